This is an optimization exercise on Yosys and OpenROAD, whose aim is small area, a short achievable clock period and few clock cycles, not a production implementation.
Where RTL was checked, it was by simulation tests only, not by an equivalence proof against the original.
Runs are listed by start time; runs that overlapped did not see each other's results, and the first one shown may already differ from the original design.
Not every run is shown, and edits may drop behaviour that the tests do not exercise.
The RTL of runs 2, 3, 7, 10, 12, 14 and 15 was laid out without a check of its function.

<file path="flow/design.v">
module btc_framer (
    input  wire         clk,
    input  wire         rst,
    input  wire         cmd_valid,
    output wire         cmd_ready,
    input  wire         cmd_op,
    input  wire [7:0]   cmd_byte,
    output reg          pkt_valid,
    output reg          pkt_is_state,
    output reg  [143:0] pkt_data,
    output wire [6:0]   rb_cnt
);
    localparam C = 64;
    localparam S_IDLE = 1'b0;
    localparam S_SCAN = 1'b1;
    reg [8*C-1:0] rb;
    reg [6:0]     cnt;
    reg           state;
    reg [5:0]     idx;       
    assign cmd_ready = (state == S_IDLE);
    assign rb_cnt    = cnt;
    wire [8*C-1:0] win_full = rb >> {idx, 3'b000};
    wire [143:0]   win      = win_full[143:0];
    wire is_state_hdr = (win[8*0 +: 8] == 8'hAA) && (win[8*1 +: 8] == 8'h55);
    wire is_event_hdr = (win[8*0 +: 8] == 8'hBB) && (win[8*1 +: 8] == 8'h66);
    wire [6:0] remain = cnt - {1'b0, idx};
    reg [7:0] state_sum;
    integer k;
    always @(*) begin
        state_sum = 8'd0;
        for (k = 2; k <= 14; k = k + 1)
            state_sum = state_sum + win[8*k +: 8];
    end
    wire state_ok = is_state_hdr && (remain >= 7'd18) && (state_sum == win[8*15 +: 8]);
    wire event_ok = is_event_hdr && (remain >= 7'd4)  && (win[8*2 +: 8] == win[8*3 +: 8]);
    wire accept   = state_ok || event_ok;
    wire [6:0] consumed = {1'b0, idx} + (state_ok ? 7'd18 : 7'd4);
    wire last_pos = ({1'b0, idx} + 7'd2 >= cnt);
    always @(posedge clk) begin
        if (rst) begin
            state     <= S_IDLE;
            cnt       <= 7'd0;
            idx       <= 6'd0;
            pkt_valid <= 1'b0;
        end else begin
            pkt_valid <= 1'b0;
            case (state)
                S_IDLE: begin
                    if (cmd_valid) begin
                        if (cmd_op == 1'b0) begin
                            if (cnt == C) begin
                                rb <= {cmd_byte, rb[8*C-1:8]};
                            end else begin
                                rb[8*cnt[5:0] +: 8] <= cmd_byte;
                                cnt <= cnt + 7'd1;
                            end
                        end else begin
                            idx <= 6'd0;
                            if (cnt >= 7'd2)
                                state <= S_SCAN;
                        end
                    end
                end
                S_SCAN: begin
                    if (cnt < 7'd2) begin
                        state <= S_IDLE;
                    end else if (accept) begin
                        pkt_valid    <= 1'b1;
                        pkt_is_state <= state_ok;
                        pkt_data     <= state_ok ? win : {112'd0, win[31:0]};
                        rb           <= rb >> {consumed, 3'b000};
                        cnt          <= cnt - consumed;
                        idx          <= 6'd0;
                    end else if (last_pos) begin
                        state <= S_IDLE;
                    end else begin
                        idx <= idx + 6'd1;
                    end
                end
            endcase
        end
    end
endmodule
</file>
<file path="flow/run.sh">
#!/bin/bash
# synth_recipe.tcl (not shown) runs the flow's synth.tcl, then flattens the netlist and writes it again
# the make line also repeats each setting of config.mk as NAME=value (left out here)
make -C /OpenROAD-flow-scripts/flow DESIGN_CONFIG=/design/flow/config.mk WORK_HOME=/design/flow/orfs CLKGATE_MAP_FILE= SYNTH_SCRIPT=/design/flow/synth_recipe.tcl finish
</file>
<file path="flow/config.mk">
export PLATFORM = sky130hd
export DESIGN_NAME = btc_framer
export DESIGN_NICKNAME = btc_framer
export VERILOG_FILES = /design/flow/design.v
export SDC_FILE = /design/flow/constraint.sdc
export NUM_CORES = 4
export LEC_CHECK = 0
export CAP_MARGIN = 30
export CORE_MARGIN = 2
export CORE_UTILIZATION = 40
export SLEW_MARGIN = 20
</file>
<file path="flow/constraint.sdc">
create_clock -name core_clock -period 14.0 [get_ports {clk}]
set_input_delay 2.8000 -clock core_clock [delete_from_list [all_inputs] [get_ports {clk}]]
set_output_delay 2.8000 -clock core_clock [all_outputs]
set_load 0.01 [all_outputs]
</file>
==> results of run 1 <==
==> placed cells by master, fill, tap and decap left out, drive strengths merged, types with 30 or more instances in the layout <==
master	synthesis	routed
nand2	2203	2203
mux2i	1304	1304
o21ai	1273	1273
nor2	887	887
mux4	827	827
edfxtp	657	657
a21oi	564	564
buf	375	456
o22ai	433	433
mux2	235	235
clkdlybuf4s50	0	157
a211oi	140	140
o211ai	137	137
clkbuf	826	113
nor2b	107	107
nand3	80	80
inv	75	80
fa	72	72
a22oi	66	66
nor3	60	60
o221ai	49	49
and2	46	46
ha	45	45
a31oi	40	40
clkinv	1	36
diode	0	35
o31ai	35	35
a21boi	31	31
xnor2	31	31
a211o	30	30
==> worst max-delay path: cells and delay by family, from the launching register on <==
kind                       cells  cell delay, ns
muxes                          3            0.79
buffers and inverters          6            1.48
adders and majority gates      8            3.30
DFF                            1            0.85
xor gates and xnor gates       2            0.87
AOI/OAI and AO/OA             10            2.82
and+or+nand+nor                7            2.69
==> path summary, 6_finish.rpt <==
path / start / end / slack [ns] / cells past startpoint
max: idx[1] / rb[231] / 0.96 / 36
min: cnt[6] / cnt[6] / 0.69 / 3
max reg2reg: idx[1] / rb[231] / 0.96 / 36
min reg2reg: cnt[6] / cnt[6] / 0.69 / 3
==> area by class of cell <==
cell class	instances	area (um2)	share of cell area (%)
timing repair buffer	614	6200	6.06
inverter	76	324	0.317
clock inverter	63	649	0.635
antenna	35	87.6	0.0856
tap	3043	3810	3.72
multi-input combinational	8963	68700	67.1
clock buffer	112	2530	2.47
sequential	672	20100	19.6
==> kinds of logic after synthesis <==
logic type | Yosys count
and+or+nand+nor | 3459
xor gates and xnor gates | 54
AOI/OAI and AO/OA | 2967
buffers and inverters | 1277
adders and majority gates | 117
DFF | 672
muxes | 2366
==> sequential cells by signal, summed over array words and instances, names as in the netlist <==
| signal | flops |
|---|---|
| cnt | 7 |
| idx | 6 |
| pkt_data | 144 |
| pkt_is_state | 1 |
| pkt_valid | 1 |
| rb | 512 |
| state | 1 |
==> metal layers <==
layer | GRT usage (%) | wire length [um]
met1 | 56.0 | 198000
met2 | 59.3 | 214000
met3 | 18.4 | 84000
met4 | 29.0 | 41100
met5 | 0 | 89
==> Yosys cell counts, types with 23 or more instances <==
master    number  area share (%)
buf_2        100            0.54
o22ai_1      433             2.9
o221ai_1      49            0.46
nor2_1       886             3.6
nand2_1     2203             8.9
a31oi_1       40            0.27
mux2i_1     1304              14
mux4_2       795              19
inv_1         72            0.29
a21boi_0      31            0.25
a21oi_1      562             3.0
o211ai_1     137             1.1
nor3_1        60            0.32
mux2_2       222             2.7
o21ai_0     1267             6.8
a22oi_1       66            0.53
fa_1          72             1.5
nor2b_1      107            0.72
buf_1        230            0.92
and2_1        44            0.29
edfxtp_1     657              21
ha_1          45            0.60
o22a_1        29            0.27
clkbuf_1     826             3.3
nand3_1       80            0.43
mux4_1        32            0.90
xnor2_1       31            0.29
and3_1        23            0.15
a211o_1       30            0.28
a211oi_1     140             1.1
o31ai_1       35            0.28
==> stage by stage <==
stage	hold slack [ns]	setup TNS, ns	cells
after floorplan	0.564	-1949.40	10900
after global placement	0.673	0	13300
after detailed placement	0.685	0	13400
after CTS	0.694	0	13500
after global routing	0.746	0	13500
final	0.691	0	13600
==> impl_metrics.tcl, run 1 <==
set metrics [dict create \
    crit_top_cell "fa_1" \
    setup_viol 0 \
    synth_compound_area_share_pct 18.7 \
    cts-root-buf "clkbuf_16" \
    maxCapViolCount 0 \
    placed_area_um2 98800 \
    core_area_um2 233000 \
    initial_utilization_pct 40.2 \
    routedWlPerCell_um 39.5 \
    worst_ep_required_time_ns 14.63 \
    synth.area.mux_share_pct 36.9 \
    cts.clk_slew.worst_paths_ns 0.06 \
    dieArea_um2 237000 \
    synth_seq_cells 672 \
    clk-insertion-delay-late_ns 0.83 \
    grt_first_pass_wirelength_mm 735 \
    numClockSinks 672 \
    rows 177 \
    avgViaCountPerCell 7.24 \
    syn_area_um2 93400 \
    async_reset_ff_share_pct 0 \
    drt.antenna.violating_nets 0 \
    track_usage_pct 43.7 \
    die_h_um 487 \
    cts_tree "done" \
    layout.nets 10600 \
    tightest_slew_ns 1.19 \
    synth_comb_area_leader "multiplexers" \
    grt_max_degree 230 \
    place.detailed.hpwl_mm 378 \
    rsz0062_at_grt "false" \
    cp_slowest_stage_delay_ns 0.90 \
    synth_area_per_cell_um2 8.56 \
    start_kind "flip-flop" \
    period_needed_ns 13.04 \
    dr.first_iter.drc_count 16300 \
    cts_resized 0 \
    port_buffers 165 \
    synth-simple-area-share_pct 14.7 \
    nFillCells 22800 \
    fp.dieW_um 487 \
    path_class "reg -> reg" \
    synth_xor_area_share_pct 0.550 \
    fin_area_um2 102000 \
    synth_flop_cell "edfxtp_1" \
    h-tree-depth 3 \
    cts_buffers 94 \
    critPathCaptureType "flip-flop" \
    min_path_type "reg -> reg" \
    place_congestion 1.08 \
    max_freq_mhz 76.7 \
    postCtsSetupRepairBufs 0 \
    synthAdderAreaFrac_pct 2.15 \
    layout-drive-gt1-share_pct 16.8 \
    finalClockSkew_ns 0.0492 \
    synth_edf_count 657 \
    ys_seq_area_share_pct 21.4 \
    netlist_instances 10900 \
    grt_pass1_vias 89600 \
    period_share_pct 93.2 \
    clk_path_buf_depth 3 \
    first_pass_iters 7 \
    grt-ovfl-total 0 \
    pre_cts_ws_ns 1.55 \
    critPathMaxFanout 39 \
    grt_antenna_before_repair 41 \
    drc_errors 0 \
    ys_types 84 \
    num_io_pins 166 \
    vias 98400 \
    maxSlewViolCount 0 \
    slew-limit-headroom_pct 20.2 \
    synthToLayoutAreaGrowth_pct 9.52 \
    cp.arrival_ns 13.67 \
    fin_util_pct 44.0 \
    yosys_warnings 1 \
    postCtsHoldBufs 0 \
    outcome "finished clean" \
    wirelength_mm 537 \
    setup_slack_ns 0.957 \
    hold_viol_final 0 \
    worst_path_max_delay_cell "nand3_1" \
]
Testbench counts, summed over its fixed seeds: cycles 61,764.
Power of run 1 is not shown: the default activity estimate is doubtful for this run.
==> run 2, diff against run 1 <==
==> flow/design.v (replaced) <==
module btc_framer (
    input  wire         clk,
    input  wire         rst,
    input  wire         cmd_valid,
    output wire         cmd_ready,
    input  wire         cmd_op,
    input  wire [7:0]   cmd_byte,
    output reg          pkt_valid,
    output reg          pkt_is_state,
    output wire [143:0] pkt_data,
    output wire [6:0]   rb_cnt
);
    localparam C = 64;
    reg [8*C-1:0] d;         
    reg [C-1:3]   flag;      
    reg [6:0]     cnt;
    reg           busy;      
    reg [7:0]     wsum;      
    reg [3:0]     ing;       
    reg [127:0]   pd;        
    assign cmd_ready = ~busy;
    assign rb_cnt    = cnt;
    assign pkt_data  = {pd, pkt_is_state ? 16'h55AA : 16'h66BB};
    wire ingest = cmd_valid & ~cmd_op & ~busy;
    wire drain  = cmd_valid &  cmd_op & ~busy;
    wire any = |flag;
    reg [5:0] s;
    integer j;
    always @(*) begin
        s = 6'd0;
        for (j = 3; j < C; j = j + 1)
            if (flag[j]) s = j;
    end
    wire [8*(C+17)-1:0] ext = {d, 136'd0};
    wire [8*(C+17)-1:0] ysh = ext >> {s, 3'b000};
    wire [143:0]        y   = ysh[143:0];
    wire                is_st = ~y[8*17+4];    
    wire [127:0] pwin;
    genvar g;
    generate
        for (g = 2; g < 18; g = g + 1) begin : gp
            if (g < 4)
                assign pwin[8*(g-2) +: 8] = y[8*(17-g) +: 8];
            else
                assign pwin[8*(g-2) +: 8] = y[8*(17-g) +: 8] & {8{is_st}};
        end
    endgenerate
    wire [6:0]  newcnt = {1'b0, s} - (is_st ? 7'd17 : 7'd3);
    wire [63:0] therm  = (64'd1 << s) - 64'd1;               
    wire [63:0] keep   = is_st ? (therm >> 17) : (therm >> 3);
    wire [C-1:3] flag_left = flag & keep[C-1:3];
    wire ev_ok = (d[8*2 +: 8] == 8'hBB) && (d[8*1 +: 8] == 8'h66) &&
                 (d[8*0 +: 8] == cmd_byte) && (cnt >= 7'd3);
    wire st_ok = (d[8*16 +: 8] == 8'hAA) && (d[8*15 +: 8] == 8'h55) &&
                 (wsum == d[8*1 +: 8]) && (cnt >= 7'd17);
    wire [C-1:3] flag_sh;
    generate
        for (g = 3; g < C; g = g + 1) begin : gf
            if (g == 3)
                assign flag_sh[g] = ev_ok;
            else if (g == 17)
                assign flag_sh[g] = flag[g-1] | st_ok;
            else
                assign flag_sh[g] = flag[g-1];
        end
    endgenerate
    wire dispatch = (drain | busy) & any;
    always @(posedge clk) begin
        pd           <= pwin;
        pkt_is_state <= is_st;
        if (ingest)
            d <= {d[8*C-9:0], cmd_byte};
        if (rst) begin
            cnt       <= 7'd0;
            flag      <= {(C-3){1'b0}};
            busy      <= 1'b0;
            pkt_valid <= 1'b0;
            wsum      <= 8'd0;
            ing       <= 4'd0;
        end else begin
            pkt_valid <= dispatch;
            if (ingest) begin
                flag <= flag_sh;
                if (cnt != C) cnt <= cnt + 7'd1;
                wsum <= wsum + ((ing > 4'd1) ? d[8*1 +: 8] : 8'd0)
                             - ((ing == 4'd15) ? d[8*14 +: 8] : 8'd0);
                if (ing != 4'd15) ing <= ing + 4'd1;
            end else if (dispatch) begin
                flag <= flag_left;
                cnt  <= newcnt;
                busy <= |flag_left;
            end
        end
    end
endmodule
==> impl_metrics.tcl, run 2 <==
set metrics [dict create \
    start_kind "flip-flop" \
    initial_utilization_pct 40.3 \
    synth_seq_cells 709 \
    port_buffers 155 \
    cp.arrival_ns 7.83 \
    synth_edf_count 498 \
    numClockSinks 709 \
    first_pass_iters 8 \
    place.detailed.hpwl_mm 108 \
    worst_ep_required_time_ns 14.57 \
    min_path_type "reg -> reg" \
    layout-drive-gt1-share_pct 6.04 \
    grt_first_pass_wirelength_mm 237 \
    cts.clk_slew.worst_paths_ns 0.06 \
    cts_tree "done" \
    place_congestion 0.954 \
    synth_flop_cell "edfxtp_1" \
    grt_max_degree 163 \
    top_regs "d: 498 flops, pd: 128 flops, flag: 61 flops" \
    maxCapViolCount 0 \
    fp.dieW_um 343 \
    yosys.area.top_type "edfxtp_1" \
    finalClockSkew_ns 0.0455 \
    num_io_pins 166 \
    syn_area_um2 46000 \
    synth_top_cells_by_count "nand2_1, mux2i_1, edfxtp_1" \
    clk_path_buf_depth 3 \
    netlist_instances 4991 \
    synth.area.mux_share_pct 22.2 \
    postCtsSetupRepairBufs 0 \
    cts_buffers 81 \
    largest_register_ffs 498 \
    r2r-start "flag[3]" \
    synth_compound_area_share_pct 15.0 \
    worst_path_max_delay_cell "buf_4" \
    final_common_cell "nand2_1" \
    synth.most_common_cell "nand2_1" \
    hold_start "d[393]" \
    hold_viol_final 0 \
    die_h_um 343 \
    max_freq_mhz 138 \
    core_area_um2 114000 \
    vias 39100 \
    cts-root-buf "clkbuf_16" \
    slew-limit-headroom_pct 27.9 \
    rows 124 \
    layout.nets 4903 \
    synthToLayoutAreaGrowth_pct 11.4 \
    path_class "reg -> reg" \
    setup_slack_ns 6.74 \
    regMostFlops "d" \
    critPathCaptureType "flip-flop" \
    synth_comb_area_leader "multiplexers" \
    clk-insertion-delay-late_ns 0.68 \
    synth_xor_area_share_pct 0.590 \
    synthAdderAreaFrac_pct 0.783 \
    postCtsHoldBufs 0 \
    yosys_warnings 1 \
    cp_slowest_stage_delay_ns 0.86 \
    crit_start "flag[3]" \
    track_usage_pct 26.1 \
    avgViaCountPerCell 6.07 \
    drt.antenna.violating_nets 0 \
    async_reset_ff_share_pct 0 \
    synth_top_area_share_pct 32.5 \
    rsz0062_at_grt "false" \
    outcome "finished clean" \
    period_needed_ns 7.26 \
    synth_area_per_cell_um2 9.22 \
    wirelength_mm 158 \
    pre_cts_ws_ns 6.91 \
    h-tree-depth 3 \
    final_cell_mix "nand2_1, mux2i_1, edfxtp_1" \
    synth_area_leaders "edfxtp_1, mux2i_1, dfxtp_1" \
    critPathMaxFanout 63 \
    grt_pass1_vias 36500 \
    period_share_pct 51.9 \
    routedWlPerCell_um 24.4 \
    grt_antenna_before_repair 7 \
    synth-simple-area-share_pct 15.3 \
    grt-ovfl-total 0 \
    dr.first_iter.drc_count 4591 \
    ys_seq_area_share_pct 41.7 \
    maxSlewViolCount 0 \
    drc_errors 0 \
    crit_chain "inv_1, o31a_1, o211ai_1, nand4_1, a31oi_4, buf_4, buf_4, mux2i_1, mux4_2, nor3_4, nor4b_4, a21oi_4, inv_2, ha_1, a211oi_1, nand2_1, a21oi_1, xnor2_1, o32ai_1, a211oi_1" \
    ys_types 90 \
    final.setup.tns_ns 0 \
    setup_viol 0 \
    dieArea_um2 118000 \
    cts_resized 0 \
    tightest_slew_ns 1.08 \
]
[run 2: cell count changes after synthesis, moves of 367 or more]
cell	previous run	this run
o21ai_0	1267	186
nor2_1	886	430
clkbuf_1	826	251
o22ai_1	433	24
nand2_1	2203	941
mux2i_1	1304	937
mux4_2	795	28
[run 2: kinds of logic after synthesis]
group / Yosys count
AO/OA/AOI/OAI: 1048
XOR/XNOR: 31
adder cells (fa/ha/maj): 24
buffers and inverters: 497
flip-flops: 709
multiplexers: 981
other: 2
AND/OR/NAND/NOR: 1699
[run 2: metrics by stage]
step / hold slack (ns) / std cells / util [%] / cell area [um2]
after floorplan: 0.424 / 4999 / - / 46000
after global placement: 0.452 / 6288 / 42.3 / 48300
after detailed placement: 0.460 / 6292 / 42.3 / 48400
after CTS: 0.462 / 6443 / 44.8 / 51200
after global routing: 0.481 / 6447 / 44.9 / 51300
final: 0.454 / 6449 / 44.9 / 51300
[run 2: worst max-delay path, delay by kind of cell (launching register included)]
family	cells	cell delay, ns
compound gates	8	2.30
xor+xnor	1	0.15
fa+ha+maj	1	0.47
buf+inv	4	2.26
mux	2	0.84
flops	1	0.43
simple gates	4	0.64
[run 2: cell type report]
type | count | area [um2]
well taps | 1512 | 1890
diodes | 2 | 5.00
clock inverters | 44 | 464
multi-input cells | 3793 | 24900
inverters | 52 | 218
flip-flops and latches | 709 | 19200
fillers | 11100 | 62900
repair buffers | 230 | 2260
clock buffers | 107 | 2350
[run 2: path summary, 6_finish.rpt]
path         slack [ns]  cells past startpoint     end
min reg2reg        0.45                      0  d[401]
min                0.45                      0  d[401]
max                6.74                     20  cnt[5]
max reg2reg        6.74                     20  cnt[5]
[run 2: metal layers]
layer	routed length, um	track usage (%)
met1	72300	38.7
met3	11800	3.25
met5	13	0
met4	5330	8.94
met2	68000	38.9
Power of run 2 is not shown: the default activity estimate is doubtful for this run.
==> run 3, diff against run 2 <==
==> flow/design.v (replaced) <==
module btc_framer (
    input  wire         clk,
    input  wire         rst,
    input  wire         cmd_valid,
    output wire         cmd_ready,
    input  wire         cmd_op,
    input  wire [7:0]   cmd_byte,
    output reg          pkt_valid,
    output reg          pkt_is_state,
    output wire [143:0] pkt_data,
    output wire [6:0]   rb_cnt
);
    localparam C = 64;
    reg [8*C-1:0] d;         
    reg [C-1:3]   flag;      
    reg [6:0]     cnt;       
    reg           ready;
    reg           again;     
    reg           c_v, c_op;
    reg [7:0]     c_b;
    reg [7:0]     wsum;      
    reg [3:0]     ing;       
    reg           nxt_ok;    
    reg [5:0]     nxt_s;     
    reg           nxt_st;    
    reg [127:0]   pd;        
    reg           pkt_is_ev;
    assign cmd_ready = ready;
    assign rb_cnt    = cnt;
    assign pkt_data  = {pd, 1'b0, 1'b1, pkt_is_ev, pkt_is_state, 1'b0, 1'b1, pkt_is_ev, pkt_is_state,
                            1'b1, 1'b0, 1'b1, pkt_is_ev, 1'b1, 1'b0, 1'b1, pkt_is_ev};
    wire acc      = cmd_valid & ready;
    wire x_ing    = c_v & ~c_op;
    wire x_drn    = c_v &  c_op;
    wire dispatch = (x_drn | again) & nxt_ok;
    wire [8*(C+17)-1:0] ext = {d, 136'd0};
    wire [8*(C+17)-1:0] ysh = ext >> {nxt_s, 3'b000};
    wire [127:0]        y   = ysh[127:0];
    wire [127:0] pwin;
    genvar g;
    generate
        for (g = 2; g < 18; g = g + 1) begin : gp
            if (g < 4)
                assign pwin[8*(g-2) +: 8] = y[8*(17-g) +: 8];
            else
                assign pwin[8*(g-2) +: 8] = y[8*(17-g) +: 8] & {8{nxt_st}};
        end
    endgenerate
    wire [6:0]   newcnt = {1'b0, nxt_s} - (nxt_st ? 7'd17 : 7'd3);
    wire [63:0]  therm  = (64'd1 << nxt_s) - 64'd1;           
    wire [63:0]  keep   = nxt_st ? (therm >> 17) : (therm >> 3);
    wire [C-1:3] flag_left = flag & keep[C-1:3];
    wire         more = |flag_left;
    wire ev_ok = (d[8*2 +: 8] == 8'hBB) && (d[8*1 +: 8] == 8'h66) &&
                 (d[8*0 +: 8] == c_b) && (cnt >= 7'd4);
    wire st_ok = (d[8*16 +: 8] == 8'hAA) && (d[8*15 +: 8] == 8'h55) &&
                 (wsum == d[8*1 +: 8]) && (cnt >= 7'd18);
    reg [C-1:3] flag_nx;
    reg [C-1:3] st_nx;
    integer j;
    always @(*) begin
        for (j = 3; j < C; j = j + 1) begin
            if (x_ing) begin
                flag_nx[j] = (j == 3) ? ev_ok : (j == 17) ? (flag[j-1] | st_ok) : flag[j-1];
                st_nx[j]   = ~d[8*(j-1)+4];
            end else begin
                flag_nx[j] = flag[j];
                st_nx[j]   = ~d[8*j+4];
            end
        end
    end
    reg [C-1:3] above, hot;
    reg [5:0]   s_nx;
    reg         t_nx;
    always @(*) begin
        above[C-1] = 1'b0;
        for (j = C-2; j >= 3; j = j - 1) above[j] = above[j+1] | flag_nx[j+1];
        hot  = flag_nx & ~above;
        s_nx = 6'd0;
        t_nx = 1'b0;
        for (j = 3; j < C; j = j + 1) begin
            s_nx = s_nx | ({6{hot[j]}} & j[5:0]);
            t_nx = t_nx | (hot[j] & st_nx[j]);
        end
    end
    wire any_nx = |flag_nx;
    always @(posedge clk) begin
        pd           <= pwin;
        pkt_is_state <= nxt_st;
        pkt_is_ev    <= ~nxt_st;
        c_op         <= cmd_op;
        c_b          <= cmd_byte;
        if (x_ing)
            d <= {d[8*C-9:0], c_b};
        nxt_s  <= s_nx;
        nxt_st <= t_nx;
        if (rst) begin
            flag      <= {(C-3){1'b0}};
            cnt       <= 7'd0;
            ready     <= 1'b1;
            again     <= 1'b0;
            c_v       <= 1'b0;
            pkt_valid <= 1'b0;
            nxt_ok    <= 1'b0;
            wsum      <= 8'd0;
            ing       <= 4'd0;
        end else begin
            c_v       <= acc;
            pkt_valid <= dispatch;
            again     <= 1'b0;
            if (dispatch) begin
                flag   <= flag_left;
                cnt    <= newcnt;
                nxt_ok <= 1'b0;
                ready  <= ~more;
            end else begin
                flag   <= flag_nx;
                nxt_ok <= any_nx;
                again  <= ~ready;
                ready  <= ready & ~(cmd_valid & cmd_op & any_nx);
                if (acc & ~cmd_op & (cnt != C))
                    cnt <= cnt + 7'd1;
            end
            if (x_ing) begin
                wsum <= wsum + ((ing > 4'd1) ? d[8*1 +: 8] : 8'd0)
                             - ((ing == 4'd15) ? d[8*14 +: 8] : 8'd0);
                if (ing != 4'd15) ing <= ing + 4'd1;
            end
        end
    end
endmodule
==> flow/flow/run.sh (new file) <==
#!/bin/bash
set -o pipefail
MARGIN=$(cat flow/margin.txt)
bash standard.sh SETUP_SLACK_MARGIN=$MARGIN finish > flow_make.log 2>&1
==> flow/flow/margin.txt (new file) <==
10
==> flow/standard.sh (new file) <==
#!/bin/bash
# synth_recipe.tcl (not shown) runs the flow's synth.tcl, then flattens the netlist and writes it again
# the make line also repeats each setting of config.mk as NAME=value (left out here)
make -C /OpenROAD-flow-scripts/flow DESIGN_CONFIG=/design/flow/config.mk WORK_HOME=/design/flow/orfs CLKGATE_MAP_FILE= SYNTH_SCRIPT=/design/flow/synth_recipe.tcl "${@:-finish}"
removed: flow/run.sh
==> impl_metrics.tcl, run 3 <==
set metrics [dict create \
    regMostFlops "d" \
    hold_viol_final 0 \
    core_area_um2 123000 \
    synth.most_common_cell "nand2_1" \
    period_needed_ns 4.07 \
    period_share_pct 29.1 \
    critPathCaptureType "flip-flop" \
    fp.dieW_um 356 \
    setup_viol 0 \
    vias 42300 \
    final_common_cell "nand2_1" \
    synth-simple-area-share_pct 13.4 \
    syn_area_um2 49600 \
    rows 129 \
    r2r-start "nxt_st" \
    top_regs "d: 498 flops, pd: 128 flops, flag: 61 flops" \
    grt_first_pass_wirelength_mm 264 \
    max_freq_mhz 246 \
    grt_max_degree 163 \
    yosys_warnings 1 \
    worst-r2r-cell-count 8 \
    avgViaCountPerCell 6.71 \
    outcome "finished clean" \
    fin_area_um2 55100 \
    worst_ep_required_time_ns 14.60 \
    ys_types 93 \
    fin_util_pct 44.7 \
    rsz0062_at_grt "true" \
    first_pass_iters 9 \
    maxSlewViolCount 0 \
    tightest_slew_ns 1.04 \
    slew-limit-headroom_pct 30.8 \
    clk_path_buf_depth 3 \
    synth_xor_area_share_pct 0.583 \
    largest_register_ffs 498 \
    drc_errors 0 \
    synth_comb_area_leader "multiplexers" \
    synth_area_leaders "edfxtp_1, mux4_2, dfxtp_1" \
    finalClockSkew_ns 0.0191 \
    initial_utilization_pct 40.2 \
    rrSetupSlack_ns 9.93 \
    grt_antenna_before_repair 10 \
    die_h_um 356 \
    grt_pass1_vias 38900 \
    layout.nets 4616 \
    numClockSinks 729 \
    async_reset_ff_share_pct 0 \
    synthAdderAreaFrac_pct 0.702 \
    cts_tree "done" \
    endpoint "ready" \
    ys_seq_area_share_pct 39.5 \
    min_path_type "reg -> reg" \
    place_congestion 0.965 \
    path_class "reg -> reg" \
    wirelength_mm 180 \
    maxCapViolCount 0 \
    clk-insertion-delay-late_ns 0.70 \
    nFillCells 11400 \
    track_usage_pct 27.5 \
    cts-root-buf "clkbuf_16" \
    final_cell_mix "nand2_1, edfxtp_1, mux4_2" \
    dieArea_um2 127000 \
    synth_compound_area_share_pct 15.5 \
    crit_start "nxt_st" \
    place.detailed.hpwl_mm 121 \
    synth.area.mux_share_pct 25.8 \
    routedWlPerCell_um 28.6 \
    synth_edf_count 498 \
    cp.arrival_ns 4.67 \
    synth_seq_cells 729 \
    placed_area_um2 52000 \
    drt.antenna.violating_nets 0 \
    dr.first_iter.drc_count 6365 \
    critPathMaxFanout 56 \
    h-tree-depth 3 \
    synth_top_area_share_pct 30.2 \
    cts.clk_slew.worst_paths_ns 0.07 \
    synthToLayoutAreaGrowth_pct 11.1 \
    start_kind "flip-flop" \
    synth_area_per_cell_um2 10.5 \
    worstReg2RegEnd "ready" \
    num_io_pins 166 \
    synth_flop_cell "edfxtp_1" \
    netlist_instances 4703 \
    synth_top_cells_by_count "nand2_1, edfxtp_1, mux4_2" \
    port_buffers 155 \
    yosys.area.top_type "edfxtp_1" \
    layout-drive-gt1-share_pct 21.6 \
    cts_buffers 82 \
    grt-ovfl-total 0 \
    final.setup.tns_ns 0 \
]
==> run 3: metal layers <==
layer / global-route usage (%) / vias to the layer above / wire, um
met1: 38.3 / 21000 / 70400
li1: - / 18000 / -
met4: 9.01 / 8 / 6960
met3: 8.72 / 442 / 23900
met5: 0 / - / 48
met2: 40.5 / 2808 / 78500
==> run 3: cells by family after synthesis <==
family                   after synthesis
flip-flops                           729
AO/OA/AOI/OAI                       1139
multiplexers                         738
AND/OR/NAND/NOR                     1511
adder cells (fa/ha/maj)               23
buffers and inverters                528
other                                  2
XOR/XNOR                              33
==> run 3: how the worst min path moves through the flow <==
stage | depth (start not counted) | to | startpoint | slack [ns]
final | 0 | d[4] | c_b[4] | 0.45
after global routing | 0 | d[4] | c_b[4] | 0.46
after CTS | 0 | d[494] | d[486] | 0.45
after detailed placement | 0 | d[494] | d[486] | 0.44
after global placement | 0 | d[0] | c_b[0] | 0.44
after floorplan | 0 | pkt_is_state | nxt_st | 0.40
==> run 3: metrics by stage <==
stage          setup WS [ns]  instances  hold slack (ns)
6_report                9.93       6293            0.451
5_1_grt                 9.84       6288            0.455
4_1_cts                 9.93       6283            0.448
3_5_place_dp            8.99       6119            0.437
3_3_place_gp            9.07       6111            0.438
2_1_floorplan           9.98       4711            0.401
==> run 3: timing repair <==
item,4_1_cts,5_1_grt
hold endpoints to repair,0,0
hold buffers,0,0
cloned,1,2
gates resized for setup,778,35
endpoints found under the setup margin,270,157
setup buffers,9,0
pin swaps,0,2
==> run 3: worst max-delay path: stages (launching register included) <==
cell	delay, ns
dfxtp_4	0.76
buf_4	0.72
nand2b_1	0.43
o21ai_0	0.39
o21a_1	0.37
a2111oi_2	0.34
nand3_1	0.11
or4_1	0.49
o221ai_1	0.16
==> run 3: cell type report <==
type / instances / area (um2) / area share, %
Multi-Input combinational cell: 3455 / 27900 / 50.6
Sequential cell: 729 / 19800 / 36.0
Clock buffer: 108 / 2330 / 4.22
Timing Repair Buffer: 252 / 2260 / 4.11
Tap cell: 1637 / 2050 / 3.72
Clock inverter: 46 / 462 / 0.838
Inverter: 61 / 260 / 0.473
Antenna cell: 5 / 12.5 / 0.0227
Power of run 3 is not shown: the default activity estimate is doubtful for this run.
==> run 4, diff against run 3 <==
==> flow/design.v (replaced) <==
module btc_framer (
    input  wire         clk,
    input  wire         rst,
    input  wire         cmd_valid,
    output wire         cmd_ready,
    input  wire         cmd_op,
    input  wire [7:0]   cmd_byte,
    output reg          pkt_valid,
    output reg          pkt_is_state,
    output wire [143:0] pkt_data,
    output wire [6:0]   rb_cnt
);
    localparam C = 64;
    reg [8*C-1:0] d;         
    reg [C-1:3]   flag;      
    reg [6:0]     cnt;
    reg           ready;
    reg           look;      
    reg           again;     
    reg [7:0]     wsum;      
    reg [3:0]     ing;       
    reg           nxt_ok;    
    reg [5:0]     nxt_s;     
    reg           nxt_st;    
    reg [127:0]   pd;        
    reg           pkt_is_ev;
    assign cmd_ready = ready;
    assign rb_cnt    = cnt;
    assign pkt_data  = {pd, 1'b0, 1'b1, pkt_is_ev, pkt_is_state, 1'b0, 1'b1, pkt_is_ev, pkt_is_state,
                            1'b1, 1'b0, 1'b1, pkt_is_ev, 1'b1, 1'b0, 1'b1, pkt_is_ev};
    integer j;
    wire ingest   = cmd_valid & ~cmd_op & ready;
    wire dispatch = ((cmd_valid & cmd_op & ready) | again) & nxt_ok;
    wire [8*81-1:0] e0 = {d, 136'd0};
    wire [8*47-1:0] e1 = nxt_s[5] ? e0[8*32 +: 8*47] : e0[0 +: 8*47];
    wire [8*31-1:0] e2 = nxt_s[4] ? e1[8*16 +: 8*31] : e1[0 +: 8*31];
    wire [8*24-1:0] e3 = nxt_s[3] ? e2[8*8  +: 8*24] : e2[0 +: 8*24];
    wire [8*20-1:0] e4 = nxt_s[2] ? e3[8*4  +: 8*20] : e3[0 +: 8*20];
    wire [8*18-1:0] e5 = nxt_s[1] ? e4[8*2  +: 8*18] : e4[0 +: 8*18];
    wire [127:0]    y  = nxt_s[0] ? e5[8*1  +: 8*16] : e5[0 +: 8*16];
    wire [127:0] pwin;
    genvar g;
    generate
        for (g = 2; g < 18; g = g + 1) begin : gp
            if (g < 4)
                assign pwin[8*(g-2) +: 8] = y[8*(17-g) +: 8];
            else
                assign pwin[8*(g-2) +: 8] = y[8*(17-g) +: 8] & {8{nxt_st}};
        end
    endgenerate
    wire [6:0]   cnt_inc = (cnt == C) ? cnt : cnt + 7'd1;
    wire [6:0]   newcnt  = {1'b0, nxt_s} - (nxt_st ? 7'd17 : 7'd3);
    reg  [C-1:3] keep;
    always @(*)
        for (j = 3; j < C; j = j + 1)
            keep[j] = nxt_st ? (j + 17 < nxt_s) : (j + 3 < nxt_s);
    wire [C-1:3] flag_left = flag & keep;
    wire         more = |flag_left;
    wire ev_ok = (d[8*2 +: 8] == 8'hBB) && (d[8*1 +: 8] == 8'h66) &&
                 (d[8*0 +: 8] == cmd_byte) && (cnt >= 7'd3);
    wire st_ok = (d[8*16 +: 8] == 8'hAA) && (d[8*15 +: 8] == 8'h55) &&
                 (wsum == d[8*1 +: 8]) && (cnt >= 7'd17);
    reg [C-1:3] flag_sh;
    always @(*)
        for (j = 3; j < C; j = j + 1)
            flag_sh[j] = (j == 3) ? ev_ok : (j == 17) ? (flag[j-1] | st_ok) : flag[j-1];
    reg [C-2:3] above, hot;
    reg [5:0]   p_s, p_s1;
    reg         p_t;
    always @(*) begin
        above[C-2] = 1'b0;
        for (j = C-3; j >= 3; j = j - 1) above[j] = above[j+1] | flag[j+1];
        hot  = flag[C-2:3] & ~above;
        p_s  = 6'd0;
        p_s1 = 6'd0;
        p_t  = 1'b0;
        for (j = 3; j < C-1; j = j + 1) begin
            p_s  = p_s  | ({6{hot[j]}} & j[5:0]);
            p_s1 = p_s1 | ({6{hot[j]}} & (j[5:0] + 6'd1));
            p_t  = p_t  | (hot[j] & ~d[8*j+4]);
        end
    end
    wire p_any = |flag[C-2:3];
    wire       p_hi  = |flag[C-2:16];
    wire       p_win = p_hi | (p_any & ~st_ok);
    wire [5:0] s_ing = p_win ? p_s1 : (st_ok ? 6'd17 : 6'd3);
    wire       t_ing = p_win ? p_t : st_ok;
    wire       a_ing = p_any | st_ok | ev_ok;
    wire [5:0] s_hld = flag[C-1] ? 6'd63 : p_s;
    wire       t_hld = flag[C-1] ? ~d[8*(C-1)+4] : p_t;
    wire       a_hld = p_any | flag[C-1];
    always @(posedge clk) begin
        pd           <= pwin;
        pkt_is_state <= nxt_st;
        pkt_is_ev    <= ~nxt_st;
        if (ingest)
            d <= {d[8*C-9:0], cmd_byte};
        nxt_s  <= ingest ? s_ing : s_hld;
        nxt_st <= ingest ? t_ing : t_hld;
        if (rst) begin
            flag      <= {(C-3){1'b0}};
            cnt       <= 7'd0;
            ready     <= 1'b1;
            look      <= 1'b0;
            again     <= 1'b0;
            pkt_valid <= 1'b0;
            nxt_ok    <= 1'b0;
            wsum      <= 8'd0;
            ing       <= 4'd0;
        end else begin
            pkt_valid <= dispatch;
            look      <= dispatch & more;
            again     <= look;
            ready     <= ~(dispatch & more) & ~look;
            if (ingest) begin
                flag   <= flag_sh;
                cnt    <= cnt_inc;
                nxt_ok <= a_ing;
                wsum   <= wsum + ((ing > 4'd1) ? d[8*1 +: 8] : 8'd0)
                               - ((ing == 4'd15) ? d[8*14 +: 8] : 8'd0);
                if (ing != 4'd15) ing <= ing + 4'd1;
            end else if (dispatch) begin
                flag   <= flag_left;
                cnt    <= newcnt;
                nxt_ok <= 1'b0;
            end else begin
                nxt_ok <= a_hld;
            end
        end
    end
endmodule
==> impl_metrics.tcl, run 4 <==
set metrics [dict create \
    async_reset_ff_share_pct 0 \
    synth_flop_cell "edfxtp_1" \
    cts.clk_slew.worst_paths_ns 0.07 \
    fp.dieW_um 313 \
    ys_seq_area_share_pct 50.7 \
    grt_pass1_vias 27800 \
    synth_edf_count 498 \
    synth_seq_cells 720 \
    worst_path_max_delay_cell "dfxtp_4" \
    h-tree-depth 3 \
    synth.most_common_cell "edfxtp_1" \
    crit_buf_inv 1 \
    dieArea_um2 98200 \
    r2r-start "nxt_s[4]" \
    avgViaCountPerCell 6.20 \
    worst_ep_required_time_ns 11.20 \
    layout-drive-gt1-share_pct 21.6 \
    critPathCaptureType "primary output" \
    clk-insertion-delay-late_ns 0.66 \
    endpoint "pkt_data[37]" \
    period_share_pct 28.5 \
    worst-r2r-cell-count 9 \
    postCtsHoldBufs 0 \
    path_depth 1 \
    synthToLayoutAreaGrowth_pct 14.6 \
    place.detailed.hpwl_mm 85.1 \
    grtUsageMet2_pct 37.5 \
    final_cell_mix "edfxtp_1, mux2i_1, nand2_1" \
    hold_viol_final 0 \
    routedWlPerCell_um 27.8 \
    diodes 0 \
    min_path_type "reg -> reg" \
    period_needed_ns 4.00 \
    rrSetupSlack_ns 10.15 \
    start_kind "flip-flop" \
    max_freq_mhz 250 \
    netlist_instances 3266 \
    port_buffers 155 \
    first_pass_iters 6 \
    yosys_warnings 2 \
    critPathMaxFanout 1 \
    ys_types 85 \
    grt-busiest-layer "met2" \
    rows 113 \
    syn_area_um2 38300 \
    maxCapViolCount 0 \
    tightest_slew_ns 1.00 \
    dr.first_iter.drc_count 3629 \
    holdWs_ns 0.441 \
    place_congestion 0.985 \
    final_common_cell "edfxtp_1" \
    cp.arrival_ns 1.20 \
    drc_errors 0 \
    grt_antenna_before_repair 1 \
    die_h_um 313 \
    cts_buffers 80 \
    track_usage_pct 25.6 \
    grt_use_met3_pct 6.22 \
    yosys.area.top_type "edfxtp_1" \
    cts-root-buf "clkbuf_16" \
    final.setup.tns_ns 0 \
    crit_chain "buf_6" \
    core_area_um2 94900 \
    top_regs "d: 498 flops, pd: 128 flops, flag: 61 flops" \
    grt_first_pass_wirelength_mm 189 \
    maxSlewViolCount 0 \
    crit_family "flip-flops" \
    clk_path_buf_depth 3 \
    slew-limit-headroom_pct 33.1 \
    worstReg2RegEnd "pd[31]" \
    largest_register_ffs 498 \
    drt.antenna.violating_nets 0 \
    layout.nets 3341 \
    cp_slowest_stage_delay_ns 0.41 \
    num_io_pins 166 \
    regMostFlops "d" \
    outcome "finished clean" \
    grt_max_degree 173 \
    grt-ovfl-total 0 \
    synth_area_leaders "edfxtp_1, dfxtp_1, mux4_2" \
    numClockSinks 720 \
    met1_usage_pct 36.6 \
    synth_top_area_share_pct 39.1 \
    synth_area_per_cell_um2 11.7 \
    setup_viol 0 \
    vias 28700 \
    path_class "reg -> out" \
    rsz0062_at_grt "true" \
    synth_top_cells_by_count "edfxtp_1, mux2i_1, nand2_1" \
    initial_utilization_pct 40.4 \
    finalClockSkew_ns 0.0377 \
    crit_start "pd[21]" \
    wirelength_mm 129 \
    cts_tree "done" \
]
[run 4: changes by cell type after synthesis, moves of 68 or more]
cell / previous run / this run
o2bb2ai_1: 2 / 72
clkbuf_1: 237 / 160
nand2_1: 819 / 299
a21oi_1: 264 / 158
o211ai_1: 109 / 41
mux2_2: 55 / 132
nor2_1: 331 / 210
mux4_2: 419 / 150
[run 4: cells by family (layout without fill, tap and decap cells)]
family / Yosys count / count (layout) / share of synthesized area (%)
other cells: 2 / 10 / 0.0196
mux: 594 / 594 / 20.9
buf+inv: 360 / 456 / 3.96
compound gates: 697 / 697 / 12.3
xor+xnor: 29 / 29 / 0.663
flops: 720 / 720 / 50.7
fa+ha+maj: 24 / 24 / 0.941
simple gates: 840 / 840 / 10.6
[run 4: what timing repair did]
| action | 4_1_cts | 5_1_grt |
|---|---|---|
| cloned | 14 | 1 |
| endpoints found under the setup margin | 809 | 212 |
| resized for setup | 641 | 27 |
| setup buffers | 15 | 4 |
| pin swaps | 5 | 5 |
[run 4: worst min path at each step]
| stage | slack [ns] | depth (start not counted) | from | to |
|---|---|---|---|---|
| floorplan | 0.40 | 0 | nxt_st | pkt_is_state |
| global placement | 0.42 | 0 | d[426] | d[434] |
| detailed placement | 0.43 | 0 | d[458] | d[466] |
| CTS | 0.44 | 0 | d[389] | d[397] |
| global route | 0.45 | 0 | d[456] | d[464] |
| finish | 0.44 | 0 | d[387] | d[395] |
[run 4: cell type report]
type,instances,area [um2]
Tap cell,1265,1580
Timing Repair Buffer,240,2090
Sequential cell,720,19500
Clock buffer,99,2230
Inverter,64,287
Fill cell,8612,51000
Multi-Input combinational cell,2194,17600
Timing Repair inverter,5,93.8
Clock inverter,48,559
[run 4: stage by stage]
stage	instance area [um2]	worst slack (ns)	cells	utilization, %
after floorplan	38400	8.90	3274	-
after global placement	40700	7.25	4448	42.9
after detailed placement	40700	7.23	4450	42.9
after CTS	43700	9.97	4626	46.1
after global routing	43900	9.98	4635	46.2
final	43900	10.00	4635	46.2
[run 4: per-layer routing]
layer | wire length (um) | part of all wire (%) | vias to the layer above
met5 | 0 | 0 | -
met4 | 5240 | 4.1 | 0
met3 | 13100 | 10 | 245
met2 | 55100 | 43 | 1487
met1 | 55200 | 43 | 14400
li1 | - | - | 12600
Testbench counts for the RTL of run 4, summed over its fixed seeds: cycles 40,773.
Power of run 4 is not shown: the default activity estimate is doubtful for this run.
==> run 5, diff against run 4 <==
==> flow/design.v (replaced) <==
module btc_framer (
    input  wire         clk,
    input  wire         rst,
    input  wire         cmd_valid,
    output wire         cmd_ready,
    input  wire         cmd_op,
    input  wire [7:0]   cmd_byte,
    output reg          pkt_valid,
    output reg          pkt_is_state,
    output wire [143:0] pkt_data,
    output wire [6:0]   rb_cnt
);
    localparam C = 64;
    reg [8*C-1:0] d;         
    reg [C-1:3]   flag;      
    reg [6:0]     cnt;
    reg           ready;
    reg           again;     
    reg           lost;      
    reg [7:0]     wsum;      
    reg [3:0]     ing;       
    reg           nxt_ok;    
    reg [5:0]     nxt_s;     
    reg           nxt_st;    
    reg [5:0]     nxt_sn;    
    reg           nxt_ev;    
    reg [127:0]   pd;        
    reg           pkt_is_ev;
    assign cmd_ready = ready;
    assign rb_cnt    = cnt;
    assign pkt_data  = {pd, 1'b0, 1'b1, pkt_is_ev, pkt_is_state, 1'b0, 1'b1, pkt_is_ev, pkt_is_state,
                            1'b1, 1'b0, 1'b1, pkt_is_ev, 1'b1, 1'b0, 1'b1, pkt_is_ev};
    integer j;
    wire ingest   = cmd_valid & ~cmd_op & ready;
    wire dispatch = ((cmd_valid & cmd_op & ready) | again) & nxt_ok;
    wire [8*81-1:0] e0 = {d, 136'd0};
    wire [8*47-1:0] e1 = nxt_sn[5] ? e0[0 +: 8*47] : e0[8*32 +: 8*47];
    wire [8*31-1:0] e2 = nxt_sn[4] ? e1[0 +: 8*31] : e1[8*16 +: 8*31];
    wire [8*24-1:0] e3 = nxt_sn[3] ? e2[0 +: 8*24] : e2[8*8  +: 8*24];
    wire [8*20-1:0] e4 = nxt_sn[2] ? e3[0 +: 8*20] : e3[8*4  +: 8*20];
    wire [8*18-1:0] e5 = nxt_sn[1] ? e4[0 +: 8*18] : e4[8*2  +: 8*18];
    wire [127:0]    y  = nxt_sn[0] ? e5[0 +: 8*16] : e5[8*1  +: 8*16];
    wire [127:0] pwin;
    genvar g;
    generate
        for (g = 2; g < 18; g = g + 1) begin : gp
            if (g < 4)
                assign pwin[8*(g-2) +: 8] = y[8*(17-g) +: 8];
            else
                assign pwin[8*(g-2) +: 8] = y[8*(17-g) +: 8] & {8{~nxt_ev}};
        end
    endgenerate
    wire [6:0]   cnt_inc = (cnt == C) ? cnt : cnt + 7'd1;
    wire [6:0]   newcnt  = {1'b0, nxt_s} - (nxt_st ? 7'd17 : 7'd3);
    reg  [C-1:3] keep;
    always @(*)
        for (j = 3; j < C; j = j + 1)
            keep[j] = lost | (nxt_st ? (j + 17 < nxt_s) : (j + 3 < nxt_s));
    wire [C-1:3] flag_left = flag & keep;
    wire         more = |flag_left;
    reg [C-1:3] above, hot;
    reg [5:0]   q_s;
    reg         q_t;
    always @(*) begin
        above[C-1] = 1'b0;
        for (j = C-2; j >= 3; j = j - 1) above[j] = above[j+1] | flag_left[j+1];
        hot = flag_left & ~above;
        q_s = 6'd0;
        q_t = 1'b0;
        for (j = 3; j < C; j = j + 1) begin
            q_s = q_s | ({6{hot[j]}} & j[5:0]);
            q_t = q_t | (hot[j] & ~d[8*j+4]);
        end
    end
    wire ev_ok = (d[8*2 +: 8] == 8'hBB) && (d[8*1 +: 8] == 8'h66) &&
                 (d[8*0 +: 8] == cmd_byte) && (cnt >= 7'd3);
    wire st_ok = (d[8*16 +: 8] == 8'hAA) && (d[8*15 +: 8] == 8'h55) &&
                 (wsum == d[8*1 +: 8]) && (cnt >= 7'd17);
    reg [C-1:3] flag_sh;
    always @(*)
        for (j = 3; j < C; j = j + 1)
            flag_sh[j] = (j == 3) ? ev_ok : (j == 17) ? (flag[j-1] | st_ok) : flag[j-1];
    wire       evict = nxt_ok & (nxt_s == 6'd63) & (cnt == C);
    wire       keep_old = nxt_ok & ~(st_ok & (nxt_s < 6'd16));
    wire [5:0] s_ing = keep_old ? nxt_s + 6'd1 : (st_ok ? 6'd17 : 6'd3);
    wire       t_ing = keep_old ? nxt_st : st_ok;
    wire       a_ing = (nxt_ok | st_ok | ev_ok) & ~evict;
    wire upd      = ingest | dispatch | lost;
    wire by_drain = cmd_op | again | lost;    
    always @(posedge clk) begin
        pd           <= pwin;
        pkt_is_state <= nxt_st;
        pkt_is_ev    <= nxt_ev;
        if (ingest)
            d <= {d[8*C-9:0], cmd_byte};
        if (upd) begin
            nxt_s  <= by_drain ? q_s : s_ing;
            nxt_st <= by_drain ? q_t : t_ing;
            nxt_sn <= by_drain ? ~q_s : ~s_ing;
            nxt_ev <= by_drain ? ~q_t : ~t_ing;
        end
        if (rst) begin
            flag   <= {(C-3){1'b0}};
            cnt    <= 7'd0;
            nxt_ok <= 1'b0;
        end else begin
            if (ingest | dispatch) begin
                flag <= by_drain ? flag_left : flag_sh;
                cnt  <= by_drain ? newcnt : cnt_inc;
            end
            if (upd)
                nxt_ok <= by_drain ? more : a_ing;
        end
        if (rst) begin
            wsum <= 8'd0;
            ing  <= 4'd0;
        end else if (ingest) begin
            wsum <= wsum + ((ing > 4'd1) ? d[8*1 +: 8] : 8'd0)
                         - ((ing == 4'd15) ? d[8*14 +: 8] : 8'd0);
            if (ing != 4'd15) ing <= ing + 4'd1;
        end
        pkt_valid <= ~rst & dispatch;
        again     <= ~rst & dispatch & more;
        lost      <= ~rst & ingest & evict;
        ready     <= rst | ~((dispatch & more) | (ingest & evict));
    end
endmodule
==> flow/flow/margin.txt (replaced) <==
10.3
==> impl_metrics.tcl, run 5 <==
set metrics [dict create \
    outcome "finished clean" \
    synth_flop_cell "edfxtp_1" \
    setup_viol 0 \
    hold_viol_final 0 \
    hold_start "d[377]" \
    pre_cts_ws_ns 7.55 \
    routedWlPerCell_um 24.1 \
    clk-insertion-delay-late_ns 0.65 \
    synth_area_per_cell_um2 11.2 \
    wl_met2_mm 48.8 \
    netlist_instances 3392 \
    fp.dieW_um 312 \
    largest_register_ffs 498 \
    drc_errors 0 \
    final_cell_mix "edfxtp_1, mux2i_1, nor2_1" \
    rows 113 \
    path_class "in -> reg" \
    period_needed_ns 4.03 \
    synth_seq_cells 727 \
    synth_top_cells_by_count "edfxtp_1, mux2i_1, nor2_1" \
    num_io_pins 166 \
    grt_first_pass_wirelength_mm 172 \
    critPathMaxFanout 4 \
    highest_layer "met4" \
    diodes 0 \
    r2r-start "nxt_s[0]" \
    ys_types 91 \
    endpoint "nxt_s[0]" \
    layout.nets 3561 \
    tightest_slew_ns 1.03 \
    vias 29000 \
    final.setup.tns_ns 0 \
    dr.first_iter.drc_count 3566 \
    port_buffers 155 \
    clk_path_buf_depth 3 \
    slew-limit-headroom_pct 31.2 \
    synth_area_leaders "edfxtp_1, dfxtp_1, mux2i_1" \
    period_share_pct 28.8 \
    rrSetupSlack_ns 10.15 \
    maxCapViolCount 0 \
    h-tree-depth 3 \
    syn_area_um2 38000 \
    postCtsHoldBufs 0 \
    avgViaCountPerCell 5.97 \
    start_kind "input pin" \
    grt_pass1_vias 26400 \
    nFillCells 8455 \
    layout-drive-gt1-share_pct 22.6 \
    initial_utilization_pct 40.2 \
    numClockSinks 727 \
    top_regs "d: 498 flops, pd: 128 flops, flag: 61 flops" \
    max_freq_mhz 248 \
    multi_input_area_um2 17600 \
    grt_antenna_before_repair 2 \
    place_congestion 0.919 \
    grt_max_degree 180 \
    synth.most_common_cell "edfxtp_1" \
    track_usage_pct 22.8 \
    dieArea_um2 97500 \
    ys_seq_area_share_pct 51.8 \
    route.met3.wl_mm 10.3 \
    synthToLayoutAreaGrowth_pct 19.8 \
    critPathCaptureType "flip-flop" \
    maxSlewViolCount 0 \
    cp.arrival_ns 4.41 \
    worst-r2r-cell-count 12 \
    worst_ep_required_time_ns 14.38 \
    wl_met1_mm 53.6 \
    die_h_um 312 \
    worstReg2RegEnd "nxt_sn[3]" \
    cts_buffers 81 \
    core_area_um2 94600 \
    drt.antenna.violating_nets 0 \
    yosys_warnings 2 \
    hold_depth 0 \
    setup_slack_ns 9.97 \
    synth_edf_count 512 \
    cts-root-buf "clkbuf_16" \
    min_path_type "reg -> reg" \
    finalClockSkew_ns 0.0293 \
    rsz0062_at_grt "true" \
    wirelength_mm 117 \
    regMostFlops "d" \
    place.detailed.hpwl_mm 74.2 \
    first_pass_iters 6 \
    grt-ovfl-total 0 \
    crit_start "cmd_op" \
    synth_top_area_share_pct 40.5 \
    final_common_cell "edfxtp_1" \
    seq_area_um2 19800 \
    yosys.area.top_type "edfxtp_1" \
    cts_tree "done" \
    async_reset_ff_share_pct 0 \
    cts.clk_slew.worst_paths_ns 0.06 \
]
[run 5: worst min path at each step]
stage / end / slack, ns
2_1_floorplan: pkt_is_ev / 0.35
3_3_place_gp: d[419] / 0.43
3_5_place_dp: d[418] / 0.43
4_1_cts: d[385] / 0.43
5_1_grt: d[449] / 0.44
6_report: d[385] / 0.43
[run 5: cell families after synthesis]
group                      share of synthesized area [%]
and+or+nand+nor                                     10.5
AOI/OAI and AO/OA                                   14.3
DFF                                                 51.8
muxes                                               18.0
buffers and inverters                               3.56
xor gates and xnor gates                           0.784
adders and majority gates                           1.05
other                                             0.0198
[run 5: critical path, cell delays in order]
cell and delay (ns):
buf_12 0.08, or3_4 0.17, o31ai_4 0.08, a21oi_2 0.11, o31a_1 0.24, o21ai_2 0.11, or4b_4 0.53, o31a_1 0.28
[run 5: layer usage]
| metal | track usage [%] | up-vias |
|---|---|---|
| li1 | - | 13100 |
| met1 | 35.4 | 14200 |
| met2 | 32.3 | 1482 |
| met3 | 3.54 | 258 |
| met4 | 7.47 | 0 |
| met5 | 0 | - |
[run 5: timing repair]
item                       4_1_cts  5_1_grt
hold endpoints to repair         0        0
cloned                          20       10
resized for setup              902      148
setup buffers                   52       27
setup endpoints to repair      821      499
pin swaps                       25       20
[run 5: metrics by stage]
stage / std cells / hold WS, ns / utilization [%] / area [um2]
2_1_floorplan: 3400 / 0.346 / - / 38100
3_3_place_gp: 4592 / 0.426 / 42.8 / 40500
3_5_place_dp: 4593 / 0.431 / 42.8 / 40500
4_1_cts: 4813 / 0.429 / 47.1 / 44600
5_1_grt: 4852 / 0.445 / 48.1 / 45500
6_report: 4852 / 0.428 / 48.1 / 45500
[run 5: area by class of cell]
cell class / count / share of cell area [%]
flip-flops and latches: 727 / 43.6
multi-input cells: 2337 / 38.7
well taps: 1265 / 3.48
clock buffers: 101 / 4.76
repair inverters: 5 / 0.209
repair buffers: 306 / 7.54
inverters: 64 / 0.599
clock inverters: 47 / 1.12
Testbench counts for the RTL of run 5, summed over its fixed seeds: cycles 39,570.
Power of run 5 is not shown: the default activity estimate is doubtful for this run.
==> run 6, diff against run 5 <==
==> flow/flow/margin.txt (replaced) <==
10
--- a/flow/config.mk
+++ b/flow/config.mk
@@ -7,5 +7,5 @@
 export LEC_CHECK = 0
 export CAP_MARGIN = 30
 export CORE_MARGIN = 2
-export CORE_UTILIZATION = 40
+export CORE_UTILIZATION = 60
 export SLEW_MARGIN = 20
==> impl_metrics.tcl, run 6 <==
set metrics [dict create \
    outcome "finished clean" \
    grt-ovfl-total 0 \
    rsz0062_at_grt "true" \
    crit_top_cell "o31a_1" \
    tightest_slew_ns 1.15 \
    final_common_cell "edfxtp_1" \
    place.detailed.hpwl_mm 74.6 \
    cts_buffers 76 \
    worst_ep_required_time_ns 14.37 \
    hold_depth 0 \
    r2r-start "nxt_s[0]" \
    max_freq_mhz 245 \
    critPathCaptureType "flip-flop" \
    clk-insertion-delay-late_ns 0.63 \
    top_regs "d: 498 flops, pd: 128 flops, flag: 61 flops" \
    wirelength_mm 112 \
    final_cell_mix "edfxtp_1, mux2i_1, nor2_1" \
    synth_area_per_cell_um2 11.2 \
    h-tree-depth 3 \
    largest_register_ffs 498 \
    crit_chain "buf_12, or3_4, o31ai_4, a21oi_2, o31a_1, o21ai_4, or4b_4, o31a_1" \
    avgViaCountPerCell 6.65 \
    layout-drive-gt1-share_pct 17.6 \
    crit_buf_inv 1 \
    rows 92 \
    vias 29200 \
    final.setup.tns_ns 0 \
    synth_edf_count 512 \
    worst_path_max_delay_cell "or4b_4" \
    async_reset_ff_share_pct 0 \
    grt_antenna_before_repair 4 \
    die_h_um 256 \
    routedWlPerCell_um 25.6 \
    dieArea_um2 65400 \
    nFillCells 4631 \
    path_depth 8 \
    start_kind "input pin" \
    yosys.area.top_type "edfxtp_1" \
    numClockSinks 727 \
    fp.dieW_um 256 \
    path_class "in -> reg" \
    finalClockSkew_ns 0.0215 \
    maxCapViolCount 0 \
    grt_max_degree 178 \
    synth_top_cells_by_count "edfxtp_1, mux2i_1, nor2_1" \
    grt_pass1_vias 27000 \
    slew-limit-headroom_pct 23.3 \
    setup_viol 0 \
    min_path_type "reg -> reg" \
    synth.most_common_cell "edfxtp_1" \
    rrSetupSlack_ns 10.06 \
    netlist_instances 3392 \
    cp.arrival_ns 4.46 \
    synth_top_area_share_pct 40.5 \
    ys_types 91 \
    yosys_warnings 2 \
    drc_errors 0 \
    first_pass_iters 6 \
    track_usage_pct 33.4 \
    period_share_pct 29.2 \
    grt_first_pass_wirelength_mm 169 \
    core_area_um2 62900 \
    critPathMaxFanout 4 \
    hold_start "d[438]" \
    ys_seq_area_share_pct 51.8 \
    cts_tree "done" \
    clk_path_buf_depth 3 \
    maxSlewViolCount 0 \
    dr.first_iter.drc_count 3487 \
    cp_slowest_stage_delay_ns 0.50 \
    synthToLayoutAreaGrowth_pct 14.6 \
    worstReg2RegEnd "nxt_sn[2]" \
    crit_family "compound AO/OA/AOI/OAI gates" \
    worst-r2r-cell-count 13 \
    cts.clk_slew.worst_paths_ns 0.06 \
    synth_seq_cells 727 \
    hold_viol_final 0 \
    num_io_pins 166 \
    synth_area_leaders "edfxtp_1, dfxtp_1, mux2i_1" \
    period_needed_ns 4.08 \
    drt.antenna.violating_nets 0 \
    place_congestion 0.933 \
    port_buffers 155 \
    synth_flop_cell "edfxtp_1" \
    regMostFlops "d" \
    syn_area_um2 38000 \
    postCtsHoldBufs 0 \
    layout.nets 3512 \
    hold_end "d[446]" \
    initial_utilization_pct 60.5 \
    cts-root-buf "clkbuf_16" \
]
-- run 6: cell count changes in the layout (fill, tap and decap cells not counted), sizes merged, moves of 2 or more --
cell / before / now
buf: 288 / 171
clkdlybuf4s15: 5 / 56
clkbuf: 111 / 131
clkinv: 38 / 23
clkdlybuf4s50: 0 / 8
bufbuf: 3 / 6
diode: 0 / 2
-- run 6: worst register-to-register path: cells and delay by family (launching register included) --
family | cells | cell delay, ns
adders and majority gates | 1 | 0.23
buffers and inverters | 3 | 0.58
and+or+nand+nor | 4 | 1.21
DFF | 1 | 0.53
AOI/OAI and AO/OA | 5 | 1.15
-- run 6: layer usage --
metal	track usage [%]	share of wire, %	up-vias
li1	-	-	13000
met1	50.3	43	14200
met2	48.2	43	1717
met3	7.14	11	240
met4	11.2	3.6	0
met5	0	0	-
-- run 6: layout make-up --
cell class / instances / area (um2) / area share [%]
clock inverter: 33 / 350 / 0.805
sequential: 727 / 19800 / 45.4
timing repair inverter: 4 / 68.8 / 0.158
inverter: 64 / 267 / 0.612
tap: 846 / 1060 / 2.43
timing repair buffer: 264 / 2410 / 5.54
antenna: 2 / 5.00 / 0.0115
clock buffer: 109 / 2160 / 4.95
multi-input combinational: 2336 / 17500 / 40.1
-- run 6: kinds of logic after synthesis --
logic type	synth area share (%)
AOI/OAI and AO/OA	14.3
adders and majority gates	1.05
xor gates and xnor gates	0.784
and+or+nand+nor	10.5
DFF	51.8
other	0.0198
muxes	18.0
buffers and inverters	3.56
-- run 6: stage by stage --
stage               util (%)  cell area [um2]  std cells  hold slack, ns  setup slack (ns)
floorplan                  -            38100       3400           0.346              9.04
global placement        63.6            40000       4175           0.424              7.64
detailed placement      63.6            40000       4177           0.432              7.54
CTS                     68.8            43200       4359           0.437              9.94
global route            69.3            43500       4383           0.448              9.94
finish                  69.3            43500       4385           0.442              9.92
-- run 6: how the worst max path moves through the flow --
| stage | startpoint | endpoint | slack, ns |
|---|---|---|---|
| after detailed placement | cmd_valid | d[202] | 7.54 |
| final | cmd_op | nxt_s[0] | 9.92 |
| after global placement | cmd_valid | d[458] | 7.64 |
| after global routing | cmd_op | nxt_s[0] | 9.94 |
| after floorplan | cmd_valid | d[0] | 9.04 |
| after CTS | cmd_op | nxt_s[0] | 9.94 |
-- run 6: what timing repair did --
item	4_1_cts	5_1_grt
gates resized for setup	544	97
pin swaps	8	15
setup buffers	25	20
gates cloned	15	2
setup endpoints to repair	647	98
Power of run 6 is not shown: the default activity estimate is doubtful for this run.
==> run 7, diff against run 6 <==
--- a/flow/design.v
+++ b/flow/design.v
@@ -87,6 +87,18 @@
     wire       a_ing = (nxt_ok | st_ok | ev_ok) & ~evict;
     wire upd      = ingest | dispatch | lost;
     wire by_drain = cmd_op | again | lost;    
+    wire [5:0]   nx_s;
+    wire         nx_t, nx_ok;
+    wire [C-1:3] nx_flag;
+    wire [6:0]   nx_cnt;
+    btc_framer_sel #(.W(6))   u_s    (.s(by_drain), .a(q_s),       .b(s_ing),   .y(nx_s));
+    btc_framer_sel #(.W(1))   u_t    (.s(by_drain), .a(q_t),       .b(t_ing),   .y(nx_t));
+    btc_framer_sel #(.W(1))   u_ok   (.s(by_drain), .a(more),      .b(a_ing),   .y(nx_ok));
+    btc_framer_sel #(.W(C-3)) u_flag (.s(by_drain), .a(flag_left), .b(flag_sh), .y(nx_flag));
+    btc_framer_sel #(.W(7))   u_cnt  (.s(by_drain), .a(newcnt),    .b(cnt_inc), .y(nx_cnt));
+    wire nx_ready, nx_again, nx_lost, nx_valid;
+    btc_framer_ctl u_ctl (.rst(rst), .ingest(ingest), .dispatch(dispatch), .more(more), .evict(evict),
+                          .ready(nx_ready), .again(nx_again), .lost(nx_lost), .valid(nx_valid));
     always @(posedge clk) begin
         pd           <= pwin;
         pkt_is_state <= nxt_st;
@@ -94,10 +106,10 @@
         if (ingest)
             d <= {d[8*C-9:0], cmd_byte};
         if (upd) begin
-            nxt_s  <= by_drain ? q_s : s_ing;
-            nxt_st <= by_drain ? q_t : t_ing;
-            nxt_sn <= by_drain ? ~q_s : ~s_ing;
-            nxt_ev <= by_drain ? ~q_t : ~t_ing;
+            nxt_s  <= nx_s;
+            nxt_st <= nx_t;
+            nxt_sn <= ~nx_s;
+            nxt_ev <= ~nx_t;
         end
         if (rst) begin
             flag   <= {(C-3){1'b0}};
@@ -105,11 +117,11 @@
             nxt_ok <= 1'b0;
         end else begin
             if (ingest | dispatch) begin
-                flag <= by_drain ? flag_left : flag_sh;
-                cnt  <= by_drain ? newcnt : cnt_inc;
+                flag <= nx_flag;
+                cnt  <= nx_cnt;
             end
             if (upd)
-                nxt_ok <= by_drain ? more : a_ing;
+                nxt_ok <= nx_ok;
         end
         if (rst) begin
             wsum <= 8'd0;
@@ -119,9 +131,33 @@
                          - ((ing == 4'd15) ? d[8*14 +: 8] : 8'd0);
             if (ing != 4'd15) ing <= ing + 4'd1;
         end
-        pkt_valid <= ~rst & dispatch;
-        again     <= ~rst & dispatch & more;
-        lost      <= ~rst & ingest & evict;
-        ready     <= rst | ~((dispatch & more) | (ingest & evict));
+        pkt_valid <= nx_valid;
+        again     <= nx_again;
+        lost      <= nx_lost;
+        ready     <= nx_ready;
     end
 endmodule
+module btc_framer_sel #(parameter W = 1) (
+    input  wire         s,
+    input  wire [W-1:0] a,
+    input  wire [W-1:0] b,
+    output wire [W-1:0] y
+);
+    assign y = s ? a : b;
+endmodule
+module btc_framer_ctl (
+    input  wire rst,
+    input  wire ingest,
+    input  wire dispatch,
+    input  wire more,
+    input  wire evict,
+    output wire ready,
+    output wire again,
+    output wire lost,
+    output wire valid
+);
+    assign valid = ~rst & dispatch;
+    assign again = ~rst & dispatch & more;
+    assign lost  = ~rst & ingest & evict;
+    assign ready = rst | ~((dispatch & more) | (ingest & evict));
+endmodule
--- a/flow/config.mk
+++ b/flow/config.mk
@@ -7,5 +7,6 @@
 export LEC_CHECK = 0
 export CAP_MARGIN = 30
 export CORE_MARGIN = 2
-export CORE_UTILIZATION = 60
+export CORE_UTILIZATION = 40
 export SLEW_MARGIN = 20
+export SYNTH_HIERARCHICAL = 1
==> impl_metrics.tcl, run 7 <==
set metrics [dict create \
    synthToLayoutAreaGrowth_pct 13.0 \
    critPathCaptureType "flip-flop" \
    synth_compound_area_share_pct 13.2 \
    finalClockSkew_ns 0.0316 \
    rsz0062_at_grt "true" \
    clk-insertion-delay-late_ns 0.66 \
    path_class "reg -> reg" \
    crit_start "nxt_s[4]" \
    max_freq_mhz 245 \
    cp.arrival_ns 4.45 \
    synth_seq_cells 727 \
    final_cells 4802 \
    layout.nets 3496 \
    setup_slack_ns 9.92 \
    grt_pass1_vias 26500 \
    grt-ovfl-total 0 \
    track_usage_pct 22.2 \
    h-tree-depth 3 \
    crit_buf_inv 3 \
    drc_errors 0 \
    routedWlPerCell_um 23.9 \
    cts.clk_slew.worst_paths_ns 0.06 \
    synth_xor_area_share_pct 0.826 \
    vias 28000 \
    cp_slowest_stage_delay_ns 0.61 \
    hold_start "d[390]" \
    port_buffers 155 \
    place.detailed.hpwl_mm 76.6 \
    pre_cts_ws_ns 8.08 \
    regMostFlops "d" \
    die_h_um 317 \
    synth_comb_area_leader "multiplexers" \
    cts_buffers 80 \
    yosys.area.top_type "edfxtp_1" \
    wirelength_mm 115 \
    initial_utilization_pct 40.5 \
    dieArea_um2 101000 \
    crit_top_cell "buf_4" \
    synth_top_area_share_pct 39.2 \
    rows 114 \
    synth.most_common_cell "edfxtp_1" \
    core_area_um2 97000 \
    top_regs "d: 498 flops, pd: 128 flops, flag: 61 flops" \
    maxCapViolCount 0 \
    synth_top_cells_by_count "edfxtp_1, nand2_1, mux2i_1" \
    yosys_warnings 8 \
    synth.area.mux_share_pct 20.1 \
    start_kind "flip-flop" \
    final_common_cell "edfxtp_1" \
    worst_path_max_delay_cell "a21boi_1" \
    ys_seq_area_share_pct 50.1 \
    synth_area_per_cell_um2 11.5 \
    drt.antenna.violating_nets 0 \
    grt_max_degree 137 \
    numClockSinks 727 \
    period_needed_ns 4.08 \
    synth_flop_cell "edfxtp_1" \
    dp.cells 4613 \
    largest_register_ffs 498 \
    fp.dieW_um 317 \
    clk_path_buf_depth 3 \
    hold_viol_final 0 \
    final.setup.tns_ns 0 \
    ys_types 96 \
    dr.first_iter.drc_count 3443 \
    layout-drive-gt1-share_pct 20.8 \
    synth_edf_count 512 \
    place_congestion 0.949 \
    avgViaCountPerCell 5.83 \
    crit_family "compound AO/OA/AOI/OAI gates" \
    grt_first_pass_wirelength_mm 170 \
    min_path_type "reg -> reg" \
    grt_antenna_before_repair 6 \
    netlist_instances 3403 \
    crit_chain "buf_4, nor2b_1, buf_4, a31oi_1, a21boi_1, or3_1, nor4_4, buf_4, a2111oi_0, nand4_1, mux2_4" \
    worst_ep_required_time_ns 14.38 \
    cts-root-buf "clkbuf_16" \
    slew-limit-headroom_pct 29.0 \
    first_pass_iters 6 \
    final_cell_mix "edfxtp_1, nand2_1, mux2i_1" \
    r2r-start "nxt_s[4]" \
    outcome "finished clean" \
    tightest_slew_ns 1.06 \
    setup_viol 0 \
    rrSetupSlack_ns 9.92 \
    critPathMaxFanout 45 \
    syn_area_um2 39200 \
    async_reset_ff_share_pct 0 \
    period_share_pct 29.1 \
    synth_area_leaders "edfxtp_1, dfxtp_1, mux2i_1" \
    num_io_pins 166 \
    maxSlewViolCount 0 \
    cts_tree "done" \
    synth-simple-area-share_pct 9.93 \
    synthAdderAreaFrac_pct 0.982 \
    postCtsHoldBufs 0 \
]
## run 7: cell count changes after synthesis, moves of 43 or more
cell	previous run	this run
o221ai_1	11	54
a211oi_1	84	41
nand2_1	293	395
o211ai_1	91	48
nor2_1	346	207
inv_1	61	129
o21ai_0	235	138
mux2_4	0	75
## run 7: layout make-up
type / instances / area, um2
antenna: 1 / 2.50
clock buffer: 101 / 2130
clock inverter: 48 / 557
fill: 8967 / 52600
inverter: 133 / 528
multi-input combinational: 2274 / 17900
sequential: 727 / 19700
tap: 1276 / 1600
timing repair buffer: 236 / 1770
timing repair inverter: 6 / 101
## run 7: worst reg2reg max path: stages (launching register included)
cell and delay [ns]:
edfxtp_1 0.32, buf_4 0.45, nor2b_1 0.54, buf_4 0.32, a31oi_1 0.12, a21boi_1 0.61
or3_1 0.31, nor4_4 0.06, buf_4 0.17, a2111oi_0 0.40, nand4_1 0.20, mux2_4 0.31
## run 7: routing by layer
metal | share of wire (%) | track usage, % | routed length (um) | up-vias
met4 | 2.4 | 5.83 | 2770 | 2
met3 | 9.2 | 5.06 | 10600 | 178
met1 | 46 | 33.9 | 53300 | 13700
met2 | 42 | 31.6 | 48200 | 1226
li1 | - | - | - | 12900
met5 | 0.010 | 0 | 12 | -
## run 7: path summary, 6_finish.rpt
kind,to,cells after the start
worst min register to register,d[398],0
worst max-delay path,nxt_s[0],11
worst min-delay path,d[398],0
worst max register to register,nxt_s[0],11
## run 7: per-module statistics from Yosys (local to each module, per instance), excerpt
module / flip-flops and latches / cells
btc_framer_ctl: 0 / 6
btc_framer: 727 / 3312
## run 7: metrics by stage
stage | utilization (%) | area [um2] | hold WS (ns)
after CTS | 45.4 | 44100 | 0.443
after global placement | 42.8 | 41500 | 0.424
final | 45.7 | 44400 | 0.445
after global routing | 45.7 | 44300 | 0.459
after floorplan | - | 39400 | 0.388
after detailed placement | 42.8 | 41600 | 0.432
## run 7: logic make-up (layout without fill, tap and decap cells)
family	after synthesis	count (layout)
AO/OA/AOI/OAI	763	763
XOR/XNOR	37	37
adder cells (fa/ha/maj)	26	26
buffers and inverters	411	524
flip-flops	727	727
multiplexers	590	590
other	2	11
AND/OR/NAND/NOR	847	848
## run 7: repair_timing
| action | 4_1_cts | 5_1_grt |
|---|---|---|
| setup buffers | 17 | 6 |
| pin swaps | 8 | 5 |
| gates resized for setup | 653 | 32 |
| setup endpoints to repair | 658 | 443 |
| cloned | 8 | 5 |
Power of run 7 is not shown: the default activity estimate is doubtful for this run.
==> run 8, diff against run 7 <==
==> flow/design.v: back to that of run 5 <==
--- a/flow/config.mk
+++ b/flow/config.mk
@@ -9,4 +9,3 @@
 export CORE_MARGIN = 2
 export CORE_UTILIZATION = 40
 export SLEW_MARGIN = 20
-export SYNTH_HIERARCHICAL = 1
==> impl_metrics.tcl, run 8 <==
set metrics [dict create \
    synthToLayoutAreaGrowth_pct 15.2 \
    drc_errors 0 \
    layout.nets 3510 \
    rows 113 \
    async_reset_ff_share_pct 0 \
    grt-ovfl-total 0 \
    final.setup.tns_ns 0 \
    initial_utilization_pct 40.2 \
    yosys_warnings 2 \
    grt_pass1_vias 26500 \
    synth.most_common_cell "edfxtp_1" \
    place.detailed.hpwl_mm 75.0 \
    nFillCells 8755 \
    cts-root-buf "clkbuf_16" \
    postCtsHoldBufs 0 \
    first_pass_iters 6 \
    numClockSinks 727 \
    largest_register_ffs 498 \
    synth_area_per_cell_um2 11.2 \
    seq_area_um2 19700 \
    diodes 0 \
    cts_tree "done" \
    start_kind "input pin" \
    core_area_um2 94600 \
    port_buffers 155 \
    clk-insertion-delay-late_ns 0.65 \
    cp.arrival_ns 4.43 \
    synth_top_cells_by_count "edfxtp_1, mux2i_1, nor2_1" \
    slew-limit-headroom_pct 19.3 \
    setup_viol 0 \
    rsz0062_at_grt "true" \
    final_cells 4801 \
    drt.antenna.violating_nets 0 \
    synth_flop_cell "edfxtp_1" \
    min_path_type "reg -> reg" \
    finalClockSkew_ns 0.0370 \
    dieArea_um2 97500 \
    multi_input_area_um2 17400 \
    cts.clk_slew.worst_paths_ns 0.06 \
    grt-busiest-layer "met1" \
    synth_seq_cells 727 \
    avgViaCountPerCell 5.91 \
    max_freq_mhz 246 \
    ys_types 91 \
    ys_seq_area_share_pct 51.8 \
    period_share_pct 29.0 \
    regMostFlops "d" \
    hold_viol_final 0 \
    synth_area_leaders "edfxtp_1, dfxtp_1, mux2i_1" \
    tightest_slew_ns 1.21 \
    grt_first_pass_wirelength_mm 172 \
    grt_max_degree 176 \
    period_needed_ns 4.06 \
    routedWlPerCell_um 24.0 \
    syn_area_um2 38000 \
    holdWs_ns 0.410 \
    clk_path_buf_depth 3 \
    maxSlewViolCount 0 \
    critPathCaptureType "flip-flop" \
    place_congestion 0.906 \
    fp.dieW_um 312 \
    synth_top_area_share_pct 40.5 \
    grt_use_met3_pct 5.45 \
    worst_ep_required_time_ns 14.37 \
    maxCapViolCount 0 \
    layout-drive-gt1-share_pct 18.0 \
    outcome "finished clean" \
    dr.first_iter.drc_count 3780 \
    critPathMaxFanout 6 \
    netlist_instances 3392 \
    dp.cells 4594 \
    wirelength_mm 115 \
    met1_usage_pct 34.5 \
    h-tree-depth 3 \
    die_h_um 312 \
    vias 28400 \
    grtUsageMet2_pct 32.3 \
    yosys.area.top_type "edfxtp_1" \
    grt_antenna_before_repair 1 \
    track_usage_pct 22.9 \
    cts_buffers 81 \
    final_cell_mix "edfxtp_1, mux2i_1, nor2_1" \
    num_io_pins 166 \
    synth_edf_count 512 \
    final_common_cell "edfxtp_1" \
    path_class "in -> reg" \
    top_regs "d: 498 flops, pd: 128 flops, flag: 61 flops" \
]
run 8: cell count changes after synthesis, sizes merged, moves of 44 or more:
cell,previous run,this run
a211oi,41,85
inv,133,63
mux2,157,58
nand2,396,294
nor2,207,346
o21ai,141,243
o221ai,56,11
run 8: cell type report:
class / instances / share of cell area [%]
multi-input cells: 2336 / 39.6
inverters: 64 / 0.609
well taps: 1265 / 3.61
clock inverters: 29 / 0.680
repair buffers: 258 / 4.98
repair inverters: 3 / 0.143
clock buffers: 119 / 5.28
flip-flops and latches: 727 / 45.0
run 8: cell families after synthesis:
logic type               synth area share (%)
multiplexers                             18.0
adder cells (fa/ha/maj)                  1.05
AO/OA/AOI/OAI                            14.3
XOR/XNOR                                0.784
AND/OR/NAND/NOR                          10.5
flip-flops                               51.8
other                                  0.0198
buffers and inverters                    3.56
run 8: critical path, stage by stage:
cell and delay, ns:
buf_6 0.12, or3_4 0.18, o31ai_1 0.08, a21oi_1 0.13
o31a_1 0.25, o21ai_2 0.11, or4b_4 0.50, o31a_1 0.26
run 8: what timing repair did:
action	4_1_cts	5_1_grt
setup endpoints to repair	672	74
resized for setup	626	83
cloned	14	4
pin swaps	10	20
setup buffers	19	19
run 8: per-layer routing:
metal / up-vias / routed length [um]
li1: 12900 / -
met1: 13900 / 52700
met2: 1319 / 48500
met3: 174 / 10900
met4: 0 / 3130
met5: - / 0
run 8: path summary, 6_finish.rpt:
path / cells after the start / slack (ns) / start / end
hold reg to reg: 0 / 0.41 / d[381] / d[389]
setup / recovery: 8 / 9.94 / cmd_op / nxt_s[0]
hold / removal: 0 / 0.41 / d[381] / d[389]
setup reg to reg: 11 / 10.03 / lost / nxt_sn[4]
run 8: per-stage QoR:
step	utilization [%]	setup WS, ns	cell area, um2
6_report	46.3	9.94	43800
5_1_grt	46.3	9.94	43800
3_3_place_gp	42.8	7.62	40500
4_1_cts	46.1	9.98	43600
3_5_place_dp	42.9	7.58	40600
2_1_floorplan	-	9.04	38100
Testbench counts for the RTL of run 8, summed over its fixed seeds: cycles 39,570.
Power of run 8 is not shown: the default activity estimate is doubtful for this run.
==> run 9, diff against run 8 <==
--- a/flow/config.mk
+++ b/flow/config.mk
@@ -8,4 +8,6 @@
 export CAP_MARGIN = 30
 export CORE_MARGIN = 2
 export CORE_UTILIZATION = 40
+export CTS_CLUSTER_DIAMETER = 80
+export CTS_CLUSTER_SIZE = 24
 export SLEW_MARGIN = 20
==> impl_metrics.tcl, run 9 <==
set metrics [dict create \
    outcome "finished clean" \
    async_reset_ff_share_pct 0 \
    cts_tree "done" \
    synth_area_leaders "edfxtp_1, dfxtp_1, mux2i_1" \
    synth_top_cells_by_count "edfxtp_1, mux2i_1, nor2_1" \
    place_congestion 0.906 \
    maxCapViolCount 0 \
    synth_flop_cell "edfxtp_1" \
    synth_area_per_cell_um2 11.2 \
    finalClockSkew_ns 0.0492 \
    period_share_pct 29.1 \
    cp_slowest_stage_delay_ns 0.53 \
    regMostFlops "d" \
    final_common_cell "edfxtp_1" \
    numClockSinks 727 \
    grt_max_degree 176 \
    max_freq_mhz 245 \
    layout-drive-gt1-share_pct 17.9 \
    layout.nets 3478 \
    crit_family "compound AO/OA/AOI/OAI gates" \
    cts.clk_slew.worst_paths_ns 0.09 \
    nFillCells 8850 \
    postCtsHoldBufs 0 \
    rsz0062_at_grt "true" \
    h-tree-depth 2 \
    clk_path_buf_depth 3 \
    pre_cts_ws_ns 7.58 \
    wirelength_mm 114 \
    crit_top_cell "o31a_1" \
    yosys.area.top_type "edfxtp_1" \
    final_cell_mix "edfxtp_1, mux2i_1, nor2_1" \
    first_pass_iters 5 \
    ys_types 91 \
    routedWlPerCell_um 24.1 \
    ys_seq_area_share_pct 51.8 \
    period_needed_ns 4.08 \
    hold_start "d[381]" \
    avgViaCountPerCell 5.97 \
    dieArea_um2 97500 \
    drc_errors 0 \
    grt_pass1_vias 26300 \
    synth_seq_cells 727 \
    endpoint "nxt_s[0]" \
    cts_buffers 43 \
    cts-root-buf "clkbuf_16" \
    worst_path_max_delay_cell "or4b_4" \
    path_class "in -> reg" \
    synth_edf_count 512 \
    maxSlewViolCount 0 \
    yosys_warnings 2 \
    path_depth 8 \
    rrSetupSlack_ns 10.07 \
    worst_ep_required_time_ns 14.37 \
    netlist_instances 3392 \
    crit_start "cmd_op" \
    place.detailed.hpwl_mm 75.0 \
    worst-r2r-cell-count 14 \
    final.setup.tns_ns 0 \
    critPathMaxFanout 3 \
    initial_utilization_pct 40.2 \
    dr.first_iter.drc_count 3792 \
    hold_viol_final 0 \
    cp.arrival_ns 4.45 \
    die_h_um 312 \
    top_regs "d: 498 flops, pd: 128 flops, flag: 61 flops" \
    grt_antenna_before_repair 3 \
    critPathCaptureType "flip-flop" \
    track_usage_pct 22.6 \
    drt.antenna.violating_nets 0 \
    setup_slack_ns 9.92 \
    tightest_slew_ns 1.02 \
    r2r-start "nxt_s[1]" \
    synthToLayoutAreaGrowth_pct 12.5 \
    clk-insertion-delay-late_ns 0.65 \
    crit_chain "buf_12, or3_4, o31ai_4, a21oi_2, o31a_1, o21ai_2, or4b_4, o31a_1" \
    min_path_type "reg -> reg" \
    port_buffers 155 \
    num_io_pins 166 \
    core_area_um2 94600 \
    setup_viol 0 \
    fp.dieW_um 312 \
    crit_buf_inv 1 \
    holdWs_ns 0.432 \
    rows 113 \
    diodes 0 \
    grt_first_pass_wirelength_mm 171 \
    slew-limit-headroom_pct 32.3 \
    synth.most_common_cell "edfxtp_1" \
    worstReg2RegEnd "nxt_sn[2]" \
    start_kind "input pin" \
    largest_register_ffs 498 \
    grt-ovfl-total 0 \
    synth_top_area_share_pct 40.5 \
    syn_area_um2 38000 \
    vias 28300 \
]
## run 9: cell count changes in the layout (fill, tap and decap cells not counted), moves of 11 or more
cell       before  now
dfxtp_2        13   32
clkbuf_1       26    9
clkinv_2       12    1
dfxtp_1       194  175
clkbuf_16      87   46
buf_2         126  141
## run 9: area by class of cell
cell class	instances	area [um2]	share of cell area, %
Timing Repair Buffer	261	2180	5.10
Clock buffer	55	1160	2.72
Inverter	64	267	0.624
Tap cell	1265	1580	3.70
Timing Repair inverter	5	85.1	0.199
Clock inverter	23	323	0.755
Sequential cell	727	19700	46.2
Multi-Input combinational cell	2337	17400	40.7
## run 9: worst min path at each step
stage,depth (start not counted),to
after floorplan,0,pkt_is_ev
after global placement,0,d[438]
after detailed placement,0,d[419]
after CTS,0,d[389]
after global routing,0,d[389]
final,0,d[389]
## run 9: kinds of logic after synthesis
kind of cell | after synthesis | share of synthesized area (%)
AOI/OAI and AO/OA | 855 | 14.3
buffers and inverters | 339 | 3.56
other | 2 | 0.0198
muxes | 529 | 18.0
adders and majority gates | 27 | 1.05
xor gates and xnor gates | 34 | 0.784
and+or+nand+nor | 879 | 10.5
DFF | 727 | 51.8
## run 9: timing repair
action | in CTS | in global routing
endpoints found under the hold margin | 0 | 0
setup buffers | 24 | 18
endpoints found under the setup margin | 672 | 55
pin swaps | 10 | 19
gates cloned | 14 | 6
resized for setup | 692 | 61
## run 9: metrics by stage
stage	cell area, um2	utilization (%)	std cells
CTS	42300	44.7	4710
global placement	40500	42.8	4593
finish	42700	45.2	4737
detailed placement	40600	42.9	4594
floorplan	38100	-	3400
global route	42700	45.2	4737
## run 9: per-layer routing
metal	up-vias	share of wire (%)	global-route usage, %
met5	-	0	0
met4	0	2.6	5.86
met3	163	8.8	3.78
met2	1316	42	32.3
met1	13900	47	35.3
li1	12900	-	-
Power of run 9 is not shown: the default activity estimate is doubtful for this run.
==> run 10, diff against run 9 <==
--- a/flow/design.v
+++ b/flow/design.v
@@ -87,6 +87,16 @@
     wire       a_ing = (nxt_ok | st_ok | ev_ok) & ~evict;
     wire upd      = ingest | dispatch | lost;
     wire by_drain = cmd_op | again | lost;    
+    wire [5:0]   nx_s  = by_drain ? q_s  : s_ing;
+    wire         nx_t  = by_drain ? q_t  : t_ing;
+    wire         nx_ok = by_drain ? more : a_ing;
+    wire [C-1:3] nx_flag;
+    wire [6:0]   nx_cnt;
+    btc_framer_sel #(.W(C-3)) u_flag (.s(by_drain), .a(flag_left), .b(flag_sh), .y(nx_flag));
+    btc_framer_sel #(.W(7))   u_cnt  (.s(by_drain), .a(newcnt),    .b(cnt_inc), .y(nx_cnt));
+    wire nx_ready, nx_again, nx_lost, nx_valid;
+    btc_framer_ctl u_ctl (.rst(rst), .ingest(ingest), .dispatch(dispatch), .more(more), .evict(evict),
+                          .ready(nx_ready), .again(nx_again), .lost(nx_lost), .valid(nx_valid));
     always @(posedge clk) begin
         pd           <= pwin;
         pkt_is_state <= nxt_st;
@@ -94,10 +104,10 @@
         if (ingest)
             d <= {d[8*C-9:0], cmd_byte};
         if (upd) begin
-            nxt_s  <= by_drain ? q_s : s_ing;
-            nxt_st <= by_drain ? q_t : t_ing;
-            nxt_sn <= by_drain ? ~q_s : ~s_ing;
-            nxt_ev <= by_drain ? ~q_t : ~t_ing;
+            nxt_s  <= nx_s;
+            nxt_st <= nx_t;
+            nxt_sn <= ~nx_s;
+            nxt_ev <= ~nx_t;
         end
         if (rst) begin
             flag   <= {(C-3){1'b0}};
@@ -105,11 +115,11 @@
             nxt_ok <= 1'b0;
         end else begin
             if (ingest | dispatch) begin
-                flag <= by_drain ? flag_left : flag_sh;
-                cnt  <= by_drain ? newcnt : cnt_inc;
+                flag <= nx_flag;
+                cnt  <= nx_cnt;
             end
             if (upd)
-                nxt_ok <= by_drain ? more : a_ing;
+                nxt_ok <= nx_ok;
         end
         if (rst) begin
             wsum <= 8'd0;
@@ -119,9 +129,33 @@
                          - ((ing == 4'd15) ? d[8*14 +: 8] : 8'd0);
             if (ing != 4'd15) ing <= ing + 4'd1;
         end
-        pkt_valid <= ~rst & dispatch;
-        again     <= ~rst & dispatch & more;
-        lost      <= ~rst & ingest & evict;
-        ready     <= rst | ~((dispatch & more) | (ingest & evict));
+        pkt_valid <= nx_valid;
+        again     <= nx_again;
+        lost      <= nx_lost;
+        ready     <= nx_ready;
     end
 endmodule
+module btc_framer_sel #(parameter W = 1) (
+    input  wire         s,
+    input  wire [W-1:0] a,
+    input  wire [W-1:0] b,
+    output wire [W-1:0] y
+);
+    assign y = s ? a : b;
+endmodule
+module btc_framer_ctl (
+    input  wire rst,
+    input  wire ingest,
+    input  wire dispatch,
+    input  wire more,
+    input  wire evict,
+    output wire ready,
+    output wire again,
+    output wire lost,
+    output wire valid
+);
+    assign valid = ~rst & dispatch;
+    assign again = ~rst & dispatch & more;
+    assign lost  = ~rst & ingest & evict;
+    assign ready = rst | ~((dispatch & more) | (ingest & evict));
+endmodule
--- a/flow/config.mk
+++ b/flow/config.mk
@@ -8,6 +8,7 @@
 export CAP_MARGIN = 30
 export CORE_MARGIN = 2
 export CORE_UTILIZATION = 40
-export CTS_CLUSTER_DIAMETER = 80
-export CTS_CLUSTER_SIZE = 24
+export CTS_CLUSTER_DIAMETER = 100
+export CTS_CLUSTER_SIZE = 30
 export SLEW_MARGIN = 20
+export SYNTH_HIERARCHICAL = 1
==> impl_metrics.tcl, run 10 <==
set metrics [dict create \
    rows 114 \
    setup_viol 0 \
    start_kind "flip-flop" \
    fp.dieW_um 316 \
    synth.most_common_cell "edfxtp_1" \
    core_area_um2 96600 \
    avgViaCountPerCell 5.80 \
    vias 27600 \
    hold_viol_final 0 \
    synthToLayoutAreaGrowth_pct 11.5 \
    ys_types 98 \
    drt.antenna.violating_nets 0 \
    slew-limit-headroom_pct 36.6 \
    worst_ep_required_time_ns 14.33 \
    routedWlPerCell_um 23.5 \
    final_common_cell "edfxtp_1" \
    min_path_type "reg -> reg" \
    maxSlewViolCount 0 \
    grt_first_pass_wirelength_mm 168 \
    place.detailed.hpwl_mm 75.7 \
    critPathCaptureType "flip-flop" \
    fin_area_um2 43400 \
    track_usage_pct 21.9 \
    synth_edf_count 512 \
    synth_area_leaders "edfxtp_1, dfxtp_1, mux2i_1" \
    cts.clk_slew.worst_paths_ns 0.12 \
    regMostFlops "d" \
    diodes 0 \
    crit_family "compound AO/OA/AOI/OAI gates" \
    cts_buffers 35 \
    synth_top_cells_by_count "edfxtp_1, nand2_1, mux2i_1" \
    cts_tree "done" \
    yosys_warnings 8 \
    critPathMaxFanout 19 \
    period_needed_ns 3.97 \
    ys_seq_area_share_pct 50.6 \
    clk_path_buf_depth 3 \
    crit_chain "buf_12, ha_1, buf_6, and4_4, a311oi_4, nand2_2, a2111oi_4, nand3_2, or4_1, o21ai_1, o32ai_1" \
    worst_path_max_delay_cell "or4_1" \
    outcome "finished clean" \
    first_pass_iters 6 \
    max_freq_mhz 252 \
    num_io_pins 166 \
    grt-ovfl-total 0 \
    die_h_um 316 \
    grt_pass1_vias 25900 \
    path_class "reg -> reg" \
    clk-insertion-delay-late_ns 0.61 \
    synth_top_area_share_pct 39.5 \
    drc_errors 0 \
    cp.arrival_ns 4.30 \
    grt_max_degree 218 \
    h-tree-depth 2 \
    synth_flop_cell "edfxtp_1" \
    layout-drive-gt1-share_pct 20.9 \
    initial_utilization_pct 40.3 \
    crit_buf_inv 2 \
    cts-root-buf "clkbuf_16" \
    syn_area_um2 38900 \
    wirelength_mm 112 \
    port_buffers 155 \
    final.setup.tns_ns 0 \
    grt_antenna_before_repair 1 \
    rsz0062_at_grt "true" \
    top_regs "d: 498 flops, pd: 128 flops, flag: 61 flops" \
    maxCapViolCount 0 \
    cp_slowest_stage_delay_ns 0.62 \
    placed_area_um2 41300 \
    dieArea_um2 99800 \
    final_cell_mix "edfxtp_1, nand2_1, mux2i_1" \
    dr.first_iter.drc_count 3060 \
    synth_area_per_cell_um2 11.4 \
    tightest_slew_ns 0.952 \
    place_congestion 0.895 \
    largest_register_ffs 498 \
    holdWs_ns 0.451 \
    async_reset_ff_share_pct 0 \
    finalClockSkew_ns 0.0348 \
    netlist_instances 3419 \
    period_share_pct 28.3 \
    numClockSinks 727 \
    layout.nets 3490 \
    yosys.area.top_type "edfxtp_1" \
    synth_seq_cells 727 \
]
run 10: changes by cell type in the layout (fill, tap and decap cells not counted), moves of 36 or more:
| cell | change |
|---|---|
| buf_2 | -72 |
| mux2_4 | +67 |
| nand2_1 | +65 |
| o21ai_0 | -58 |
| mux2_2 | +43 |
| a211oi_1 | -37 |
| nor2_1 | -36 |
run 10: final cells by class:
type | count | area (um2)
fillers | 9010 | 53200
clock inverters | 11 | 221
well taps | 1276 | 1600
repair buffers | 258 | 2280
clock buffers | 52 | 1050
multi-input cells | 2348 | 18100
inverters | 78 | 338
repair inverters | 4 | 57.6
flip-flops and latches | 727 | 19800
run 10: logic make-up (layout without fill, tap and decap cells):
group,count (synthesis),after routing,share of synthesized area (%)
buf+inv,353,403,4.11
flops,727,727,50.6
fa+ha+maj,26,26,0.990
simple gates,907,908,10.5
mux,613,613,20.7
other cells,2,10,0.0193
xor+xnor,37,37,0.833
compound gates,754,754,12.2
run 10: layer usage:
layer	vias up	GRT usage (%)	wire [um]
met5	-	0	0
met4	0	4.05	1830
met3	96	4.03	9310
met2	1041	31.5	47400
met1	13600	34.3	53000
li1	12800	-	-
run 10: worst register-to-register path, stage by stage (launching register included):
cell	delay, ns
edfxtp_1	0.46
buf_12	0.19
ha_1	0.20
buf_6	0.18
and4_4	0.27
a311oi_4	0.38
nand2_2	0.15
a2111oi_4	0.61
nand3_2	0.28
or4_1	0.62
o21ai_1	0.24
o32ai_1	0.12
run 10: path summary, 6_finish.rpt:
| check | from | to | cells after the start | slack (ns) |
|---|---|---|---|---|
| max reg2reg | nxt_s[1] | nxt_sn[3] | 11 | 10.03 |
| max | nxt_s[1] | nxt_sn[3] | 11 | 10.03 |
| min reg2reg | d[442] | d[450] | 0 | 0.45 |
| min | d[442] | d[450] | 0 | 0.45 |
run 10: per-stage QoR:
step / setup WS [ns] / utilization [%] / cells
floorplan: 9.06 / - / 3427
global placement: 7.55 / 42.7 / 4632
detailed placement: 7.68 / 42.8 / 4633
CTS: 9.97 / 44.8 / 4736
global route: 9.94 / 44.9 / 4754
finish: 10.03 / 44.9 / 4754
run 10: timing repair:
item                       CTS  global route
gates cloned                11             1
hold endpoints to repair     0             0
pin swaps                   15            20
hold buffers                 0             0
setup endpoints to repair  673           181
resized for setup          551           126
setup buffers               29            15
run 10: per-module statistics from Yosys (local to each module, per instance), a selection:
module          cells inside  flip-flops and latches  times used  cell area [um2]
btc_framer              3337                     727           1            37700
btc_framer_ctl             6                       0           1             41.3
Power of run 10 is not shown: the default activity estimate is doubtful for this run.
==> run 11, diff against run 10 <==
==> flow/design.v: back to that of run 4 <==
--- a/flow/config.mk
+++ b/flow/config.mk
@@ -11,4 +11,3 @@
 export CTS_CLUSTER_DIAMETER = 100
 export CTS_CLUSTER_SIZE = 30
 export SLEW_MARGIN = 20
-export SYNTH_HIERARCHICAL = 1
==> impl_metrics.tcl, run 11 <==
set metrics [dict create \
    clk-insertion-delay-late_ns 0.69 \
    layout.nets 3293 \
    final_cell_mix "edfxtp_1, mux2i_1, nand2_1" \
    die_h_um 313 \
    grt_pass1_vias 27200 \
    syn_area_um2 38300 \
    ys_types 85 \
    largest_register_ffs 498 \
    synth.most_common_cell "edfxtp_1" \
    h-tree-depth 1 \
    synth_area_per_cell_um2 11.7 \
    dr.first_iter.drc_count 3338 \
    dieArea_um2 98200 \
    clk_path_buf_depth 3 \
    place_congestion 0.985 \
    rows 113 \
    diodes 0 \
    slew-limit-headroom_pct 32.5 \
    synth_comb_area_leader "multiplexers" \
    synth_top_area_share_pct 39.1 \
    avgViaCountPerCell 6.23 \
    final.setup.tns_ns 0 \
    finalClockSkew_ns 0.0554 \
    yosys_warnings 2 \
    cts-root-buf "clkbuf_16" \
    track_usage_pct 25.1 \
    routedWlPerCell_um 27.9 \
    initial_utilization_pct 40.4 \
    drc_errors 0 \
    synth_flop_cell "edfxtp_1" \
    layout-drive-gt1-share_pct 20.8 \
    start_kind "input pin" \
    maxCapViolCount 0 \
    synth_seq_cells 720 \
    synth_area_leaders "edfxtp_1, dfxtp_1, mux4_2" \
    yosys.area.top_type "edfxtp_1" \
    vias 28300 \
    synth.area.mux_share_pct 20.9 \
    grt_antenna_before_repair 3 \
    period_needed_ns 4.06 \
    num_io_pins 166 \
    synth_top_cells_by_count "edfxtp_1, mux2i_1, nand2_1" \
    ys_seq_area_share_pct 50.7 \
    cts.clk_slew.worst_paths_ns 0.12 \
    grt_max_degree 173 \
    min_path_type "reg -> reg" \
    grt_first_pass_wirelength_mm 186 \
    synth_edf_count 498 \
    port_buffers 155 \
    path_class "in -> reg" \
    critPathCaptureType "flip-flop" \
    cts_tree "done" \
    rsz0062_at_grt "true" \
    outcome "finished clean" \
    top_regs "d: 498 flops, pd: 128 flops, flag: 61 flops" \
    synth-simple-area-share_pct 10.6 \
    nFillCells 8778 \
    drt.antenna.violating_nets 0 \
    async_reset_ff_share_pct 0 \
    synthAdderAreaFrac_pct 0.941 \
    final_common_cell "edfxtp_1" \
    cp.arrival_ns 4.58 \
    synth_xor_area_share_pct 0.663 \
    hold_viol_final 0 \
    synth_compound_area_share_pct 12.3 \
    place.detailed.hpwl_mm 85.1 \
    fp.dieW_um 313 \
    netlist_instances 3266 \
    regMostFlops "d" \
    worst_ep_required_time_ns 14.52 \
    rrSetupSlack_ns 10.15 \
    setup_viol 0 \
    max_freq_mhz 247 \
    fin_util_pct 44.4 \
    core_area_um2 94900 \
    period_share_pct 29.0 \
    cts_buffers 31 \
    grt-ovfl-total 0 \
    wirelength_mm 127 \
    numClockSinks 720 \
    maxSlewViolCount 0 \
    synthToLayoutAreaGrowth_pct 10.0 \
    tightest_slew_ns 1.01 \
    critPathMaxFanout 172 \
    holdWs_ns 0.439 \
    first_pass_iters 6 \
]
[run 11: final timing paths]
kind	start	end	cells after the start
hold reg to reg	d[431]	d[439]	0
hold / removal	d[431]	d[439]	0
setup / recovery	cmd_op	flag[33]	6
setup reg to reg	nxt_s[3]	pd[1]	8
[run 11: final cells by class]
| class | count | area [um2] | share of cell area [%] |
|---|---|---|---|
| Sequential cell | 720 | 19500 | 46.4 |
| Inverter | 64 | 287 | 0.680 |
| Timing Repair inverter | 4 | 78.8 | 0.187 |
| Multi-Input combinational cell | 2195 | 17500 | 41.6 |
| Clock buffer | 47 | 867 | 2.06 |
| Tap cell | 1265 | 1580 | 3.76 |
| Clock inverter | 11 | 155 | 0.368 |
| Timing Repair Buffer | 241 | 2080 | 4.95 |
[run 11: timing repair]
action | in CTS | in global routing
pin swaps | 3 | 3
resized for setup | 712 | 26
setup buffers | 15 | 3
hold buffers | 0 | 0
gates cloned | 15 | 2
endpoints found under the setup margin | 810 | 90
[run 11: cell families after synthesis]
| family | Yosys count |
|---|---|
| AND/OR/NAND/NOR | 840 |
| flip-flops | 720 |
| AO/OA/AOI/OAI | 697 |
| multiplexers | 594 |
| buffers and inverters | 360 |
| XOR/XNOR | 29 |
| adder cells (fa/ha/maj) | 24 |
| other | 2 |
[run 11: layer usage]
layer	track usage (%)	wire, um	up-vias
met2	36.9	54900	1360
li1	-	-	12500
met5	0	0	-
met3	5.03	12300	209
met4	8.49	4790	0
met1	36.9	55100	14300
[run 11: critical path, stage by stage]
cell and delay, ns:
clkdlybuf4s50_1 0.47, or2_4 0.16, buf_4 0.28, clkinv_16 0.37
a2bb2oi_1 0.30, nor2_1 0.07
[run 11: through the flow]
stage          setup WS [ns]  cells  cell area [um2]
2_1_floorplan           8.90   3274            38400
3_3_place_gp            7.25   4448            40700
3_5_place_dp            7.23   4450            40700
4_1_cts                 9.96   4538            41900
5_1_grt                 9.83   4547            42100
6_report                9.94   4547            42100
Testbench counts for the RTL of run 11, summed over its fixed seeds: cycles 40,773.
Power of run 11 is not shown: the default activity estimate is doubtful for this run.
==> run 12, diff against run 11 <==
==> flow/design.v: back to that of run 10 <==
--- a/flow/config.mk
+++ b/flow/config.mk
@@ -5,9 +5,11 @@
 export SDC_FILE = /design/flow/constraint.sdc
 export NUM_CORES = 4
 export LEC_CHECK = 0
+export ABC_AREA = 1
 export CAP_MARGIN = 30
 export CORE_MARGIN = 2
 export CORE_UTILIZATION = 40
-export CTS_CLUSTER_DIAMETER = 100
-export CTS_CLUSTER_SIZE = 30
+export CTS_CLUSTER_DIAMETER = 80
+export CTS_CLUSTER_SIZE = 24
 export SLEW_MARGIN = 20
+export SYNTH_HIERARCHICAL = 1
==> impl_metrics.tcl, run 12 <==
set metrics [dict create \
    start_kind "input pin" \
    die_h_um 311 \
    hold_viol_final 0 \
    hold_depth 0 \
    final_cell_mix "nand2_1, o21ai_0, edfxtp_1" \
    finalClockSkew_ns 0.0391 \
    path_class "in -> reg" \
    rrSetupSlack_ns 9.57 \
    diodes 0 \
    place_congestion 0.938 \
    dr.first_iter.drc_count 4266 \
    maxCapViolCount 0 \
    vias 32800 \
    port_buffers 155 \
    final_common_cell "nand2_1" \
    initial_utilization_pct 40.4 \
    hold_end "d[234]" \
    max_freq_mhz 203 \
    nFillCells 9104 \
    period_needed_ns 4.92 \
    layout-drive-gt1-share_pct 12.5 \
    layout.nets 4546 \
    core_area_um2 93500 \
    ys_types 67 \
    period_share_pct 35.1 \
    met1_usage_pct 37.6 \
    drt.antenna.violating_nets 0 \
    cts_buffers 44 \
    largest_register_ffs 498 \
    first_pass_iters 7 \
    numClockSinks 727 \
    ys_seq_area_share_pct 52.1 \
    min_path_type "reg -> reg" \
    grt_pass1_vias 29400 \
    grtUsageMet2_pct 35.2 \
    h-tree-depth 2 \
    track_usage_pct 24.5 \
    cts_tree "done" \
    outcome "finished clean" \
    slew-limit-headroom_pct 33.4 \
    wirelength_mm 125 \
    grt_max_degree 185 \
    grt_use_met3_pct 5.24 \
    grt-ovfl-total 0 \
    synthToLayoutAreaGrowth_pct 13.3 \
    hold_start "d[226]" \
    fp.dieW_um 311 \
    synth_area_leaders "edfxtp_1, dfxtp_1, nand2_1" \
    worstReg2RegEnd "nxt_sn[0]" \
    grt_first_pass_wirelength_mm 184 \
    postCtsHoldBufs 0 \
    netlist_instances 4470 \
    synth_top_cells_by_count "nand2_1, o21ai_0, edfxtp_1" \
    synth_edf_count 512 \
    num_io_pins 166 \
    syn_area_um2 37800 \
    critPathMaxFanout 6 \
    rows 112 \
    async_reset_ff_share_pct 0 \
    cp.arrival_ns 5.33 \
    clk_path_buf_depth 3 \
    final.setup.tns_ns 0 \
    rsz0062_at_grt "true" \
    synth.most_common_cell "nand2_1" \
    top_regs "d: 498 flops, pd: 128 flops, flag: 61 flops" \
    drc_errors 0 \
    avgViaCountPerCell 5.66 \
    critPathCaptureType "flip-flop" \
    worst-r2r-cell-count 27 \
    maxSlewViolCount 0 \
    yosys_warnings 8 \
    place.detailed.hpwl_mm 82.6 \
    clk-insertion-delay-late_ns 0.66 \
    synth_area_per_cell_um2 8.45 \
    cts.clk_slew.worst_paths_ns 0.10 \
    tightest_slew_ns 0.991 \
    worst_ep_required_time_ns 14.41 \
    cts-root-buf "clkbuf_16" \
    regMostFlops "d" \
    r2r-start "nxt_s[3]" \
    grt-busiest-layer "met1" \
    routedWlPerCell_um 21.6 \
    setup_viol 0 \
    grt_antenna_before_repair 3 \
    yosys.area.top_type "edfxtp_1" \
    dieArea_um2 97000 \
    synth_seq_cells 727 \
    synth_top_area_share_pct 40.7 \
    synth_flop_cell "edfxtp_1" \
]
[run 12: per-layer routing]
metal	part of all wire [%]	routed length, um	vias to the layer above
li1	-	-	15400
met1	46	57300	15500
met2	41	51900	1693
met3	11	13300	166
met4	2.1	2670	6
met5	0.027	34	-
[run 12: layout make-up]
| cell class | count | area [um2] | share of cell area, % |
|---|---|---|---|
| clock buffer | 57 | 1180 | 2.76 |
| clock inverter | 25 | 307 | 0.716 |
| inverter | 324 | 1310 | 3.06 |
| multi-input combinational | 3123 | 16000 | 37.4 |
| sequential | 727 | 19700 | 46.1 |
| tap | 1254 | 1570 | 3.66 |
| timing repair buffer | 281 | 2560 | 5.97 |
| timing repair inverter | 7 | 141 | 0.330 |
[run 12: what timing repair did]
item                                    4_1_cts  5_1_grt
endpoints found under the setup margin      751      248
cloned                                       12       11
gates resized for setup                     688      178
setup buffers                                46       23
pin swaps                                    21       72
[run 12: per-stage QoR]
stage / util (%) / hold slack (ns) / instance area [um2] / instances / setup WS, ns
floorplan: - / 0.368 / 37900 / 4478 / 2.36
global placement: 42.9 / 0.422 / 40100 / 5621 / 7.44
detailed placement: 42.9 / 0.425 / 40100 / 5623 / 7.33
CTS: 45.0 / 0.436 / 42000 / 5763 / 9.17
global route: 45.8 / 0.434 / 42800 / 5798 / 8.81
finish: 45.8 / 0.432 / 42800 / 5798 / 9.08
[run 12: worst max-delay path, cell delays in order]
cell and delay (ns):
buf_8 0.08, nor2_4 0.04, nand2_8 0.09, buf_4 0.11, buf_6 0.08, buf_6 0.08
buf_8 0.11, buf_16 0.11, buf_12 0.11, clkinv_8 0.06, a2111oi_4 0.23, o2111ai_2 0.17
nor3_2 0.16, nand4_1 0.11, a21oi_1 0.14, nand3_1 0.09, nor4_1 0.25, and3_1 0.19
o2111ai_1 0.09, nor2_1 0.14, a21boi_1 0.08
[run 12: worst max path at each step]
stage	cells past startpoint	startpoint	to
detailed placement	16	cmd_op	nxt_s[0]
CTS	28	cmd_op	nxt_st
floorplan	5	cmd_valid	nxt_ev
global placement	16	cmd_op	nxt_s[0]
global route	28	cmd_op	nxt_st
finish	21	cmd_op	nxt_s[1]
[run 12: Yosys stat by module, one instance, submodules excluded, a selection]
module          cells  times used
btc_framer_ctl     10           1
btc_framer       4240           1
[run 12: cells by family (layout without fill, tap and decap cells)]
| group | Yosys count | after routing | synth area share, % |
|---|---|---|---|
| muxes | 93 | 93 | 2.46 |
| buffers and inverters | 629 | 694 | 6.75 |
| xor gates and xnor gates | 30 | 30 | 0.695 |
| and+or+nand+nor | 1888 | 1889 | 20.7 |
| DFF | 727 | 727 | 52.1 |
| AOI/OAI and AO/OA | 1075 | 1075 | 16.2 |
| other | 2 | 10 | 0.0199 |
| adders and majority gates | 26 | 26 | 1.02 |
Power of run 12 is not shown: the default activity estimate is doubtful for this run.
==> run 13, diff against run 12 <==
==> flow/design.v: back to that of run 5 <==
==> flow/config.mk (replaced) <==
export PLATFORM = sky130hd
export DESIGN_NAME = btc_framer
export DESIGN_NICKNAME = btc_framer
export VERILOG_FILES = /design/flow/design.v
export SDC_FILE = /design/flow/constraint.sdc
export NUM_CORES = 4
export LEC_CHECK = 0
export CAP_MARGIN = 30
export CORE_MARGIN = 2
export CORE_UTILIZATION = 40
export CTS_CLUSTER_DIAMETER = 100
export CTS_CLUSTER_SIZE = 30
export SLEW_MARGIN = 20
==> impl_metrics.tcl, run 13 <==
set metrics [dict create \
    min_path_type "reg -> reg" \
    track_usage_pct 22.5 \
    synth_top_cells_by_count "edfxtp_1, mux2i_1, nor2_1" \
    place_congestion 0.906 \
    avgViaCountPerCell 5.97 \
    synth_flop_cell "edfxtp_1" \
    tightest_slew_ns 1.02 \
    rrSetupSlack_ns 10.09 \
    yosys_warnings 2 \
    period_share_pct 28.8 \
    hold_viol_final 0 \
    dr.first_iter.drc_count 3687 \
    outcome "finished clean" \
    synth_seq_cells 727 \
    synth_area_leaders "edfxtp_1, dfxtp_1, mux2i_1" \
    layout-drive-gt1-share_pct 17.5 \
    final.setup.tns_ns 0 \
    pre_cts_ws_ns 7.58 \
    die_h_um 312 \
    cts_buffers 34 \
    synth_area_per_cell_um2 11.2 \
    h-tree-depth 2 \
    layout.nets 3467 \
    numClockSinks 727 \
    critPathCaptureType "flip-flop" \
    grt_first_pass_wirelength_mm 169 \
    cp_slowest_stage_delay_ns 0.38 \
    port_buffers 155 \
    num_io_pins 166 \
    cp.arrival_ns 4.47 \
    path_class "in -> reg" \
    core_area_um2 94600 \
    hold_depth 0 \
    start_kind "input pin" \
    synth_compound_area_share_pct 14.3 \
    regMostFlops "d" \
    slew-limit-headroom_pct 31.7 \
    crit_top_cell "buf_4" \
    synthAdderAreaFrac_pct 1.05 \
    async_reset_ff_share_pct 0 \
    synth_comb_area_leader "multiplexers" \
    diodes 0 \
    worst_ep_required_time_ns 14.44 \
    grt-ovfl-total 0 \
    r2r-start "nxt_s[1]" \
    synth_edf_count 512 \
    worst_path_max_delay_cell "or3_4" \
    critPathMaxFanout 14 \
    grt_antenna_before_repair 4 \
    fp.dieW_um 312 \
    setup_viol 0 \
    top_regs "d: 498 flops, pd: 128 flops, flag: 61 flops" \
    finalClockSkew_ns 0.0572 \
    syn_area_um2 38000 \
    synth.most_common_cell "edfxtp_1" \
    period_needed_ns 4.03 \
    cts-root-buf "clkbuf_16" \
    first_pass_iters 6 \
    setup_slack_ns 9.97 \
    worstReg2RegEnd "nxt_sn[3]" \
    final_cell_mix "edfxtp_1, mux2i_1, nor2_1" \
    ys_types 91 \
    rsz0062_at_grt "true" \
    cts_tree "done" \
    max_freq_mhz 248 \
    grt_pass1_vias 26000 \
    hold_end "d[441]" \
    yosys.area.top_type "edfxtp_1" \
    synthToLayoutAreaGrowth_pct 12.3 \
    cts.clk_slew.worst_paths_ns 0.11 \
    routedWlPerCell_um 24.1 \
    ys_seq_area_share_pct 51.8 \
    maxSlewViolCount 0 \
    synth.area.mux_share_pct 18.0 \
    hold_start "d[433]" \
    drt.antenna.violating_nets 0 \
    clk_path_buf_depth 3 \
    grt_max_degree 176 \
    clk-insertion-delay-late_ns 0.62 \
    place.detailed.hpwl_mm 75.0 \
    synth_top_area_share_pct 40.5 \
    dieArea_um2 97500 \
    worst-r2r-cell-count 13 \
    synth_xor_area_share_pct 0.784 \
    synth-simple-area-share_pct 10.5 \
    final_common_cell "edfxtp_1" \
    crit_chain "buf_8, or3_4, buf_4, buf_4, nor2_1, nor2_4, buf_4, a21oi_1, a211oi_1" \
    crit_buf_inv 4 \
    initial_utilization_pct 40.2 \
    largest_register_ffs 498 \
    drc_errors 0 \
    vias 28200 \
    rows 113 \
    maxCapViolCount 0 \
    wirelength_mm 114 \
    crit_family "simple AND/OR/NAND/NOR gates" \
    netlist_instances 3392 \
]
-- run 13: what timing repair did --
| item | CTS | global route |
|---|---|---|
| gates cloned | 13 | 7 |
| setup endpoints to repair | 676 | 171 |
| hold buffers | 0 | 0 |
| setup buffers | 22 | 18 |
| pin swaps | 9 | 21 |
| resized for setup | 579 | 98 |
-- run 13: stage by stage --
step / hold slack (ns) / utilization (%) / std cells / cell area (um2)
2_1_floorplan: 0.346 / - / 3400 / 38100
3_3_place_gp: 0.426 / 42.8 / 4593 / 40500
3_5_place_dp: 0.432 / 42.9 / 4594 / 40600
4_1_cts: 0.434 / 44.8 / 4689 / 42300
5_1_grt: 0.452 / 45.1 / 4717 / 42700
6_report: 0.438 / 45.1 / 4717 / 42700
-- run 13: kinds of logic (layout without fill, tap and decap cells) --
family                   after synthesis  in the layout
buffers and inverters                339            388
adder cells (fa/ha/maj)               27             27
other                                  2             10
flip-flops                           727            727
multiplexers                         529            529
XOR/XNOR                              34             34
AND/OR/NAND/NOR                      879            882
AO/OA/AOI/OAI                        855            855
-- run 13: how the worst max path moves through the flow --
| stage | startpoint | to | slack [ns] | cells past startpoint |
|---|---|---|---|---|
| 2_1_floorplan | cmd_valid | d[0] | 9.04 | 5 |
| 3_3_place_gp | cmd_valid | d[189] | 7.62 | 6 |
| 3_5_place_dp | cmd_valid | d[469] | 7.58 | 6 |
| 4_1_cts | cmd_op | nxt_s[0] | 9.98 | 8 |
| 5_1_grt | nxt_s[1] | nxt_sn[3] | 9.96 | 11 |
| 6_report | cmd_op | cnt[3] | 9.97 | 9 |
-- run 13: cell type report --
type                            count  area (um2)
Fill cell                        8848       51900
Clock inverter                     15         186
Tap cell                         1265        1580
Multi-Input combinational cell   2337       17400
Timing Repair inverter              5        85.1
Inverter                           64         267
Timing Repair Buffer              259        2500
Clock buffer                       45         913
Sequential cell                   727       19800
-- run 13: routing by layer --
layer  GRT usage (%)  up-vias  routed length, um
met4            5.71        0               2910
met1            35.0    13900              53000
met2            32.2     1303              48000
li1                -    12800                  -
met3            3.76      141               9980
met5               0        -                  0
Testbench counts for the RTL of run 13, summed over its fixed seeds: cycles 39,570.
Power of run 13 is not shown: the default activity estimate is doubtful for this run.
==> run 14, diff against run 13 <==
==> flow/design.v: back to that of run 10 <==
==> flow/flow/margin.txt (replaced) <==
10.1
--- a/flow/config.mk
+++ b/flow/config.mk
@@ -11,3 +11,4 @@
 export CTS_CLUSTER_DIAMETER = 100
 export CTS_CLUSTER_SIZE = 30
 export SLEW_MARGIN = 20
+export SYNTH_HIERARCHICAL = 1
==> impl_metrics.tcl, run 14 <==
set metrics [dict create \
    grt_pass1_vias 26100 \
    ys_types 98 \
    drt.antenna.violating_nets 0 \
    first_pass_iters 8 \
    synth.most_common_cell "edfxtp_1" \
    place.detailed.hpwl_mm 75.3 \
    cts_buffers 34 \
    layout.nets 3499 \
    place_congestion 0.909 \
    regMostFlops "d" \
    core_area_um2 96600 \
    h-tree-depth 2 \
    syn_area_um2 38900 \
    synth_top_area_share_pct 39.5 \
    drc_errors 0 \
    grt-ovfl-total 0 \
    rsz0062_at_grt "true" \
    period_needed_ns 3.98 \
    nFillCells 8886 \
    yosys.area.top_type "edfxtp_1" \
    final_cell_mix "edfxtp_1, nand2_1, mux2i_1" \
    finalClockSkew_ns 0.0540 \
    fp.dieW_um 316 \
    start_kind "flip-flop" \
    hold_depth 0 \
    synth_flop_cell "edfxtp_1" \
    num_io_pins 166 \
    cp_slowest_stage_delay_ns 0.36 \
    crit_chain "buf_6, buf_6" \
    netlist_instances 3419 \
    routedWlPerCell_um 23.6 \
    dieArea_um2 99800 \
    die_h_um 316 \
    min_path_type "reg -> reg" \
    rows 114 \
    synthToLayoutAreaGrowth_pct 12.7 \
    period_share_pct 28.4 \
    path_class "reg -> out" \
    grt_antenna_before_repair 4 \
    synth_area_leaders "edfxtp_1, dfxtp_1, mux2i_1" \
    vias 27900 \
    async_reset_ff_share_pct 0 \
    clk_path_buf_depth 3 \
    synth_area_per_cell_um2 11.4 \
    numClockSinks 727 \
    avgViaCountPerCell 5.85 \
    cts.clk_slew.worst_paths_ns 0.11 \
    initial_utilization_pct 40.3 \
    ys_seq_area_share_pct 50.6 \
    crit_top_cell "buf_6" \
    port_buffers 155 \
    met1_usage_pct 33.6 \
    cp.arrival_ns 1.18 \
    maxSlewViolCount 0 \
    setup_viol 0 \
    worst-r2r-cell-count 10 \
    final_common_cell "edfxtp_1" \
    cts_tree "done" \
    top_regs "d: 498 flops, pd: 128 flops, flag: 61 flops" \
    yosys_warnings 8 \
    synth_top_cells_by_count "edfxtp_1, nand2_1, mux2i_1" \
    outcome "finished clean" \
    layout-drive-gt1-share_pct 22.9 \
    tightest_slew_ns 1.06 \
    dr.first_iter.drc_count 3159 \
    synth_edf_count 512 \
    largest_register_ffs 498 \
    critPathMaxFanout 3 \
    final.setup.tns_ns 0 \
    slew-limit-headroom_pct 29.6 \
    track_usage_pct 22.0 \
    wirelength_mm 113 \
    hold_viol_final 0 \
    grt_use_met3_pct 4.78 \
    clk-insertion-delay-late_ns 0.62 \
    maxCapViolCount 0 \
    grtUsageMet2_pct 31.6 \
    max_freq_mhz 251 \
    cts-root-buf "clkbuf_16" \
    grt_first_pass_wirelength_mm 168 \
    grt_max_degree 219 \
    critPathCaptureType "primary output" \
    postCtsHoldBufs 0 \
    synth_seq_cells 727 \
    grt-busiest-layer "met1" \
    worst_path_max_delay_cell "dfxtp_2" \
    worst_ep_required_time_ns 11.20 \
]
==> run 14: per-layer routing <==
metal,vias to the layer above,share of wire (%)
li1,12800,-
met1,13700,46
met2,1175,42
met3,141,9.4
met4,2,2.4
met5,-,0.045
==> run 14: critical path, delay by kind of cell, from the launching register on <==
family	cells	cell delay, ns
flip-flops	1	0.36
buffers and inverters	2	0.22
==> run 14: layout make-up <==
cell class	count	area, um2	share of cell area, %
diodes	3	7.51	0.0171
clock buffers	47	921	2.10
clock inverters	15	204	0.465
inverters	78	333	0.759
multi-input cells	2347	18100	41.3
flip-flops and latches	727	19800	45.2
well taps	1276	1600	3.64
repair buffers	270	2800	6.39
repair inverters	3	62.6	0.143
==> run 14: path summary, 6_finish.rpt <==
| kind | from | to | slack (ns) |
|---|---|---|---|
| setup / recovery | pkt_is_state | pkt_data[12] | 10.02 |
| hold reg to reg | d[457] | d[465] | 0.45 |
| hold / removal | d[457] | d[465] | 0.45 |
| setup reg to reg | nxt_s[5] | nxt_s[0] | 10.15 |
==> run 14: Yosys stat by module, one instance, submodules excluded, excerpt <==
module          flip-flops and latches  cells inside  cell area (um2)  times used
btc_framer_ctl                       0             6             41.3           1
btc_framer                         727          3337            37700           1
==> run 14: through the flow <==
stage                     cells  area [um2]  hold WS [ns]  utilization (%)  worst slack [ns]
after detailed placement   4632       41300         0.431             42.8              7.67
after floorplan            3427       39100         0.405                -              9.06
final                      4766       43900         0.447             45.4             10.02
after global placement     4630       41300         0.425             42.7              7.49
after CTS                  4747       43300         0.444             44.9              9.98
after global routing       4763       43900         0.461             45.4              10.0
==> run 14: repair_timing <==
item,4_1_cts,5_1_grt
setup buffers,40,11
resized for setup,848,84
pin swaps,19,11
gates cloned,13,2
endpoints found under the setup margin,847,268
==> run 14: logic make-up (layout without fill, tap and decap cells) <==
kind of cell             after synthesis  after routing  share of synthesized area [%]
buffers and inverters                353            413                           4.11
XOR/XNOR                              37             37                          0.833
AO/OA/AOI/OAI                        754            754                           12.2
AND/OR/NAND/NOR                      907            907                           10.5
other                                  2             13                         0.0193
flip-flops                           727            727                           50.6
adder cells (fa/ha/maj)               26             26                          0.990
multiplexers                         613            613                           20.7
Power of run 14 is not shown: the default activity estimate is doubtful for this run.
==> run 15, diff against run 14 <==
--- a/flow/design.v
+++ b/flow/design.v
@@ -16,6 +16,7 @@
     reg [6:0]     cnt;
     reg           ready;
     reg           again;     
+    reg           look;      
     reg           lost;      
     reg [7:0]     wsum;      
     reg [3:0]     ing;       
@@ -85,18 +86,19 @@
     wire [5:0] s_ing = keep_old ? nxt_s + 6'd1 : (st_ok ? 6'd17 : 6'd3);
     wire       t_ing = keep_old ? nxt_st : st_ok;
     wire       a_ing = (nxt_ok | st_ok | ev_ok) & ~evict;
-    wire upd      = ingest | dispatch | lost;
-    wire by_drain = cmd_op | again | lost;    
-    wire [5:0]   nx_s  = by_drain ? q_s  : s_ing;
-    wire         nx_t  = by_drain ? q_t  : t_ing;
-    wire         nx_ok = by_drain ? more : a_ing;
+    wire upd      = ingest | again | look | lost;    
+    wire by_drain = cmd_op | again | lost;           
+    wire nx_sel   = again | look | lost;             
+    wire [5:0]   nx_s  = nx_sel ? q_s  : s_ing;
+    wire         nx_t  = nx_sel ? q_t  : t_ing;
     wire [C-1:3] nx_flag;
     wire [6:0]   nx_cnt;
     btc_framer_sel #(.W(C-3)) u_flag (.s(by_drain), .a(flag_left), .b(flag_sh), .y(nx_flag));
     btc_framer_sel #(.W(7))   u_cnt  (.s(by_drain), .a(newcnt),    .b(cnt_inc), .y(nx_cnt));
-    wire nx_ready, nx_again, nx_lost, nx_valid;
-    btc_framer_ctl u_ctl (.rst(rst), .ingest(ingest), .dispatch(dispatch), .more(more), .evict(evict),
-                          .ready(nx_ready), .again(nx_again), .lost(nx_lost), .valid(nx_valid));
+    wire nx_ready, nx_again, nx_look, nx_lost, nx_valid;
+    btc_framer_ctl u_ctl (.rst(rst), .ingest(ingest), .dispatch(dispatch), .again_q(again), .look_q(look),
+                          .more(more), .evict(evict),
+                          .ready(nx_ready), .again(nx_again), .look(nx_look), .lost(nx_lost), .valid(nx_valid));
     always @(posedge clk) begin
         pd           <= pwin;
         pkt_is_state <= nxt_st;
@@ -118,8 +120,8 @@
                 flag <= nx_flag;
                 cnt  <= nx_cnt;
             end
-            if (upd)
-                nxt_ok <= nx_ok;
+            if (upd | dispatch)
+                nxt_ok <= ingest ? a_ing : more;
         end
         if (rst) begin
             wsum <= 8'd0;
@@ -131,6 +133,7 @@
         end
         pkt_valid <= nx_valid;
         again     <= nx_again;
+        look      <= nx_look;
         lost      <= nx_lost;
         ready     <= nx_ready;
     end
@@ -147,15 +150,19 @@
     input  wire rst,
     input  wire ingest,
     input  wire dispatch,
+    input  wire again_q,
+    input  wire look_q,
     input  wire more,
     input  wire evict,
     output wire ready,
     output wire again,
+    output wire look,
     output wire lost,
     output wire valid
 );
     assign valid = ~rst & dispatch;
-    assign again = ~rst & dispatch & more;
+    assign look  = ~rst & dispatch & ~again_q & more;
+    assign again = ~rst & (look_q | (dispatch & again_q & more));
     assign lost  = ~rst & ingest & evict;
-    assign ready = rst | ~((dispatch & more) | (ingest & evict));
+    assign ready = rst | ~((dispatch & more) | look_q | (ingest & evict));
 endmodule
==> flow/flow/margin.txt (replaced) <==
10.2
==> impl_metrics.tcl, run 15 <==
set metrics [dict create \
    ys_types 101 \
    grt-ovfl-total 0 \
    first_pass_iters 6 \
    numClockSinks 728 \
    place_congestion 0.901 \
    cts_buffers 36 \
    max_freq_mhz 250 \
    regMostFlops "d" \
    critPathMaxFanout 4 \
    diodes 0 \
    cp.arrival_ns 1.19 \
    drt.antenna.violating_nets 0 \
    track_usage_pct 21.9 \
    drc_errors 0 \
    final_cell_mix "edfxtp_1, nand2_1, mux2i_1" \
    core_area_um2 95300 \
    fp.dieW_um 314 \
    initial_utilization_pct 40.4 \
    clk_path_buf_depth 3 \
    maxSlewViolCount 0 \
    num_io_pins 166 \
    start_kind "flip-flop" \
    cts_tree "done" \
    syn_area_um2 38500 \
    tightest_slew_ns 0.937 \
    hold_depth 0 \
    worst_ep_required_time_ns 11.20 \
    path_class "reg -> out" \
    dieArea_um2 98800 \
    cp_slowest_stage_delay_ns 0.38 \
    synth_area_per_cell_um2 10.6 \
    grt_pass1_vias 26000 \
    place.detailed.hpwl_mm 74.2 \
    async_reset_ff_share_pct 0 \
    wirelength_mm 112 \
    avgViaCountPerCell 5.76 \
    final.setup.tns_ns 0 \
    dr.first_iter.drc_count 3320 \
    critPathCaptureType "primary output" \
    vias 28500 \
    crit_chain "buf_6, buf_6" \
    top_regs "d: 498 flops, pd: 128 flops, flag: 61 flops" \
    h-tree-depth 2 \
    grt_antenna_before_repair 4 \
    postCtsHoldBufs 0 \
    nFillCells 9025 \
    maxCapViolCount 0 \
    final_common_cell "edfxtp_1" \
    grt_max_degree 169 \
    outcome "finished clean" \
    slew-limit-headroom_pct 37.5 \
    period_share_pct 28.5 \
    synth_top_area_share_pct 39.9 \
    worst_path_max_delay_cell "dfxtp_4" \
    cts-root-buf "clkbuf_16" \
    synth_top_cells_by_count "edfxtp_1, nand2_1, nor2_1" \
    largest_register_ffs 498 \
    rows 113 \
    synth_edf_count 512 \
    ys_seq_area_share_pct 51.1 \
    synthToLayoutAreaGrowth_pct 12.0 \
    setup_viol 0 \
    finalClockSkew_ns 0.0498 \
    layout-drive-gt1-share_pct 17.0 \
    crit_top_cell "buf_6" \
    netlist_instances 3651 \
    synth_area_leaders "edfxtp_1, dfxtp_1, mux2i_1" \
    yosys_warnings 8 \
    grt_first_pass_wirelength_mm 167 \
    layout.nets 3697 \
    holdWs_ns 0.436 \
    routedWlPerCell_um 22.7 \
    worst-r2r-cell-count 10 \
    min_path_type "reg -> reg" \
    cts.clk_slew.worst_paths_ns 0.12 \
    die_h_um 314 \
    synth.most_common_cell "edfxtp_1" \
    clk-insertion-delay-late_ns 0.63 \
    rsz0062_at_grt "true" \
    yosys.area.top_type "edfxtp_1" \
    hold_viol_final 0 \
    synth_seq_cells 728 \
    period_needed_ns 3.99 \
    port_buffers 155 \
    synth_flop_cell "edfxtp_1" \
]
==> run 15: worst max-delay path: cells and delay by family, from the launching register on <==
kind | cells | cell delay, ns
DFF | 1 | 0.38
buffers and inverters | 2 | 0.22
==> run 15: final cells by class <==
cell class | instances | area, um2 | share of cell area, %
inverters | 77 | 317 | 0.733
clock inverters | 20 | 256 | 0.594
repair buffers | 249 | 2610 | 6.05
clock buffers | 45 | 976 | 2.26
repair inverters | 5 | 95.1 | 0.220
multi-input cells | 2561 | 17500 | 40.6
flip-flops and latches | 728 | 19800 | 45.9
well taps | 1265 | 1580 | 3.67
==> run 15: worst paths after layout <==
| check | from | endpoint | slack, ns |
|---|---|---|---|
| max | pkt_is_ev | pkt_data[9] | 10.01 |
| min | d[328] | d[336] | 0.44 |
| max reg2reg | nxt_s[4] | nxt_sn[0] | 10.30 |
| min reg2reg | d[328] | d[336] | 0.44 |
==> run 15: kinds of logic (layout without fill, tap and decap cells) <==
group | after synthesis | after routing | synth area share [%]
buffers and inverters | 375 | 396 | 4.44
adders and majority gates | 27 | 27 | 1.03
AOI/OAI and AO/OA | 959 | 959 | 16.0
xor gates and xnor gates | 38 | 38 | 0.864
other | 2 | 10 | 0.0195
DFF | 728 | 728 | 51.1
muxes | 494 | 494 | 14.4
and+or+nand+nor | 1028 | 1033 | 12.1
==> run 15: repair_timing <==
item                       CTS  global route
setup buffers               27             9
hold endpoints to repair     0             0
pin swaps                   12            10
resized for setup          826            78
gates cloned                20             1
setup endpoints to repair  855           497
==> run 15: metrics by stage <==
step / util, % / std cells / instance area, um2 / setup slack (ns)
2_1_floorplan: - / 3659 / 38700 / 8.95
3_3_place_gp: 42.7 / 4823 / 40700 / 7.58
3_5_place_dp: 42.7 / 4825 / 40700 / 7.71
4_1_cts: 44.9 / 4937 / 42800 / 9.96
5_1_grt: 45.3 / 4950 / 43200 / 9.97
6_report: 45.3 / 4950 / 43200 / 10.01
==> run 15: per-module statistics from Yosys, one instance, submodules excluded, a selection <==
module / cells inside / copies in the design / flops+latches / cell area, um2
btc_framer: 3566 / 1 / 728 / 37300
btc_framer_ctl: 9 / 1 / 0 / 45.0
==> run 15: per-layer routing <==
| metal | track usage (%) | share of wire, % | vias up | wire (um) |
|---|---|---|---|---|
| met1 | 34.1 | 48 | 13900 | 53500 |
| met3 | 3.21 | 7.7 | 125 | 8630 |
| met4 | 4.90 | 2.2 | 0 | 2430 |
| li1 | - | - | 13400 | - |
| met5 | 0 | 0 | - | 0 |
| met2 | 31.9 | 42 | 1103 | 47600 |
Power of run 15 is not shown: the default activity estimate is doubtful for this run.
==> run 16, diff against run 15 <==
==> flow/design.v: back to that of run 5 <==
==> flow/flow/margin.txt (replaced) <==
10
--- a/flow/config.mk
+++ b/flow/config.mk
@@ -11,4 +11,4 @@
 export CTS_CLUSTER_DIAMETER = 100
 export CTS_CLUSTER_SIZE = 30
 export SLEW_MARGIN = 20
-export SYNTH_HIERARCHICAL = 1
+export TNS_END_PERCENT = 20
==> impl_metrics.tcl, run 16 <==
set metrics [dict create \
    h-tree-depth 2 \
    rsz0062_at_grt "true" \
    rrSetupSlack_ns 9.91 \
    r2r-start "nxt_s[1]" \
    rows 113 \
    final.setup.tns_ns 0 \
    routedWlPerCell_um 23.9 \
    numClockSinks 727 \
    die_h_um 312 \
    path_class "reg -> out" \
    grt_antenna_before_repair 3 \
    slew-limit-headroom_pct 24.1 \
    worst_path_max_delay_cell "dlygate4sd2_1" \
    cp_slowest_stage_delay_ns 0.35 \
    async_reset_ff_share_pct 0 \
    setup_viol 0 \
    top_regs "d: 498 flops, pd: 128 flops, flag: 61 flops" \
    netlist_instances 3392 \
    fp.dieW_um 312 \
    final_cell_mix "edfxtp_1, mux2i_1, nor2_1" \
    hold_start "d[375]" \
    hold_depth 0 \
    port_buffers 155 \
    worst-r2r-cell-count 13 \
    start_kind "flip-flop" \
    period_share_pct 29.4 \
    crit_buf_inv 1 \
    grt_first_pass_wirelength_mm 167 \
    grt_pass1_vias 25400 \
    largest_register_ffs 498 \
    place_congestion 0.902 \
    worstReg2RegEnd "nxt_sn[2]" \
    crit_chain "dlygate4sd2_1" \
    worst_ep_required_time_ns 11.20 \
    synth_area_per_cell_um2 11.2 \
    regMostFlops "d" \
    maxCapViolCount 0 \
    synth_top_area_share_pct 40.5 \
    synth_seq_cells 727 \
    max_freq_mhz 243 \
    synth_top_cells_by_count "edfxtp_1, mux2i_1, nor2_1" \
    min_path_type "reg -> reg" \
    final_common_cell "edfxtp_1" \
    ys_types 91 \
    synth.most_common_cell "edfxtp_1" \
    wirelength_mm 113 \
    cts.clk_slew.worst_paths_ns 0.12 \
    cts_tree "done" \
    grt-ovfl-total 0 \
    synth_flop_cell "edfxtp_1" \
    cp.arrival_ns 1.31 \
    synth_edf_count 512 \
    critPathMaxFanout 1 \
    outcome "finished clean" \
    yosys_warnings 2 \
    initial_utilization_pct 40.2 \
    finalClockSkew_ns 0.0668 \
    nFillCells 8730 \
    hold_viol_final 0 \
    clk_path_buf_depth 3 \
    drc_errors 0 \
    synth_area_leaders "edfxtp_1, dfxtp_1, mux2i_1" \
    grt_max_degree 190 \
    period_needed_ns 4.11 \
    track_usage_pct 22.1 \
    place.detailed.hpwl_mm 73.8 \
    drt.antenna.violating_nets 0 \
    vias 28100 \
    critPathCaptureType "primary output" \
    layout.nets 3461 \
    hold_end "d[383]" \
    layout-drive-gt1-share_pct 12.6 \
    cts_buffers 34 \
    yosys.area.top_type "edfxtp_1" \
    clk-insertion-delay-late_ns 0.63 \
    first_pass_iters 6 \
    cts-root-buf "clkbuf_16" \
    crit_family "buffers and inverters" \
    maxSlewViolCount 0 \
    num_io_pins 166 \
    core_area_um2 94600 \
    avgViaCountPerCell 5.95 \
    synthToLayoutAreaGrowth_pct 12.6 \
    tightest_slew_ns 1.14 \
    syn_area_um2 38000 \
    ys_seq_area_share_pct 51.8 \
    dr.first_iter.drc_count 3704 \
    dieArea_um2 97500 \
]
run 16: what timing repair did:
action                     CTS  global route
pin swaps                    9            13
hold buffers                 0             0
resized for setup          226            91
cloned                      12             6
setup endpoints to repair  690           252
setup buffers               17            25
run 16: worst max-delay path by stage:
stage	slack [ns]	to	cells past startpoint	from
4_1_cts	9.80	pd[81]	11	nxt_sn[5]
6_report	9.89	pkt_data[65]	1	pd[49]
5_1_grt	9.86	pkt_data[100]	1	pd[84]
3_3_place_gp	7.59	d[150]	6	cmd_valid
3_5_place_dp	7.61	d[150]	6	cmd_valid
2_1_floorplan	9.04	d[0]	5	cmd_valid
run 16: routing by layer:
metal,track usage [%],part of all wire (%)
met4,5.57,2.7
met5,0,0
met3,3.03,8.7
met1,35.3,47
met2,31.2,42
run 16: cell type report:
class                      instances  area (um2)  share of cell area, %
tap                             1265        1580                   3.70
antenna                            2        5.00                 0.0117
multi-input combinational       2335       17300                   40.5
clock inverter                    14         231                  0.541
timing repair inverter             4        53.8                  0.126
timing repair buffer             256        2630                   6.15
sequential                       727       19700                   46.1
clock buffer                      48         946                   2.21
inverter                          64         273                  0.638
run 16: metrics by stage:
stage / worst slack (ns) / instances / cell area [um2] / util, % / hold WS [ns]
finish: 9.89 / 4715 / 42800 / 45.2 / 0.427
global route: 9.86 / 4713 / 42800 / 45.2 / 0.435
CTS: 9.80 / 4681 / 42200 / 44.6 / 0.428
detailed placement: 7.61 / 4590 / 40500 / 42.8 / 0.429
global placement: 7.59 / 4590 / 40500 / 42.8 / 0.425
floorplan: 9.04 / 3400 / 38100 / - / 0.346
run 16: cell families after synthesis:
group	Yosys count	share of synthesized area, %
mux	529	18.0
buf+inv	339	3.56
compound gates	855	14.3
flops	727	51.8
xor+xnor	34	0.784
fa+ha+maj	27	1.05
simple gates	879	10.5
other cells	2	0.0198
Testbench counts for the RTL of run 16, summed over its fixed seeds: cycles 39,570.
Power of run 16 is not shown: the default activity estimate is doubtful for this run.

-- static timing again, ports no longer ideal --
The flow's constraints put no driver on any port. The routed layouts listed below were extracted and timed again, unchanged, in two steps. Step 1 (the two cells are an assumption about what drives the block):
set clk [get_ports {clk}]
set_driving_cell -lib_cell sky130_fd_sc_hd__clkbuf_16 $clk
set_driving_cell -lib_cell sky130_fd_sc_hd__buf_2 [delete_from_list [all_inputs] $clk]
Step 2 moves the port delays by t, midway between the first and last clock arrival at a register: inputs arrive t later, outputs are due t later. That takes back most of the time a late clock gives input paths. Slacks: no drivers / after step 1 / after step 2; pairs: no drivers / after step 1.
| run | shift t [ns] | setup slack, ns | worst setup path at the end | worst register clock-pin slew, ns | worst data-port slew with drivers (ns) |
|---|---|---|---|---|---|
| run 1 | 0.896 | 0.957 / 0.957 / 0.957 | register to register | 0.07 / 0.07 | 0.23 |
| run 2 | 0.734 | 6.739 / 6.739 / 6.739 | register to register | 0.07 / 0.07 | 0.04 |
| run 3 | 0.754 | 9.931 / 9.877 / 9.418 | input to register | 0.07 / 0.07 | 0.06 |
| run 4 | 0.708 | 10.004 / 9.939 / 9.408 | input to register | 0.07 / 0.07 | 0.04 |
| run 5 | 0.706 | 9.973 / 9.971 / 9.265 | input to register | 0.06 / 0.06 | 0.07 |
| run 6 | 0.680 | 9.916 / 9.919 / 9.239 | input to register | 0.07 / 0.07 | 0.06 |
| run 7 | 0.714 | 9.924 / 9.924 / 9.257 | input to register | 0.07 / 0.07 | 0.06 |
| run 8 | 0.701 | 9.940 / 9.947 / 9.249 | input to register | 0.06 / 0.06 | 0.06 |
| run 9 | 0.692 | 9.924 / 9.913 / 9.221 | input to register | 0.10 / 0.10 | 0.07 |
| run 10 | 0.665 | 10.032 / 9.969 / 9.412 | input to register | 0.12 / 0.12 | 0.07 |
| run 11 | 0.730 | 9.944 / 9.902 / 9.246 | input to register | 0.12 / 0.12 | 0.04 |
| run 12 | 0.695 | 9.081 / 9.091 / 8.396 | input to register | 0.10 / 0.10 | 0.07 |
| run 13 | 0.657 | 9.967 / 9.967 / 9.316 | input to register | 0.12 / 0.12 | 0.07 |
| run 14 | 0.663 | 10.022 / 9.956 / 9.446 | input to register | 0.12 / 0.12 | 0.10 |
| run 15 | 0.668 | 10.007 / 9.941 / 9.630 | input to register | 0.12 / 0.12 | 0.06 |
| run 16 | 0.667 | 9.889 / 9.819 / 9.337 | input to register | 0.12 / 0.12 | 0.05 |
After both steps setup and hold are still met in every run listed. The setup slack of run 5, which loses most, moves by -0.002 ns with the drivers and by -0.708 ns with both steps.
